This design comes from an exercise in tuning for a short achievable clock period and few clock cycles on the open sky130 flow, not from production work.
Function was checked by simulation only, so behaviour that the tests miss may differ from the original.
Order is by start time. A run may have started before the one above it ended, and the first run may already hold edits.
Some runs may be left out. An edit can pass the tests and still lose a function that they never use.
No activity file was given, so power comes from the tool's default toggle rates.

## design/flow/design.v

```verilog
module m1h4_core (
    input              clk,
    input              rst,           
    input      [13:0]  ibound,        
    output     [12:0]  imem_addr,
    input      [111:0] imem_rdata,
    output     [12:0]  dmem_raddr,
    input      [31:0]  dmem_rdata,
    output             dmem_we,
    output     [12:0]  dmem_waddr,
    output     [31:0]  dmem_wdata,
    output             out_valid,
    output     [7:0]   out_byte,
    input              in_valid,
    input      [7:0]   in_byte,
    output             in_ready,
    output             stopped,
    output     [1:0]   cause,
    input      [3:0]   dbg_idx,
    output     [31:0]  dbg_data
);
    localparam [31:0] CAPACITY = 32'd8192;
    localparam [3:0]  PC_IDX   = 4'd14;
    localparam [3:0]  SP_IDX   = 4'd15;
    localparam [3:0] OP_JUMP  = 4'd1,  OP_COND = 4'd2,  OP_MOVE  = 4'd3,
                     OP_ADD   = 4'd4,  OP_SUB  = 4'd5,  OP_WRITE = 4'd6,
                     OP_READ  = 4'd7,  OP_LOAD = 4'd8,  OP_STORE = 4'd9,
                     OP_PUSH  = 4'd10, OP_POP  = 4'd11, OP_BREAK = 4'd12;
    localparam [2:0] K_NONE = 3'd0, K_REG = 3'd1, K_ADDR = 3'd2, K_CHAR = 3'd4;
    localparam [1:0] EX_NONE = 2'd0, EX_INVALID = 2'd1, EX_ACCESS = 2'd2, EX_NOINSTR = 2'd3;
    localparam [2:0] S_FETCH = 3'd0, S_IWAIT = 3'd1, S_DECODE = 3'd2, S_RDA = 3'd3,
                     S_RDB = 3'd4, S_EXEC = 3'd5, S_HALT = 3'd6;
    reg  [2:0]   state;
    reg  [111:0] ir;
    reg  [31:0]  opa, opb;
    reg          stopped_q;
    reg  [1:0]   cause_q;
    reg  [31:0] rf [0:15];
    wire [31:0] pc = rf[PC_IDX];
    wire [31:0] sp = rf[SP_IDX];
    wire [15:0] hdr = ir[111:96];
    wire [3:0]  op  = ir[111:108];
    wire [2:0]  k0  = ir[107:105];
    wire [2:0]  k1  = ir[104:102];
    wire [2:0]  k2  = ir[101:99];
    wire [31:0] v0  = ir[95:64];
    wire [31:0] v1  = ir[63:32];
    wire [31:0] v2  = ir[31:0];
    wire [31:0] r0v = rf[v0[3:0]];
    wire [31:0] r1v = rf[v1[3:0]];
    wire [31:0] r2v = rf[v2[3:0]];
    reg hdr_ok;
    always @(*) begin
        case (hdr)
            16'h1200, 16'h1400,                                         
            16'h2200, 16'h2600, 16'h2400,                               
            16'h3240, 16'h32C0, 16'h3280, 16'h3440, 16'h34C0, 16'h3480,  
            16'h4248, 16'h4258, 16'h4250, 16'h42C8, 16'h42D8, 16'h42D0,
            16'h4288, 16'h4298, 16'h4290,                               
            16'h5248, 16'h5258, 16'h5250, 16'h52C8, 16'h52D8, 16'h52D0,
            16'h5288, 16'h5298, 16'h5290,                               
            16'h6800, 16'h6600, 16'h6200,                               
            16'h7200,                                                   
            16'h8240, 16'h82C0,                                         
            16'h9240, 16'h92C0, 16'h9640, 16'h96C0,                     
            16'hA200, 16'hA600,                                         
            16'hB200,                                                   
            16'hC000:                                                   
                hdr_ok = 1'b1;
            default:
                hdr_ok = 1'b0;
        endcase
    end
    wire slot0_ok = (k0 == K_NONE) ? (v0 == 32'd0) :
                    (k0 == K_REG)  ? (v0[31:4] == 28'd0) :
                    (k0 == K_CHAR) ? (v0[31:8] == 24'd0) : 1'b1;
    wire slot1_ok = (k1 == K_NONE) ? (v1 == 32'd0) :
                    (k1 == K_REG)  ? (v1[31:4] == 28'd0) :
                    (k1 == K_CHAR) ? (v1[31:8] == 24'd0) : 1'b1;
    wire slot2_ok = (k2 == K_NONE) ? (v2 == 32'd0) :
                    (k2 == K_REG)  ? (v2[31:4] == 28'd0) :
                    (k2 == K_CHAR) ? (v2[31:8] == 24'd0) : 1'b1;
    wire well_formed = hdr_ok && slot0_ok && slot1_ok && slot2_ok;
    wire is_load = (op == OP_LOAD);
    wire is_pop  = (op == OP_POP);
    wire a_in_slot0 = (op == OP_COND) || (op == OP_WRITE) || (op == OP_PUSH);
    wire [2:0]  ka  = a_in_slot0 ? k0  : k1;
    wire [31:0] va  = a_in_slot0 ? v0  : v1;
    wire [31:0] rva = a_in_slot0 ? r0v : r1v;
    wire [31:0] load_addr = (k1 == K_REG) ? r1v : v1;      
    wire [31:0] pop_addr  = sp - 32'd1;
    wire        need_a = is_load || is_pop || (ka == K_ADDR);
    wire [31:0] addr_a = is_load ? load_addr : (is_pop ? pop_addr : va);
    wire        need_b = ((op == OP_ADD) || (op == OP_SUB)) && (k2 == K_ADDR);
    wire [31:0] addr_b = v2;
    wire        need_w = ((op == OP_MOVE) && (k0 == K_ADDR)) || (op == OP_STORE) || (op == OP_PUSH);
    wire [31:0] addr_w = (op == OP_PUSH)  ? sp :
                         (op == OP_STORE) ? ((k0 == K_REG) ? r0v : v0) : v0;
    wire [31:0] jump_target = (k0 == K_REG) ? r0v : v0;
    wire a_valid = ({18'd0, ibound} <= addr_a) && (addr_a < CAPACITY);
    wire b_valid = ({18'd0, ibound} <= addr_b) && (addr_b < CAPACITY);
    wire w_valid = ({18'd0, ibound} <= addr_w) && (addr_w < CAPACITY);
    wire access_fault = (need_a && !a_valid) || (need_b && !b_valid) || (need_w && !w_valid);
    wire jump_fault   = (op == OP_JUMP) && !(jump_target < {18'd0, ibound});
    wire [31:0] val_a = need_a ? opa : ((ka == K_REG) ? rva : va);
    wire [31:0] val_b = need_b ? opb : ((k2 == K_REG) ? r2v : v2);
    reg         dst_we;
    reg  [31:0] dst_val;
    always @(*) begin
        dst_we  = 1'b0;
        dst_val = val_a;
        case (op)
            OP_MOVE:  dst_we = (k0 == K_REG);
            OP_ADD:   begin dst_we = 1'b1; dst_val = val_a + val_b; end
            OP_SUB:   begin dst_we = 1'b1; dst_val = val_a - val_b; end
            OP_READ:  begin dst_we = 1'b1; dst_val = {24'd0, in_byte}; end
            OP_LOAD:  dst_we = 1'b1;
            OP_POP:   dst_we = 1'b1;
            default:  dst_we = 1'b0;
        endcase
    end
    wire [3:0] dst = v0[3:0];
    wire in_exec   = (state == S_EXEC);
    wire read_wait = (op == OP_READ) && !in_valid;     
    wire exec_go   = in_exec && !read_wait;
    wire [31:0] pc_base  = (dst_we && dst == PC_IDX) ? dst_val : pc;
    wire [31:0] pc_after = (op == OP_JUMP) ? jump_target :
                           ((op == OP_COND) && (val_a != 32'd0)) ? pc_base + 32'd2 :
                           pc_base + 32'd1;
    wire [31:0] sp_base  = (dst_we && dst == SP_IDX) ? dst_val : sp;
    integer i;
    always @(posedge clk) begin
        if (rst) begin
            for (i = 0; i < 16; i = i + 1)
                rf[i] <= 32'd0;
        end else if (exec_go) begin
            if (dst_we)
                rf[dst] <= dst_val;
            if (op == OP_PUSH)
                rf[SP_IDX] <= sp + 32'd1;
            if (op == OP_POP)
                rf[SP_IDX] <= sp_base - 32'd1;
            rf[PC_IDX] <= pc_after;
        end
    end
    always @(posedge clk) begin
        if (rst) begin
            state     <= S_FETCH;
            stopped_q <= 1'b0;
            cause_q   <= EX_NONE;
            ir        <= 112'd0;
            opa       <= 32'd0;
            opb       <= 32'd0;
        end else begin
            case (state)
                S_FETCH: begin
                    if (pc < {18'd0, ibound})
                        state <= S_IWAIT;
                    else begin
                        stopped_q <= 1'b1;
                        cause_q   <= EX_INVALID;
                        state     <= S_HALT;
                    end
                end
                S_IWAIT: begin
                    ir    <= imem_rdata;
                    state <= S_DECODE;
                end
                S_DECODE: begin
                    if (op == 4'd0) begin
                        stopped_q <= 1'b1;
                        cause_q   <= EX_NOINSTR;
                        state     <= S_HALT;
                    end else if (!well_formed || jump_fault) begin
                        stopped_q <= 1'b1;
                        cause_q   <= EX_INVALID;
                        state     <= S_HALT;
                    end else if (access_fault) begin
                        stopped_q <= 1'b1;
                        cause_q   <= EX_ACCESS;
                        state     <= S_HALT;
                    end else if (op == OP_BREAK) begin
                        stopped_q <= 1'b1;
                        cause_q   <= EX_NONE;
                        state     <= S_HALT;
                    end else if (need_a)
                        state <= S_RDA;
                    else if (need_b)
                        state <= S_RDB;
                    else
                        state <= S_EXEC;
                end
                S_RDA: begin
                    opa   <= dmem_rdata;
                    state <= need_b ? S_RDB : S_EXEC;
                end
                S_RDB: begin
                    opb   <= dmem_rdata;
                    state <= S_EXEC;
                end
                S_EXEC: begin
                    if (!read_wait)
                        state <= S_FETCH;
                end
                default: state <= S_HALT;
            endcase
        end
    end
    assign imem_addr  = pc[12:0];
    assign dmem_raddr = ((state == S_DECODE) && need_a) ? addr_a[12:0] : addr_b[12:0];
    assign dmem_we    = exec_go && need_w;
    assign dmem_waddr = addr_w[12:0];
    assign dmem_wdata = val_a;
    assign out_valid  = exec_go && (op == OP_WRITE);
    assign out_byte   = val_a[7:0];
    assign in_ready   = in_exec && (op == OP_READ);
    assign stopped    = stopped_q;
    assign cause      = cause_q;
    assign dbg_data   = rf[dbg_idx];
endmodule
```

## design/flow/config.mk

```make
export PLATFORM = sky130hd
export DESIGN_NAME = m1h4_core
export DESIGN_NICKNAME = m1h4_core
export VERILOG_FILES = /design/flow/design.v
export SDC_FILE = /design/flow/constraint.sdc
export NUM_CORES = 4
export LEC_CHECK = 0
export CAP_MARGIN = 20
export CORE_MARGIN = 2
export CORE_UTILIZATION = 40
export SLEW_MARGIN = 20
```

## design/flow/constraint.sdc

```tcl
create_clock -name core_clock -period 12.0 [get_ports {clk}]
set_input_delay 2.4000 -clock core_clock [delete_from_list [all_inputs] [get_ports {clk}]]
set_output_delay 2.4000 -clock core_clock [all_outputs]
set_load 0.01 [all_outputs]
```

## design/flow/run.sh

```bash
#!/bin/bash
# synth_recipe.tcl (not shown) runs the flow's synth.tcl, then flattens the netlist and writes it again
# the make line also repeats each setting of config.mk as NAME=value (left out here)
make -C /OpenROAD-flow-scripts/flow DESIGN_CONFIG=/design/flow/config.mk WORK_HOME=/design/flow/orfs CLKGATE_MAP_FILE= SYNTH_SCRIPT=/design/flow/synth_recipe.tcl finish
```

==> impl_results.md, run 1 <==
* Status: no timing/DRC/antenna violations
* Clk root buf: clkbuf_16
* # port buffers at 289
* Unique cell type count in the Yosys netlist at 121
* Sequential area share after synthesis at 35.1%
* Postcts setup bufs at 0
* CTS Hold Bufs at 0
* Die Footprint at 0.140 mm²
* Worst-path fanout max at 17
* Yosys top cell area share at 28.0%
* Synth Flop Type: edfxtp_1
* Ports at 290
* Clock latency reported for the late side of the worst-skew pair at about 0.74 ns
* GR Overflow Total at 0
* FP Rows at ~140
* Largest net degree at the start of global routing at 100
* Fraction of final layout cells sized beyond drive strength 1 at 17.8%
* Worst Skew at about 0.046 ns
* Worst IR Drop VDD at 0.128 mV
* Count leader, synth: nand2_1
* GP Congestion at around 1.1
* Synth-to-layout area growth at 13.7%
* Commonest cells in the synthesized netlist: 770 x nand2_1, 684 x nor2_1, 512 x edfxtp_1, 472 x mux4_2, 359 x a21oi_1
* Path category of the worst min-delay check: reg -> reg
* WS Path Type: reg -> reg
* Number of global-route vias before repair at around 50,000
* Worst endpoint required time at approximately 12 ns
* H-tree Lvls at 3
* RSZ-0062 raised after global routing: no
* CTS clk-pin slew, worst paths at 0.06 ns
* Vias/cell at 7.28
* Achievable Freq at 0.106 GHz
* Total power at 11.2 mW
* GRT Overall Usage at 43.6%
* Chip Width at about 370 µm
* Worst Setup End Kind: flip-flop
* Syn avg cell area at 9.99 µm²
* Part of the cycle the worst path needs at 78.3%
* TNS Setup at 0 ns
* Syn Nets at 5,780
* DRT iter0 DRCs at 10,500
* Routed WL at between 300,000 and 400,000 µm
* Fillers at 12,900
* Max-Slew Margin vs Limit at 8.98%
* Final HPWL DP at 225,000 µm
* Max Cap Viol at 0
* Final net count at ~5,800
* Clk buf depth at 3
* Power share of the clock group at 24.3%
* ANT nets after route at 0
* CTS tree: done
* Post-synth EDFFs at roughly 500
* Gate Count Post-Synth at 5,493
* Die Ht at 374 µm
* Routed wire per std cell at 42.3 µm
* Num CTS Buffers at 85
* Seq pwr share at 28.0%
* Clock Sinks at between 700 and 800
* CP startpoint kind: flip-flop
* Sw frac at 45.8%
* Synth top area cells: edfxtp_1 28%, mux4_2 19%, dfxtp_1 7.1%
* Net Sw Power at 5.11 mW
* Internal reg-to-reg setup slack at 2.61 ns
* Resize count post-CTS at 0
* Initial antenna violation count at 23
* Synthesis-stage register bit count at slightly above 700
* Vias at 54,000
* Fraction of registers with async set/reset at 0%
* Internal cell power at 6.06 mW
* Total power divided by cell area at between 150 and 200 mW/mm²
* Crit path DAT at between 9 and 10 ns
* Slew Limit Fails at 0
* Hold Fails Final Rpt at 0
* Final Setup Violations at 0
* Mapped cell area at 0.0549 mm²
* Core Box Area at 0.136 mm²
* DRC Markers at 0
* First-pass GRT wire length at roughly 430,000 µm
* Post-layout min period at 9.39 ns
* Initial DRT Pass Iterations at 6
* Worst-case hold slack at 0.461 ns
* Comb pwr share at 47.7%
* Biggest area consumer among synthesized cells: edfxtp_1
* Synth warn at 1
* Worst Tran Pin Value at approximately 1.4 ns
* Initial Util at 40.4%
* Pleak at a little over 20 nW
-- worst max-delay path, stage by stage, from the launching register on --
cell and delay (ns):
dfxtp_1 0.63, buf_4 0.37, clkinv_1 0.38, and2_1 0.37
a221o_1 0.34, o32ai_1 0.90, and3_1 0.32, nand4_1 0.52
nor2b_1 0.43, a21oi_1 0.13, xor2_1 0.19, ha_1 0.46
nand4_1 0.24, or2_2 0.40, o31ai_1 0.34, o21bai_1 0.12
o21ai_0 0.16, mux2i_1 0.21, nor3_4 0.84, a31oi_1 0.40
nor4_1 0.53, nor4bb_1 0.37, a211oi_1 0.10, or3_1 0.35
-- power by group through the flow --
stage          Combinational, mW  Sequential, mW  Clock [mW]
3_3_place_gp                5.06            3.15           0
2_1_floorplan               3.15            2.92           0
6_report                    5.33            3.13        2.71
5_1_grt                     5.51            3.13        2.80
3_5_place_dp                5.04            3.15           0
4_1_cts                     5.07            3.10        2.71
-- cells in the final DEF (no fill, tap or decap), types with 60 or more instances in the layout --
master	synthesis	routed
ha_1	113	113
xnor2_1	82	82
a22oi_1	81	81
nand2_1	770	748
nand3_1	112	105
mux2i_1	156	156
buf_4	48	200
mux4_2	472	472
clkbuf_16	0	87
inv_1	84	84
edfxtp_1	512	512
nor3_1	96	90
a21oi_1	359	356
o21ai_0	202	200
clkdlybuf4s50_1	0	284
nor2_1	684	678
dfxtp_1	194	184
nor4_1	62	60
-- area by class of cell --
cell class	count	area [µm²]	area share, %
Tap cell	1781	2230	3.57
Sequential cell	706	19300	30.9
Inverter	88	330	0.529
Clock inverter	49	508	0.814
Timing Repair Buffer	492	4460	7.14
Clock buffer	108	2300	3.68
Antenna cell	13	32.5	0.0521
Multi-Input combinational cell	4184	33300	53.3
-- final timing paths --
kind | endpoint | start | cells past startpoint
worst max-delay path | rf[15][31]$_DFFE_PP_ | flip-flop | 23
worst min-delay path | stopped_q$_SDFFE_PP0P_ | stopped_q$_SDFFE_PP0P_ | 2
worst max register to register | rf[15][31]$_DFFE_PP_ | flip-flop | 23
worst min register to register | stopped_q$_SDFFE_PP0P_ | stopped_q$_SDFFE_PP0P_ | 2
-- sequential cells by signal (all words and copies together) (netlist names), named ones only --
signal     flops
rf           512
ir           112
opa           32
opb           32
state          3
cause_q        2
stopped_q      1
-- metal layers --
metal  track usage, %  vias to the layer above  wire length [µm]
met3             19.3                     1093             51000
li1                 -                    21100                 -
met2             60.7                     5064            127000
met4             24.3                       16             21600
met1             56.0                    26800            115000
met5            0.206                        -               130
-- kinds of logic after synthesis --
logic type	count (synthesis)	synth area share, %
and+or+nand+nor	2078	17.1
AOI/OAI and AO/OA	1167	14.2
adders and majority gates	114	2.61
buffers and inverters	603	5.15
DFF	706	35.1
muxes	690	23.7
xor gates and xnor gates	135	2.17
-- through the flow --
step	worst slack [ns]	utilization, %	area, µm²	std cells
4_1_cts	2.88	45.9	62300	7407
3_5_place_dp	2.91	43.8	59500	7250
2_1_floorplan	5.01	-	54900	5493
6_report	2.61	46.0	62400	7421
5_1_grt	2.31	45.9	62400	7409
3_3_place_gp	2.78	43.8	59500	7249
Testbench counts, summed over its fixed seeds: cycles 246,941.
==> inputs of run 2 (changes only) <==
==> design/flow/design.v (replaced) <==
module m1h4_core (
    input              clk,
    input              rst,           
    input      [13:0]  ibound,        
    output     [12:0]  imem_addr,
    input      [111:0] imem_rdata,
    output     [12:0]  dmem_raddr,
    input      [31:0]  dmem_rdata,
    output             dmem_we,
    output     [12:0]  dmem_waddr,
    output     [31:0]  dmem_wdata,
    output             out_valid,
    output     [7:0]   out_byte,
    input              in_valid,
    input      [7:0]   in_byte,
    output             in_ready,
    output             stopped,
    output     [1:0]   cause,
    input      [3:0]   dbg_idx,
    output     [31:0]  dbg_data
);
    localparam [3:0] OP_JUMP  = 4'd1,  OP_COND = 4'd2,  OP_MOVE  = 4'd3,
                     OP_ADD   = 4'd4,  OP_SUB  = 4'd5,  OP_WRITE = 4'd6,
                     OP_READ  = 4'd7,  OP_LOAD = 4'd8,  OP_STORE = 4'd9,
                     OP_PUSH  = 4'd10, OP_POP  = 4'd11, OP_BREAK = 4'd12;
    localparam [2:0] K_NONE = 3'd0, K_REG = 3'd1, K_ADDR = 3'd2, K_CHAR = 3'd4;
    localparam [1:0] EX_NONE = 2'd0, EX_INVALID = 2'd1, EX_ACCESS = 2'd2, EX_NOINSTR = 2'd3;
    reg  [31:0]  rf [0:15];
    wire [31:0]  pc = rf[14];
    wire [31:0]  sp = rf[15];
    reg          stopped_q;
    reg  [1:0]   cause_q;
    reg  [31:0]  d_pc;            
    reg          late_q;          
    reg          e_valid;
    reg  [111:0] e_ir;
    reg          e_wf;            
    reg          e_ff;            
    reg          e_isread;        
    reg          e_fwd;           
    reg          e_reread;        
    reg  [1:0]   e_step;
    reg  [31:0]  opa_q;
    reg  [31:0]  fwd_q;
    function hdr_legal(input [15:0] hdr);
        case (hdr)
            16'h1200, 16'h1400,
            16'h2200, 16'h2600, 16'h2400,
            16'h3240, 16'h32C0, 16'h3280, 16'h3440, 16'h34C0, 16'h3480,
            16'h4248, 16'h4258, 16'h4250, 16'h42C8, 16'h42D8, 16'h42D0,
            16'h4288, 16'h4298, 16'h4290,
            16'h5248, 16'h5258, 16'h5250, 16'h52C8, 16'h52D8, 16'h52D0,
            16'h5288, 16'h5298, 16'h5290,
            16'h6800, 16'h6600, 16'h6200,
            16'h7200,
            16'h8240, 16'h82C0,
            16'h9240, 16'h92C0, 16'h9640, 16'h96C0,
            16'hA200, 16'hA600,
            16'hB200,
            16'hC000: hdr_legal = 1'b1;
            default:  hdr_legal = 1'b0;
        endcase
    endfunction
    function slot_ok(input [2:0] k, input [31:0] v);
        slot_ok = (k == K_NONE) ? (v == 32'd0) :
                  (k == K_REG)  ? (v[31:4] == 28'd0) :
                  (k == K_CHAR) ? (v[31:8] == 24'd0) : 1'b1;
    endfunction
    function addr_ok(input [31:0] a, input [13:0] ib);
        addr_ok = (a[31:13] == 19'd0) && ({1'b0, a[12:0]} >= ib);
    endfunction
    wire [3:0]  op  = e_ir[111:108];
    wire [2:0]  k0  = e_ir[107:105];
    wire [2:0]  k1  = e_ir[104:102];
    wire [2:0]  k2  = e_ir[101:99];
    wire [31:0] v0  = e_ir[95:64];
    wire [31:0] v1  = e_ir[63:32];
    wire [31:0] v2  = e_ir[31:0];
    wire [31:0] ra = rf[v0[3:0]];
    wire [31:0] rb = rf[v1[3:0]];
    wire [31:0] rc = rf[v2[3:0]];
    wire is_jump  = (op == OP_JUMP);
    wire is_cond  = (op == OP_COND);
    wire is_move  = (op == OP_MOVE);
    wire is_add   = (op == OP_ADD);
    wire is_sub   = (op == OP_SUB);
    wire is_write = (op == OP_WRITE);
    wire is_load  = (op == OP_LOAD);
    wire is_store = (op == OP_STORE);
    wire is_push  = (op == OP_PUSH);
    wire is_pop   = (op == OP_POP);
    wire is_break = (op == OP_BREAK);
    wire a_in_slot0 = is_cond || is_write || is_push;
    wire [2:0]  ka  = a_in_slot0 ? k0 : k1;
    wire [31:0] va  = a_in_slot0 ? v0 : v1;
    wire [31:0] rva = a_in_slot0 ? ra : rb;
    wire        need_a = is_load || is_pop || (ka == K_ADDR);
    wire        need_b = (is_add || is_sub) && (k2 == K_ADDR);
    wire        need_w = (is_move && (k0 == K_ADDR)) || is_store || is_push;
    wire        two    = need_a && need_b;
    wire [31:0] addr_a = is_load ? ((k1 == K_REG) ? rb : v1) : (is_pop ? sp - 32'd1 : va);
    wire [31:0] addr_w = is_push ? sp : ((is_store && (k0 == K_REG)) ? ra : v0);
    wire [31:0] jump_target = (k0 == K_REG) ? ra : v0;
    wire access_fault = (need_a && !addr_ok(addr_a, ibound)) ||
                        (need_b && !addr_ok(v2, ibound)) ||
                        (need_w && !addr_ok(addr_w, ibound));
    wire jump_fault   = is_jump && !(jump_target < {18'd0, ibound});
    wire e_mstall = e_valid && (((e_step == 2'd0) && (e_reread || two)) ||
                                ((e_step == 2'd2) && need_b));
    wire e_stall  = e_mstall || (e_valid && e_isread && !in_valid);
    wire [31:0] mem_in = ((e_step == 2'd0) && e_fwd) ? fwd_q : dmem_rdata;
    wire [31:0] mem_a  = (e_step == 2'd1) ? opa_q : mem_in;
    wire [31:0] val_a = need_a ? mem_a  : ((ka == K_REG) ? rva : va);
    wire [31:0] val_b = need_b ? mem_in : ((k2 == K_REG) ? rc  : v2);
    reg         dst_we;
    reg  [31:0] dst_val;
    always @(*) begin
        dst_we  = 1'b0;
        dst_val = val_a;
        case (op)
            OP_MOVE:  dst_we = (k0 == K_REG);
            OP_ADD:   begin dst_we = 1'b1; dst_val = val_a + val_b; end
            OP_SUB:   begin dst_we = 1'b1; dst_val = val_a - val_b; end
            OP_READ:  begin dst_we = 1'b1; dst_val = {24'd0, in_byte}; end
            OP_LOAD:  dst_we = 1'b1;
            OP_POP:   dst_we = 1'b1;
            default:  dst_we = 1'b0;
        endcase
    end
    wire [3:0] dst = v0[3:0];
    wire cond_true = (val_a != 32'd0);
    wire [31:0] pc_base  = (dst_we && dst == 4'd14) ? dst_val : pc;
    wire [31:0] pc_after = is_jump ? jump_target :
                           (is_cond && cond_true) ? pc_base + 32'd2 :
                           pc_base + 32'd1;
    wire [31:0] sp_base  = (dst_we && dst == 4'd15) ? dst_val : sp;
    wire f_inv   = e_ff || ((op != 4'd0) && (!e_wf || jump_fault));
    wire f_noi   = !e_ff && (op == 4'd0);
    wire f_acc   = !e_ff && (op != 4'd0) && e_wf && !jump_fault && access_fault;
    wire f_any   = e_ff || (op == 4'd0) || !e_wf || jump_fault || access_fault || is_break;
    wire stop_now = e_valid && !e_mstall && f_any;
    wire [1:0] cause_now = f_noi ? EX_NOINSTR : f_inv ? EX_INVALID : f_acc ? EX_ACCESS : EX_NONE;
    wire e_go = e_valid && !e_stall && !f_any;
    wire pcw       = dst_we && (dst == 4'd14);
    wire pcw_fast  = pcw && (is_move || is_add || is_sub) && (ka != K_ADDR) && (k2 != K_ADDR);
    wire fast_redir = e_valid && !e_mstall &&
                      ((is_jump && (k0 == K_REG)) || (is_cond && (ka != K_ADDR) && !cond_true) || pcw_fast);
    wire late_redir = (pcw && !pcw_fast) || (is_cond && (ka == K_ADDR) && !cond_true);
    wire [12:0] a13 = ((ka == K_REG) ? rva[12:0] : va[12:0]);
    wire [12:0] b13 = ((k2 == K_REG) ? rc[12:0]  : v2[12:0]);
    wire [12:0] t13 = is_jump ? ra[12:0] :
                      is_cond ? pc[12:0] + 13'd1 :
                      is_add  ? a13 + b13 + 13'd1 :
                      is_sub  ? a13 - b13 + 13'd1 :
                                a13 + 13'd1;
    wire [3:0]  d_op = imem_rdata[111:108];
    wire [2:0]  d_k0 = imem_rdata[107:105];
    wire [2:0]  d_k1 = imem_rdata[104:102];
    wire [2:0]  d_k2 = imem_rdata[101:99];
    wire [31:0] d_v0 = imem_rdata[95:64];
    wire [31:0] d_v1 = imem_rdata[63:32];
    wire [31:0] d_v2 = imem_rdata[31:0];
    wire d_wf = hdr_legal(imem_rdata[111:96]) && slot_ok(d_k0, d_v0) &&
                slot_ok(d_k1, d_v1) && slot_ok(d_k2, d_v2);
    wire d_ff = !(d_pc < {18'd0, ibound});
    wire d_load  = (d_op == OP_LOAD);
    wire d_pop   = (d_op == OP_POP);
    wire d_slot0 = (d_op == OP_COND) || (d_op == OP_WRITE) || (d_op == OP_PUSH);
    wire [2:0]  d_ka = d_slot0 ? d_k0 : d_k1;
    wire [31:0] d_va = d_slot0 ? d_v0 : d_v1;
    wire [3:0]  d_ri = d_v1[3:0];
    wire [12:0] d_rv = (d_ri == 4'd14) ? d_pc[12:0] : rf[d_ri][12:0];
    wire e_wr_static = e_valid && (((op == OP_MOVE) && (k0 == K_REG)) || is_add || is_sub ||
                                   (op == OP_READ) || is_load || is_pop);
    wire [12:0] d_popaddr = (e_valid && is_push) ? sp[12:0] :
                            (e_valid && is_pop)  ? sp[12:0] - 13'd2 :
                                                   sp[12:0] - 13'd1;
    wire [12:0] d_raddr = d_load ? ((d_k1 == K_REG) ? d_rv : d_v1[12:0]) :
                          d_pop  ? d_popaddr :
                          (d_ka == K_ADDR) ? d_va[12:0] : d_v2[12:0];
    wire d_reread = (d_load && (d_k1 == K_REG) && (d_ri != 4'd14) &&
                     ((e_wr_static && (dst == d_ri)) ||
                      ((d_ri == 4'd15) && e_valid && (is_push || is_pop)))) ||
                    (d_pop && e_wr_static && (dst == 4'd15));
    wire d_fwd = e_valid && need_w && (d_raddr == addr_w[12:0]);
    wire [31:0] d_pc1 = d_pc + 32'd1;
    wire [31:0] d_pc2 = d_pc + 32'd2;
    wire d_jumpa = (d_op == OP_JUMP) && (d_k0 == K_ADDR);
    wire d_cond  = (d_op == OP_COND);
    wire [31:0] pred = d_jumpa ? d_v0 : d_cond ? d_pc2 : d_pc1;
    wire hold = stopped_q || e_stall;
    wire [31:0] f_next = rst        ? 32'd0 :
                         late_q     ? pc :
                         hold       ? d_pc :
                         fast_redir ? pc_after : pred;
    assign imem_addr = rst        ? 13'd0 :
                       late_q     ? pc[12:0] :
                       hold       ? d_pc[12:0] :
                       fast_redir ? t13 : pred[12:0];
    wire d_to_e = !late_q && !(e_valid && (e_stall || fast_redir || late_redir));
    integer i;
    always @(posedge clk) begin
        if (rst) begin
            for (i = 0; i < 16; i = i + 1)
                rf[i] <= 32'd0;
        end else if (e_go) begin
            if (dst_we)
                rf[dst] <= dst_val;
            if (is_push)
                rf[15] <= sp + 32'd1;
            if (is_pop)
                rf[15] <= sp_base - 32'd1;
            rf[14] <= pc_after;
        end
    end
    always @(posedge clk) begin
        d_pc <= f_next;
        if (rst) begin
            stopped_q <= 1'b0;
            cause_q   <= EX_NONE;
            e_valid   <= 1'b0;
            e_step    <= 2'd0;
            late_q    <= 1'b0;
        end else if (stopped_q || stop_now) begin
            stopped_q <= 1'b1;
            if (!stopped_q) cause_q <= cause_now;
            e_valid   <= 1'b0;
            late_q    <= 1'b0;
        end else begin
            late_q <= e_go && late_redir;
            if (e_mstall) begin
                if (e_step == 2'd0 && e_reread) begin
                    e_step <= 2'd2;
                end else begin
                    opa_q  <= mem_in;
                    e_step <= 2'd1;
                end
            end else if (!e_stall) begin
                e_valid <= d_to_e;
                e_step  <= 2'd0;
            end
            if (d_to_e) begin
                e_ir     <= imem_rdata;
                e_wf     <= d_wf;
                e_ff     <= d_ff;
                e_isread <= d_wf && !d_ff && (d_op == OP_READ);
                e_fwd    <= d_fwd;
                e_reread <= d_reread;
                fwd_q    <= val_a;
            end
        end
    end
    wire e_port = e_valid && (((e_step == 2'd0) && (e_reread || two)) ||
                              ((e_step == 2'd2) && need_b));
    wire [12:0] e_raddr = ((e_step == 2'd0) && e_reread) ? addr_a[12:0] : v2[12:0];
    assign dmem_raddr = e_port ? e_raddr : d_raddr;
    assign dmem_we    = e_go && need_w;
    assign dmem_waddr = addr_w[12:0];
    assign dmem_wdata = val_a;
    assign out_valid  = e_go && is_write;
    assign out_byte   = val_a[7:0];
    assign in_ready   = e_valid && e_isread;
    assign stopped    = stopped_q || stop_now;
    assign cause      = stopped_q ? cause_q : cause_now;
    assign dbg_data   = rf[dbg_idx];
endmodule
==> run 2 against run 1 <==
  * Cell area increased by 16%
  * Wire length grew 19%
  * Still clean on timing, DRC and antenna
  * Sequential power rose by 8.3%
  * Non-clock buffer count rose by 74
  * Maximum frequency is 14% lower
  * Critical path depth down 8
  * Highest routed layer unchanged
  * Synthesized area rose by 16%
  * Combinational power increased by 3%
  * Die area increased by 16%
  * Via count is 17% higher
==> impl_results.md, run 2 <==
* Die Footprint at 0.163 mm² (was 0.140 mm²)
* Synth-to-layout area growth at 13.8% (was 13.7%)
* Path category of the worst min-delay check: reg -> reg (unchanged)
* Largest net degree at the start of global routing at 90 (was 100)
* Setup WS pre-CTS at 1.81 ns (was 2.91 ns)
* Mux contribution to synthesized area at 24.9% (was 23.7%)
* Biggest regs: rf: 512 flops, e_ir: 109 flops (was rf: 512 flops, ir: 112 flops)
* Max-Slew Margin vs Limit at 11.1% (was 8.98%)
* Hold Path Stages at 2 (unchanged)
* First-pass GRT wire length at 501,000 µm (was 425,000 µm)
* Total power divided by cell area at 166 mW/mm² (was 179 mW/mm²)
* CP startpoint kind: flip-flop (unchanged)
* FP Rows at 146 (was 135)
* GR Overflow Total at 0 (unchanged)
* Syn avg cell area at 10.3 µm² (was 9.99 µm²)
* Worst Setup End Kind: primary output (was flip-flop)
* Worst-case hold slack at 0.502 ns (was 0.461 ns)
* Commonest non-fill, non-tap cell in the layout: nor2_1 (was nand2_1)
* Placed Area at 0.0691 mm² (was 0.0595 mm²)
* Biggest area consumer among synthesized cells: edfxtp_1 (unchanged)
* Yosys top cell area share at 32.5% (was 28.0%)
* Slew Limit Fails at 0 (unchanged)
* Part of the cycle the worst path needs at 90.6% (was 78.3%)
* Final net count at 6,630 (was 5,844)
* RSZ-0062 raised after global routing: no (unchanged)
* Crit path DAT at 8.47 ns (was 9.87 ns)
* CTS Hold Bufs at 0 (unchanged)
* Final HPWL DP at 268,000 µm (was 225,000 µm)
* Global route hottest layer: met2 (unchanged)
* WS Path Type: reg -> out (was reg -> reg)
* Routed wire per std cell at 43.9 µm (was 42.3 µm)
* H-tree Lvls at 3 (unchanged)
* Routed WL at 373,000 µm (was 314,000 µm)
* Hold Fails Final Rpt at 0 (unchanged)
* Synth warn at 1 (unchanged)
* CTS clk-pin slew, worst paths at 0.07 ns (was 0.06 ns)
* Core Box Area at 0.158 mm² (was 0.136 mm²)
* Clock Sinks at 741 (was 706)
* Synthesis-stage register bit count at 741 (was 706)
* Most frequent cells in the layout: 842 x nor2_1, 690 x edfxtp_1, 535 x mux4_2, 450 x nand2_1, 293 x o21ai_0 (was 748 x nand2_1, 678 x nor2_1, 512 x edfxtp_1, 472 x mux4_2, 356 x a21oi_1)
* Status: no timing/DRC/antenna violations (unchanged)
* Worst endpoint required time at 9.60 ns (was 12.47 ns)
* Worst Tran Pin Value at 1.31 ns (was 1.36 ns)
* Pleak at 26.2 nW (was 20.7 nW)
* Clk root buf: clkbuf_16 (unchanged)
* Max Cap Viol at 0 (unchanged)
* Final worst setup slack at 1.13 ns (was 2.61 ns)
* GP Congestion at 1.07 (about the same)
* Ports at 290 (unchanged)
* Achievable Freq at 0.0920 GHz (was 0.106 GHz)
* Mapped cell area at 0.0638 mm² (was 0.0549 mm²)
* Vias at 63,200 (was 54,000)
* Total power at 12.1 mW (was 11.2 mW)
* Number of global-route vias before repair at 58,700 (was 50,200)
* Fillers at 14,900 (was 12,900)
* Initial DRT Pass Iterations at 7 (was 6)
* DRT iter0 DRCs at 11,800 (was 10,500)
* Worst-path fanout max at 50 (was 17)
* Initial antenna violation count at 38 (was 23)
* ANT nets after route at 0 (unchanged)
* GR Layer Usage met2 at 62.0% (was 60.7%)
* Syn Nets at 6,526 (was 5,780)
* Commonest cells in the synthesized netlist: 847 x nor2_1, 690 x edfxtp_1, 535 x mux4_2, 465 x nand2_1, 307 x clkbuf_1 (was 770 x nand2_1, 684 x nor2_1, 512 x edfxtp_1, 472 x mux4_2, 359 x a21oi_1)
* Synth top area cells: edfxtp_1 32%, mux4_2 19%, nor2_1 5.0% (was edfxtp_1 28%, mux4_2 19%, dfxtp_1 7.1%)
* TNS Setup at 0 ns (unchanged)
* Met1 Track Usage GR at 56.5% (was 56.0%)
* Sequential area share after synthesis at 34.1% (was 35.1%)
* Clock latency reported for the late side of the worst-skew pair at 0.77 ns (was 0.74 ns)
* Chip Width at 403 µm (was 374 µm)
* Die Ht at 403 µm (was 374 µm)
* CTS tree: done (unchanged)
* DRC Markers at 0 (unchanged)
* Gate Count Post-Synth at 6,199 (was 5,493)
* Post-synth EDFFs at 690 (was 512)
* Fraction of final layout cells sized beyond drive strength 1 at 18.9% (was 17.8%)
* Vias/cell at 7.45 (was 7.28)
* Post-synthesis compound-gate area fraction at 14.6% (was 14.2%)
* Fraction of registers with async set/reset at 0% (unchanged)
* Final Setup Violations at 0 (unchanged)
* Initial Util at 40.3% (was 40.4%)
* Most flop-heavy register: rf (unchanged)
* Post-layout min period at 10.87 ns (was 9.39 ns)
* # port buffers at 289 (unchanged)
* Resize count post-CTS at 0 (unchanged)
* Post-route cell area at 0.0726 mm² (was 0.0624 mm²)
* Worst IR Drop VDD at 0.128 mV (about the same)
* FF-to-FF path depth at 25 (was 23)
* Simple-gate share of the synthesized area at 15.5% (was 17.1%)
* Max reg flops at 512 (unchanged)
* Met3 Resource Use GR at 18.4% (was 19.3%)
* Synth Flop Type: edfxtp_1 (unchanged)
* Postcts setup bufs at 0 (unchanged)
* Area share of fa/ha/maj cells after synthesis at 3.06% (was 2.61%)
* Clk buf depth at 3 (unchanged)
* Post-synthesis xor/xnor area fraction at 2.87% (was 2.17%)
* Largest family of logic cells by synthesized area: multiplexers (unchanged)
* Worst Skew at 0.0447 ns (was 0.0457 ns)
* Num CTS Buffers at 92 (was 85)
* Unique cell type count in the Yosys netlist at 120 (was 121)
* GRT Overall Usage at 44.5% (was 43.6%)
* Count leader, synth: nor2_1 (was nand2_1)
-- run 2: cell types whose count changed after synthesis, moves of 63 or more --
cell / previous run / this run
a21oi_1: 359 / 291
dfxtp_1: 194 / 51
edfxtp_1: 512 / 690
mux2i_1: 156 / 296
mux4_2: 472 / 535
nand2_1: 770 / 465
nor2_1: 684 / 847
o21ai_0: 202 / 298
-- run 2: critical path, cell delays in order (launching register included) --
cell and delay, ns:
dfxtp_4 0.96, nor2b_1 1.02, a221oi_1 0.30, nor3_1 0.64, nor3_1 0.34, o41a_1 0.61
nand4bb_1 0.28, or4_1 0.49, nor4_4 0.53, a31oi_2 0.29, nor2_2 0.51, buf_4 0.37
o21ai_0 0.20, a21o_1 0.21, a21oi_1 0.28, clkdlybuf4s50_1 0.60
-- run 2: through the flow --
stage	std cells	utilization, %
global route	8454	45.8
finish	8480	45.8
detailed placement	8279	43.6
global placement	8275	43.6
CTS	8450	45.7
floorplan	6199	-
-- run 2: kinds of logic (layout without fill, tap and decap cells) --
kind of cell    after synthesis  after routing
simple gates               2117           2117
compound gates             1379           1379
mux                         903            903
flops                       741            741
buf+inv                     696            877
xor+xnor                    209            209
fa+ha+maj                   154            154
other cells                   0             28
-- run 2: area by class of cell --
type	instances	area [µm²]	share of cell area (%)
Inverter	140	526	0.724
Antenna cell	28	70.1	0.0966
Clock buffer	108	2390	3.30
Multi-Input combinational cell	4762	39200	54.1
Sequential cell	741	21800	30.0
Clock inverter	63	941	1.30
Timing Repair Buffer	566	5030	6.94
Tap cell	2072	2590	3.57
-- run 2: final timing paths --
| check | from | endpoint | slack [ns] |
|---|---|---|---|
| min reg2reg | cause_q[1]$_SDFFE_PP0P_ | cause_q[1]$_SDFFE_PP0P_ | 0.50 |
| max | flip-flop | imem_addr[7] | 1.13 |
| min | cause_q[1]$_SDFFE_PP0P_ | cause_q[1]$_SDFFE_PP0P_ | 0.50 |
| max reg2reg | flip-flop | rf[15][30]$_DFFE_PP_ | 2.13 |
-- run 2: power breakdown --
part | internal [mW] | leakage (nW) | total, mW | switching (mW)
combinational | 1.83 | 17.3 | 5.49 | 3.65
clock | 1.85 | 1.59 | 3.18 | 1.33
sequential | 3.02 | 7.38 | 3.39 | 0.371
total | 6.70 | 26.2 | 12.1 | 5.36
-- run 2: metal layers --
metal	share of wire, %	up-vias	wire (µm)
met5	0.049	-	184
met4	8.1	30	30300
met3	16	1353	59300
met2	40	6009	150000
met1	36	31500	132000
li1	-	24300	-
Testbench counts for the RTL of run 2, summed over its fixed seeds: cycles 62,951.
==> inputs of run 3 (changes only) <==
--- a/design/flow/design.v
+++ b/design/flow/design.v
@@ -33,3 +33,11 @@
     reg  [31:0]  d_pc;            
+    reg  [31:0]  d_pc1, d_pc2;    
+    reg  [31:0]  e_tgt;           
+    reg          e_pcwk;
+    reg          e_sstop;         
+    reg          e_czero;         
+    reg  [1:0]   e_scause;
     reg          late_q;          
+    reg          late_inc;        
+    reg  [13:0]  ib;              
     reg          e_valid;
@@ -81,2 +89,5 @@
     wire [31:0] rc = rf[v2[3:0]];
+    wire [2:0]  ka;
+    wire [31:0] va, rva;
+    wire [31:0] fa  = (ka == K_REG) ? rva : va;
     wire is_jump  = (op == OP_JUMP);
@@ -93,5 +104,5 @@
     wire a_in_slot0 = is_cond || is_write || is_push;
-    wire [2:0]  ka  = a_in_slot0 ? k0 : k1;
-    wire [31:0] va  = a_in_slot0 ? v0 : v1;
-    wire [31:0] rva = a_in_slot0 ? ra : rb;
+    assign ka  = a_in_slot0 ? k0 : k1;
+    assign va  = a_in_slot0 ? v0 : v1;
+    assign rva = a_in_slot0 ? ra : rb;
     wire        need_a = is_load || is_pop || (ka == K_ADDR);
@@ -103,9 +114,32 @@
     wire [31:0] jump_target = (k0 == K_REG) ? ra : v0;
-    wire access_fault = (need_a && !addr_ok(addr_a, ibound)) ||
-                        (need_b && !addr_ok(v2, ibound)) ||
-                        (need_w && !addr_ok(addr_w, ibound));
-    wire jump_fault   = is_jump && !(jump_target < {18'd0, ibound});
+    reg  [13:0] okq, ltq, stq;
+    reg         spok, spm1ok, splt, spst;
+    function lt_ib(input [31:0] a, input [13:0] b);
+        lt_ib = a < {18'd0, b};
+    endfunction
+    wire ok_v0 = (v0[3:0] == 4'd14) ? 1'b0 : (v0[3:0] == 4'd15) ? spok : okq[v0[3:0]];
+    wire ok_v1 = (v1[3:0] == 4'd14) ? 1'b0 : (v1[3:0] == 4'd15) ? spok : okq[v1[3:0]];
+    wire lt_v0 = (v0[3:0] == 4'd14) ? 1'b1 : (v0[3:0] == 4'd15) ? splt : ltq[v0[3:0]];
+    wire st_v0 = (v0[3:0] == 4'd14) ? 1'b0 : (v0[3:0] == 4'd15) ? spst : stq[v0[3:0]];
+    wire st_v1 = (v1[3:0] == 4'd14) ? 1'b0 : (v1[3:0] == 4'd15) ? spst : stq[v1[3:0]];
+    wire e_dj  = is_jump  && (k0 == K_REG);
+    wire e_dla = is_load  && (k1 == K_REG);
+    wire e_dsw = is_store && (k0 == K_REG);
+    wire dyn_fault = (e_dj && !lt_v0) || (e_dla && !ok_v1) || (e_dsw && !ok_v0) ||
+                     (is_push && !spok) || (is_pop && !spm1ok);
+    reg  [15:0] zq, zst;
+    wire [31:0] fb   = (k2 == K_REG) ? rc : v2;
+    wire [31:0] zb   = is_sub ? ~fb : is_move ? 32'd0 : fb;
+    wire [31:0] zc   = {fa[30:0] | zb[30:0], is_sub};
+    wire        nm_zero = ~|(fa ^ zb ^ zc);
+    wire        nm_ok  = (is_move || is_add || is_sub) && (ka != K_ADDR) && (k2 != K_ADDR);
+    wire c_zero  = (v0[3:0] == 4'd14) ? (pc == 32'd0) : zq[v0[3:0]];
+    wire c_stale = (v0[3:0] != 4'd14) && zst[v0[3:0]];
+    wire cond_fskip = (k0 == K_REG) ? !c_zero : !e_czero;
+    wire dyn_stale = (is_cond && (k0 == K_REG) && c_stale) ||
+                     ((e_dj || e_dsw) && st_v0) || (e_dla && st_v1) ||
+                     ((is_push || is_pop) && spst);
     wire e_mstall = e_valid && (((e_step == 2'd0) && (e_reread || two)) ||
                                 ((e_step == 2'd2) && need_b));
-    wire e_stall  = e_mstall || (e_valid && e_isread && !in_valid);
+    wire e_rwait  = e_valid && e_isread && !in_valid;    
     wire [31:0] mem_in = ((e_step == 2'd0) && e_fwd) ? fwd_q : dmem_rdata;
@@ -114,2 +148,3 @@
     wire [31:0] val_b = need_b ? mem_in : ((k2 == K_REG) ? rc  : v2);
+    wire [31:0] addsub = val_a + (val_b ^ {32{is_sub}}) + {31'd0, is_sub};
     reg         dst_we;
@@ -121,4 +156,4 @@
             OP_MOVE:  dst_we = (k0 == K_REG);
-            OP_ADD:   begin dst_we = 1'b1; dst_val = val_a + val_b; end
-            OP_SUB:   begin dst_we = 1'b1; dst_val = val_a - val_b; end
+            OP_ADD:   begin dst_we = 1'b1; dst_val = addsub; end
+            OP_SUB:   begin dst_we = 1'b1; dst_val = addsub; end
             OP_READ:  begin dst_we = 1'b1; dst_val = {24'd0, in_byte}; end
@@ -131,26 +166,17 @@
     wire cond_true = (val_a != 32'd0);
-    wire [31:0] pc_base  = (dst_we && dst == 4'd14) ? dst_val : pc;
-    wire [31:0] pc_after = is_jump ? jump_target :
-                           (is_cond && cond_true) ? pc_base + 32'd2 :
-                           pc_base + 32'd1;
-    wire [31:0] sp_base  = (dst_we && dst == 4'd15) ? dst_val : sp;
-    wire f_inv   = e_ff || ((op != 4'd0) && (!e_wf || jump_fault));
-    wire f_noi   = !e_ff && (op == 4'd0);
-    wire f_acc   = !e_ff && (op != 4'd0) && e_wf && !jump_fault && access_fault;
-    wire f_any   = e_ff || (op == 4'd0) || !e_wf || jump_fault || access_fault || is_break;
-    wire stop_now = e_valid && !e_mstall && f_any;
-    wire [1:0] cause_now = f_noi ? EX_NOINSTR : f_inv ? EX_INVALID : f_acc ? EX_ACCESS : EX_NONE;
-    wire e_go = e_valid && !e_stall && !f_any;
+    wire [31:0] sp_new = is_push ? sp + 32'd1 :
+                         (dst == 4'd15) ? mem_a - 32'd1 : sp - 32'd1;
+    wire e_dwait = e_valid && !e_sstop && dyn_stale;
+    wire f_any   = e_sstop || dyn_fault;
+    wire stop_now = e_valid && !e_mstall && !e_dwait && f_any;
+    wire [1:0] cause_now = e_sstop ? e_scause : e_dj ? EX_INVALID : EX_ACCESS;
+    wire e_ok = e_valid && !e_mstall && !e_dwait && !f_any;
+    wire e_go = e_ok && !e_rwait;
     wire pcw       = dst_we && (dst == 4'd14);
-    wire pcw_fast  = pcw && (is_move || is_add || is_sub) && (ka != K_ADDR) && (k2 != K_ADDR);
-    wire fast_redir = e_valid && !e_mstall &&
-                      ((is_jump && (k0 == K_REG)) || (is_cond && (ka != K_ADDR) && !cond_true) || pcw_fast);
+    wire pcw_fast  = e_pcwk;    
+    wire fast_redir = e_valid && !e_mstall && !e_dwait &&
+                      ((is_jump && (k0 == K_REG)) || (is_cond && (ka != K_ADDR) && !cond_fskip) || pcw_fast);
     wire late_redir = (pcw && !pcw_fast) || (is_cond && (ka == K_ADDR) && !cond_true);
-    wire [12:0] a13 = ((ka == K_REG) ? rva[12:0] : va[12:0]);
-    wire [12:0] b13 = ((k2 == K_REG) ? rc[12:0]  : v2[12:0]);
-    wire [12:0] t13 = is_jump ? ra[12:0] :
-                      is_cond ? pc[12:0] + 13'd1 :
-                      is_add  ? a13 + b13 + 13'd1 :
-                      is_sub  ? a13 - b13 + 13'd1 :
-                                a13 + 13'd1;
+    wire [31:0] pc1 = pc + 32'd1;
+    wire [31:0] fpc = is_jump ? ra : is_cond ? pc1 : e_tgt;
     wire [3:0]  d_op = imem_rdata[111:108];
@@ -164,4 +190,18 @@
                 slot_ok(d_k1, d_v1) && slot_ok(d_k2, d_v2);
-    wire d_ff = !(d_pc < {18'd0, ibound});
+    wire d_ff = !(d_pc < {18'd0, ib});
     wire d_load  = (d_op == OP_LOAD);
+    wire d_s0    = (d_op == OP_COND) || (d_op == OP_WRITE) || (d_op == OP_PUSH);
+    wire [2:0]  d_sa = d_s0 ? d_k0 : d_k1;
+    wire [31:0] d_sv = d_s0 ? d_v0 : d_v1;
+    wire d_aconst = (d_load && (d_k1 != K_REG)) ||
+                    ((d_op != OP_LOAD) && (d_op != OP_POP) && (d_sa == K_ADDR));
+    wire [31:0] d_aaddr = d_load ? d_v1 : d_sv;
+    wire d_needb  = ((d_op == OP_ADD) || (d_op == OP_SUB)) && (d_k2 == K_ADDR);
+    wire d_wconst = ((d_op == OP_MOVE) && (d_k0 == K_ADDR)) || ((d_op == OP_STORE) && (d_k0 != K_REG));
+    wire d_acc  = (d_aconst && !addr_ok(d_aaddr, ib)) || (d_needb && !addr_ok(d_v2, ib)) ||
+                  (d_wconst && !addr_ok(d_v0, ib));
+    wire d_jf   = (d_op == OP_JUMP) && (d_k0 != K_REG) && !lt_ib(d_v0, ib);
+    wire d_sstop = d_ff || (d_op == 4'd0) || !d_wf || d_jf || d_acc || (d_op == OP_BREAK);
+    wire [1:0] d_scause = d_ff ? EX_INVALID : (d_op == 4'd0) ? EX_NOINSTR :
+                          (!d_wf || d_jf) ? EX_INVALID : d_acc ? EX_ACCESS : EX_NONE;
     wire d_pop   = (d_op == OP_POP);
@@ -171,3 +211,15 @@
     wire [3:0]  d_ri = d_v1[3:0];
-    wire [12:0] d_rv = (d_ri == 4'd14) ? d_pc[12:0] : rf[d_ri][12:0];
+    reg  [12:0] d_rv;
+    always @(*) begin
+        case (d_ri)
+            4'd0:  d_rv = rf[0][12:0];   4'd1:  d_rv = rf[1][12:0];
+            4'd2:  d_rv = rf[2][12:0];   4'd3:  d_rv = rf[3][12:0];
+            4'd4:  d_rv = rf[4][12:0];   4'd5:  d_rv = rf[5][12:0];
+            4'd6:  d_rv = rf[6][12:0];   4'd7:  d_rv = rf[7][12:0];
+            4'd8:  d_rv = rf[8][12:0];   4'd9:  d_rv = rf[9][12:0];
+            4'd10: d_rv = rf[10][12:0];  4'd11: d_rv = rf[11][12:0];
+            4'd12: d_rv = rf[12][12:0];  4'd13: d_rv = rf[13][12:0];
+            4'd14: d_rv = d_pc[12:0];    default: d_rv = rf[15][12:0];
+        endcase
+    end
     wire e_wr_static = e_valid && (((op == OP_MOVE) && (k0 == K_REG)) || is_add || is_sub ||
@@ -179,3 +231,4 @@
                           d_pop  ? d_popaddr :
-                          (d_ka == K_ADDR) ? d_va[12:0] : d_v2[12:0];
+                          (d_op == OP_COND) ? d_v0[12:0] :
+                          (d_k1 == K_ADDR) ? d_v1[12:0] : d_v2[12:0];
     wire d_reread = (d_load && (d_k1 == K_REG) && (d_ri != 4'd14) &&
@@ -185,4 +238,5 @@
     wire d_fwd = e_valid && need_w && (d_raddr == addr_w[12:0]);
-    wire [31:0] d_pc1 = d_pc + 32'd1;
-    wire [31:0] d_pc2 = d_pc + 32'd2;
+    wire d_movepc = (imem_rdata[111:96] == 16'h32C0) && (d_v0 == 32'd14);
+    wire d_addpc  = (imem_rdata[111:96] == 16'h4258) && (d_v0 == 32'd14) && (d_v1 == 32'd14);
+    wire [31:0] d_tgt = d_movepc ? d_v1 + 32'd1 : d_pc1 + d_v2;
     wire d_jumpa = (d_op == OP_JUMP) && (d_k0 == K_ADDR);
@@ -190,12 +244,9 @@
     wire [31:0] pred = d_jumpa ? d_v0 : d_cond ? d_pc2 : d_pc1;
-    wire hold = stopped_q || e_stall;
-    wire [31:0] f_next = rst        ? 32'd0 :
-                         late_q     ? pc :
-                         hold       ? d_pc :
-                         fast_redir ? pc_after : pred;
-    assign imem_addr = rst        ? 13'd0 :
-                       late_q     ? pc[12:0] :
-                       hold       ? d_pc[12:0] :
-                       fast_redir ? t13 : pred[12:0];
-    wire d_to_e = !late_q && !(e_valid && (e_stall || fast_redir || late_redir));
+    wire hold = stopped_q || e_mstall || e_dwait;
+    wire use_pred = !late_q && !hold && !fast_redir;
+    wire [31:0] f_reg = late_q ? (late_inc ? pc1 : pc) :
+                        hold   ? d_pc : fpc;
+    wire [31:0] f_next = use_pred ? pred : f_reg;
+    assign imem_addr = f_next[12:0] & {13{~rst}};    
+    wire d_to_e = !late_q && !(e_valid && (e_mstall || e_dwait || e_rwait || fast_redir || late_redir));
     integer i;
@@ -209,10 +260,67 @@
             if (is_push)
-                rf[15] <= sp + 32'd1;
+                rf[15] <= sp_new;
             if (is_pop)
-                rf[15] <= sp_base - 32'd1;
-            rf[14] <= pc_after;
+                rf[15] <= sp_new;
+            rf[14] <= is_jump ? jump_target :
+                      is_cond ? (cond_true ? pc + 32'd2 : pc1) :
+                      pcw_fast ? fpc :
+                      pcw ? dst_val : pc1;
+        end else if (late_q && late_inc) begin
+            rf[14] <= pc1;
         end
     end
+    integer fi;
     always @(posedge clk) begin
-        d_pc <= f_next;
+        for (fi = 0; fi < 14; fi = fi + 1) begin
+            if (e_go && is_move && (k0 == K_REG) && (k1 == 3'd3) && (dst == fi)) begin
+                okq[fi] <= addr_ok(v1, ib);
+                ltq[fi] <= lt_ib(v1, ib);
+                stq[fi] <= rst;
+            end else begin
+                okq[fi] <= addr_ok(rf[fi], ib);
+                ltq[fi] <= lt_ib(rf[fi], ib);
+                stq[fi] <= rst || (e_go && dst_we && (dst == fi));
+            end
+        end
+        if (e_go && is_push) begin
+            spok   <= addr_ok(sp + 32'd1, ib);
+            spm1ok <= addr_ok(sp, ib);
+            splt   <= lt_ib(sp + 32'd1, ib);
+        end else if (e_go && is_pop && (dst != 4'd15)) begin
+            spok   <= addr_ok(sp - 32'd1, ib);
+            spm1ok <= addr_ok(sp - 32'd2, ib);
+            splt   <= lt_ib(sp - 32'd1, ib);
+        end else begin
+            spok   <= addr_ok(sp, ib);
+            spm1ok <= addr_ok(sp - 32'd1, ib);
+            splt   <= lt_ib(sp, ib);
+        end
+        spst <= rst || (e_go && dst_we && (dst == 4'd15));
+        for (fi = 0; fi < 16; fi = fi + 1) begin
+            if (e_go && dst_we && (dst == fi)) begin
+                zq[fi]  <= nm_zero;
+                zst[fi] <= rst || !nm_ok;
+            end else if (e_go && is_push && (fi == 15)) begin
+                zq[fi]  <= (sp == 32'hFFFFFFFF);
+                zst[fi] <= rst;
+            end else if (e_go && is_pop && (fi == 15)) begin
+                zq[fi]  <= (sp == 32'd1);
+                zst[fi] <= rst;
+            end else begin
+                zq[fi]  <= (rf[fi] == 32'd0);
+                zst[fi] <= rst;
+            end
+        end
+    end
+    always @(posedge clk) begin
+        if (rst) begin
+            d_pc  <= 32'd0;
+            d_pc1 <= 32'd1;
+            d_pc2 <= 32'd2;
+        end else begin
+            d_pc  <= f_next;
+            d_pc1 <= f_next + 32'd1;
+            d_pc2 <= f_next + 32'd2;
+        end
+        ib   <= ibound;
         if (rst) begin
@@ -223,2 +331,3 @@
             late_q    <= 1'b0;
+            late_inc  <= 1'b0;
         end else if (stopped_q || stop_now) begin
@@ -229,3 +338,4 @@
         end else begin
-            late_q <= e_go && late_redir;
+            late_q <= (e_go && late_redir) || e_rwait;
+            late_inc <= e_go && pcw && !pcw_fast;
             if (e_mstall) begin
@@ -237,3 +347,3 @@
                 end
-            end else if (!e_stall) begin
+            end else if (!e_dwait) begin
                 e_valid <= d_to_e;
@@ -248,2 +358,7 @@
                 e_reread <= d_reread;
+                e_tgt    <= d_tgt;
+                e_sstop  <= d_sstop;
+                e_czero  <= (d_v0 == 32'd0);
+                e_scause <= d_scause;
+                e_pcwk   <= d_movepc || d_addpc;
                 fwd_q    <= val_a;
@@ -256,6 +371,6 @@
     assign dmem_raddr = e_port ? e_raddr : d_raddr;
-    assign dmem_we    = e_go && need_w;
+    assign dmem_we    = e_ok && need_w;
     assign dmem_waddr = addr_w[12:0];
     assign dmem_wdata = val_a;
-    assign out_valid  = e_go && is_write;
+    assign out_valid  = e_ok && is_write;
     assign out_byte   = val_a[7:0];
--- a/design/flow/config.mk
+++ b/design/flow/config.mk
@@ -7,5 +7,7 @@
 export LEC_CHECK = 0
+export ABC_CLOCK_PERIOD_IN_PS = 4000
 export CAP_MARGIN = 20
 export CORE_MARGIN = 2
-export CORE_UTILIZATION = 40
+export CORE_UTILIZATION = 50
+export SETUP_SLACK_MARGIN = 5
 export SLEW_MARGIN = 20
==> run 3 against run 2 <==
  * The layout now fails its checks (max-capacitance violations, max-slew violations)
  * Global-route usage increased by 16 points
  * Flip-flop and latch count rose by 190
  * Via count increased by 36%
  * Sequential share of layout area down 2.3 points
  * Largest power group unchanged
  * Highest routed layer unchanged
==> impl_results.md, run 3 <==
* CTS clk-pin slew, worst paths at 0.07 ns (about the same)
* Core Box Area at 0.156 mm² (was 0.158 mm²)
* Total power divided by cell area at 238 mW/mm² (was 166 mW/mm²)
* Largest net degree at the start of global routing at 158 (was 90)
* Synth warn at 1 (unchanged)
* Status: complete, but fails checks (was no timing/DRC/antenna violations)
* Vias at 85,800 (was 63,200)
* GRT Overall Usage at 60.4% (was 44.5%)
* Top cell family by delay on the critical path: simple AND/OR/NAND/NOR gates (unchanged)
* Die Footprint at 0.161 mm² (was 0.163 mm²)
* FP Rows at 145 (was 146)
* Gate Count Post-Synth at 7,851 (was 6,199)
* Synth top area cells: edfxtp_1 28%, mux4_2 17%, ha_1 6.7% (was edfxtp_1 32%, mux4_2 19%, nor2_1 5.0%)
* Yosys top cell area share at 27.6% (was 32.5%)
* Pleak at 34.8 nW (was 26.2 nW)
* Worst-path fanout max at 46 (was 50)
* Ports at 290 (unchanged)
* Post-layout min period at 7.27 ns (was 10.87 ns)
* GP Congestion at 1.19 (was 1.07)
* Part of the cycle the worst path needs at 60.6% (was 90.6%)
* Synthesis-stage register bit count at 931 (was 741)
* GR Overflow Total at 0 (unchanged)
* Initial antenna violation count at 95 (was 38)
* Mapped cell area at 0.0788 mm² (was 0.0638 mm²)
* Biggest regs: rf: 512 flops, e_ir: 109 flops (unchanged)
* Routed WL at 501,000 µm (was 373,000 µm)
* Unique cell type count in the Yosys netlist at 105 (was 120)
* Chip Width at 401 µm (was 403 µm)
* Slowest stage delay, CP at 1.05 ns (was 1.02 ns)
* H-tree Lvls at 3 (unchanged)
* Worst endpoint required time at 12.69 ns (was 9.60 ns)
* DRT iter0 DRCs at 18,900 (was 11,800)
* Final worst setup slack at 4.73 ns (was 1.13 ns)
* Fraction of final layout cells sized beyond drive strength 1 at 22.6% (was 18.9%)
* Path category of the worst min-delay check: reg -> reg (unchanged)
* Initial Util at 50.4% (was 40.3%)
* RSZ-0062 raised after global routing: yes (was no)
* Fillers at 13,100 (was 14,900)
* CTS tree: done (unchanged)
* Capture point of the worst reg-to-reg path: zq[12]$_DFF_P_ (was rf[15][30]$_DFFE_PP_)
* TNS Setup at 0 ns (unchanged)
* Routed wire per std cell at 47.8 µm (was 43.9 µm)
* DRC Markers at 0 (unchanged)
* Number of global-route vias before repair at 77,200 (was 58,700)
* Final Setup Violations at 0 (unchanged)
* Clk buf depth at 3 (unchanged)
* Most flop-heavy register: rf (unchanged)
* Dpl cells at 9,936 (was 8,279)
* Fraction of registers with async set/reset at 0% (unchanged)
* Crit path DAT at 7.96 ns (was 8.47 ns)
* Max Cap Viol at 1 (was 0)
* Num CTS Buffers at 107 (was 92)
* Internal reg-to-reg setup slack at 4.73 ns (was 2.13 ns)
* CP max-delay cell: nor4_1 (was nor2b_1)
* Post-synth EDFFs at 725 (was 690)
* Count leader, synth: nor2_1 (unchanged)
* Syn Nets at 8,450 (was 6,526)
* Initial DRT Pass Iterations at 14 (was 7)
* # port buffers at 289 (unchanged)
* Clk root buf: clkbuf_16 (unchanged)
* WHS Endpoint: cause_q[0]$_SDFFE_PP0P_ (was cause_q[1]$_SDFFE_PP0P_)
* Final HPWL DP at 360,000 µm (was 268,000 µm)
* Slew Limit Fails at 4 (was 0)
* WP buf/inv at 2 (unchanged)
* Max-Slew Margin vs Limit at -6.02% (was 11.1%)
* Clock latency reported for the late side of the worst-skew pair at 0.84 ns (was 0.77 ns)
* Biggest area consumer among synthesized cells: edfxtp_1 (unchanged)
* FF-to-FF path depth at 13 (was 25)
* Clock Sinks at 931 (was 741)
* Commonest cells in the synthesized netlist: 1,021 x nor2_1, 725 x edfxtp_1, 613 x nand2_1, 594 x mux4_2, 424 x ha_1 (was 847 x nor2_1, 690 x edfxtp_1, 535 x mux4_2, 465 x nand2_1, 307 x clkbuf_1)
* First-pass GRT wire length at 665,000 µm (was 501,000 µm)
* Syn avg cell area at 10.0 µm² (was 10.3 µm²)
* Fin cells at 10,500 (was 8,480)
* Worst Setup End Kind: flip-flop (was primary output)
* Core Util, Final at 60.0% (was 45.8%)
* CTS Hold Bufs at 0 (unchanged)
* Hold Path Stages at 2 (unchanged)
* WS Path Type: reg -> reg (was reg -> out)
* Worst IR Drop VDD at 0.187 mV (was 0.128 mV)
* CP startpoint kind: flip-flop (unchanged)
* Hold_sp: cause_q[0]$_SDFFE_PP0P_ (was cause_q[1]$_SDFFE_PP0P_)
* ANT nets after route at 0 (unchanged)
* Sequential area share after synthesis at 32.9% (was 34.1%)
* Synth Flop Type: edfxtp_1 (unchanged)
* Most frequent cells in the layout: 1,006 x nor2_1, 725 x edfxtp_1, 594 x mux4_2, 592 x nand2_1, 505 x buf_4 (was 842 x nor2_1, 690 x edfxtp_1, 535 x mux4_2, 450 x nand2_1, 293 x o21ai_0)
* Final net count at 8,855 (was 6,630)
* Worst Skew at 0.0632 ns (was 0.0447 ns)
* Worst Tran Pin Value at 1.58 ns (was 1.31 ns)
* Synth-to-layout area growth at 19.0% (was 13.8%)
* Die Ht at 401 µm (was 403 µm)
* Total power at 22.3 mW (was 12.1 mW)
* Fail Reasons: max-capacitance violations, max-slew violations
* Hold Fails Final Rpt at 0 (unchanged)
* Max reg flops at 512 (unchanged)
* Achievable Freq at 0.138 GHz (was 0.0920 GHz)
* Vias/cell at 8.18 (was 7.45)
* Setup WS pre-CTS at 2.80 ns (was 1.81 ns)
* Commonest non-fill, non-tap cell in the layout: nor2_1 (unchanged)
* Crit-path cells: buf_8, buf_6, mux4_2, mux4_2, mux2i_2, mux2i_1, ha_1, xnor2_1, nor4_1, nand4_1, nor4_1, nand3_2, o41ai_1 (was nor2b_1, a221oi_1, nor3_1, nor3_1, o41a_1, nand4bb_1, or4_1, nor4_4, a31oi_2, nor2_2, buf_4, o21ai_0, a21o_1, a21oi_1, clkdlybuf4s50_1)
## run 3: cell types whose count changed in the layout (fill, tap and decap cells not counted), sizes merged, moves of 109 or more
cell,change
buf,+341
ha,+273
nor2,+173
dfxtp,+155
nand2,+148
xnor2,+140
a21oi,+109
## run 3: area by class of cell
class / instances / area, µm² / share of cell area, %
Sequential cell: 931 / 25900 / 27.7
Inverter: 135 / 519 / 0.554
Clock inverter: 63 / 921 / 0.982
Timing Repair Buffer: 899 / 8590 / 9.16
Tap cell: 2058 / 2570 / 2.75
Clock buffer: 138 / 3020 / 3.22
Multi-Input combinational cell: 6182 / 52000 / 55.4
Antenna cell: 85 / 213 / 0.227
## run 3: per-layer routing
metal	part of all wire [%]	track usage (%)
met5	0.55	10.4
met4	12	50.3
met3	19	37.4
met2	37	77.8
met1	32	68.8
## run 3: how the worst max path moves through the flow
stage	slack, ns	end	start	cells past startpoint
after floorplan	4.97	dmem_raddr[9]	imem_rdata[111]	10
after global placement	2.86	dmem_raddr[9]	imem_rdata[32]	9
after detailed placement	2.80	dmem_raddr[9]	imem_rdata[32]	9
after CTS	4.93	dmem_raddr[9]	imem_rdata[33]	13
after global routing	4.90	dmem_raddr[11]	imem_rdata[33]	13
final	4.73	zq[12]$_DFF_P_	flip-flop	13
## run 3: cells by family after synthesis
| kind of cell | count (synthesis) | share of synthesized area [%] |
|---|---|---|
| AND/OR/NAND/NOR | 2761 | 16.7 |
| AO/OA/AOI/OAI | 1661 | 14.1 |
| flip-flops | 931 | 32.9 |
| multiplexers | 923 | 21.3 |
| buffers and inverters | 741 | 3.83 |
| adder cells (fa/ha/maj) | 426 | 6.78 |
| XOR/XNOR | 408 | 4.53 |
## run 3: power by group
group / total (mW) / internal (mW) / switching (mW)
clock: 3.76 / 2.16 / 1.60
sequential: 4.70 / 4.02 / 0.677
combinational: 13.8 / 4.66 / 9.16
total: 22.3 / 10.8 / 11.4
## run 3: worst min-delay path, delay by kind of cell (launching register included)
| kind | cells | cell delay [ns] |
|---|---|---|
| flops | 1 | 0.32 |
| simple gates | 1 | 0.08 |
| mux | 1 | 0.07 |
## run 3: repair_timing
action | in CTS | in global routing
pin swaps | 79 | 57
setup buffers | 164 | 91
endpoints found under the setup margin | 685 | 451
gates resized for setup | 489 | 146
gates cloned | 12 | 2
## run 3: stage by stage
| stage | hold slack [ns] | area [µm²] |
|---|---|---|
| finish | 0.511 | 93800 |
| floorplan | 0.460 | 78800 |
| global route | 0.523 | 93600 |
| detailed placement | 0.496 | 84800 |
| CTS | 0.511 | 92200 |
| global placement | 0.475 | 84800 |
Testbench counts for the RTL of run 3, summed over its fixed seeds: cycles 63,109.
==> inputs of run 4 (changes only) <==
--- a/design/flow/design.v
+++ b/design/flow/design.v
@@ -240,3 +240,3 @@
     wire d_addpc  = (imem_rdata[111:96] == 16'h4258) && (d_v0 == 32'd14) && (d_v1 == 32'd14);
-    wire [31:0] d_tgt = d_movepc ? d_v1 + 32'd1 : d_pc1 + d_v2;
+    wire [31:0] d_tgt = (d_movepc ? d_v1 : d_pc1) + (d_movepc ? 32'd1 : d_v2);
     wire d_jumpa = (d_op == OP_JUMP) && (d_k0 == K_ADDR);
--- a/design/flow/config.mk
+++ b/design/flow/config.mk
@@ -8,6 +8,6 @@
 export ABC_CLOCK_PERIOD_IN_PS = 4000
-export CAP_MARGIN = 20
+export CAP_MARGIN = 35
 export CORE_MARGIN = 2
-export CORE_UTILIZATION = 50
+export CORE_UTILIZATION = 40
 export SETUP_SLACK_MARGIN = 5
-export SLEW_MARGIN = 20
+export SLEW_MARGIN = 35
==> run 4 against run 3 <==
  * Now clean on timing, DRC and antenna
  * Maximum frequency decreased by 1.6%
  * Worst hold slack got worse by 0.012 ns
  * Global-route usage decreased by 13 points
  * First-iteration DRC count decreased by 21%
  * Combinational power decreased by 48%
  * Critical path type is now in -> reg
  * Largest cell class unchanged
  * Highest routed layer unchanged
==> impl_results.md, run 4 <==
* Most flop-heavy register: rf (unchanged)
* Syn Nets at 8,261 (was 8,450)
* Commonest non-fill, non-tap cell in the layout: nor2_1 (unchanged)
* Largest net degree at the start of global routing at 127 (was 158)
* FP Rows at 162 (was 145)
* Crit path DAT at 7.94 ns (was 7.96 ns)
* Synth-to-layout area growth at 21.0% (was 19.0%)
* Final Setup Violations at 0 (unchanged)
* Synth warn at 1 (unchanged)
* Worst-case hold slack at 0.499 ns (was 0.511 ns)
* Clk buf depth at 3 (unchanged)
* CTS tree: done (unchanged)
* Count leader, synth: nor2_1 (unchanged)
* Worst-path fanout max at 4 (was 46)
* Slew Limit Fails at 0 (was 4)
* Most frequent cells in the layout: 941 x nor2_1, 725 x edfxtp_1, 605 x mux4_2, 526 x nand2_1, 453 x buf_4 (was 1,006 x nor2_1, 725 x edfxtp_1, 594 x mux4_2, 592 x nand2_1, 505 x buf_4)
* Max-Slew Margin vs Limit at 24.5% (was -6.02%)
* First-pass GRT wire length at 642,000 µm (was 665,000 µm)
* H-tree Lvls at 3 (unchanged)
* Clock latency reported for the late side of the worst-skew pair at 0.84 ns (about the same)
* Worst endpoint required time at 12.55 ns (was 12.69 ns)
* GRT Overall Usage at 46.9% (was 60.4%)
* Routed WL at 485,000 µm (was 501,000 µm)
* Fraction of final layout cells sized beyond drive strength 1 at 25.3% (was 22.6%)
* Worst Tran Pin Value at 1.12 ns (was 1.58 ns)
* DRT iter0 DRCs at 15,000 (was 18,900)
* Syn avg cell area at 10.3 µm² (was 10.0 µm²)
* Post-layout min period at 7.39 ns (was 7.27 ns)
* Path category of the worst min-delay check: reg -> reg (unchanged)
* Yosys top cell area share at 27.7% (was 27.6%)
* Synthesis-stage register bit count at 931 (unchanged)
* Fraction of registers with async set/reset at 0% (unchanged)
* CTS clk-pin slew, worst paths at 0.06 ns (was 0.07 ns)
* Sequential area share after synthesis at 32.9% (about the same)
* Register area at 0.0259 mm² (unchanged)
* Final HPWL DP at 347,000 µm (was 360,000 µm)
* Gate Count Post-Synth at 7,666 (was 7,851)
* GP Congestion at 1.10 (was 1.19)
* Die Footprint at 0.200 mm² (was 0.161 mm²)
* Max reg flops at 512 (unchanged)
* Hold Fails Final Rpt at 0 (unchanged)
* Biggest regs: rf: 512 flops, e_ir: 109 flops (unchanged)
* Max Cap Viol at 0 (was 1)
* Post-synth EDFFs at 725 (unchanged)
* Internal reg-to-reg setup slack at 4.99 ns (was 4.73 ns)
* Biggest area consumer among synthesized cells: edfxtp_1 (unchanged)
* DRC Markers at 0 (unchanged)
* TNS Setup at 0 ns (unchanged)
* WS Path Type: in -> reg (was reg -> reg)
* Mapped cell area at 0.0787 mm² (was 0.0788 mm²)
* Initial antenna violation count at 57 (was 95)
* Initial DRT Pass Iterations at 9 (was 14)
* Die Ht at 448 µm (was 401 µm)
* Vias/cell at 7.37 (was 8.18)
* Num CTS Buffers at 114 (was 107)
* Synth Flop Type: edfxtp_1 (unchanged)
* Worst IR Drop VDD at 0.146 mV (was 0.187 mV)
* CTS Hold Bufs at 0 (unchanged)
* Worst Setup End Kind: flip-flop (unchanged)
* Achievable Freq at 0.135 GHz (was 0.138 GHz)
* Dpl cells at 10,300 (was 9,936)
* Routed wire per std cell at 44.7 µm (was 47.8 µm)
* Fin cells at 10,800 (was 10,500)
* Final net count at 8,698 (was 8,855)
* Placed Area at 0.0853 mm² (was 0.0848 mm²)
* GR Overflow Total at 0 (unchanged)
* ANT nets after route at 0 (unchanged)
* Multi-input gate area at 0.0523 mm² (was 0.0520 mm²)
* Number of global-route vias before repair at 73,500 (was 77,200)
* Chip Width at 448 µm (was 401 µm)
* Status: no timing/DRC/antenna violations (was complete, but fails checks)
* Fillers at 18,000 (was 13,100)
* Total power divided by cell area at 159 mW/mm² (was 238 mW/mm²)
* Core Box Area at 0.195 mm² (was 0.156 mm²)
* Commonest cells in the synthesized netlist: 961 x nor2_1, 725 x edfxtp_1, 605 x mux4_2, 546 x nand2_1, 420 x ha_1 (was 1,021 x nor2_1, 725 x edfxtp_1, 613 x nand2_1, 594 x mux4_2, 424 x ha_1)
* RSZ-0062 raised after global routing: yes (unchanged)
* Ports at 290 (unchanged)
* Worst Skew at 0.0451 ns (was 0.0632 ns)
* # port buffers at 289 (unchanged)
* CP startpoint kind: input pin (was flip-flop)
* Synth top area cells: edfxtp_1 28%, mux4_2 17%, ha_1 6.7% (unchanged)
* Post-route cell area at 0.0953 mm² (was 0.0938 mm²)
* Pleak at 35.5 nW (was 34.8 nW)
* Unique cell type count in the Yosys netlist at 131 (was 105)
* Clk root buf: clkbuf_16 (unchanged)
* Clock Sinks at 931 (unchanged)
* Part of the cycle the worst path needs at 61.6% (was 60.6%)
* Initial Util at 40.3% (was 50.4%)
* Vias at 79,900 (was 85,800)
==> run 4: cell count changes after synthesis, sizes merged, moves of 21 or more <==
cell    delta
a211oi    -37
nor2b     -21
nand3     +24
mux2      +63
nor2      -57
and2      +34
nand2     -65
a21oi     -58
xnor2     -35
nand4     -41
inv       -36
==> run 4: area by class of cell <==
type | count | area share, %
multi-input cells | 6014 | 54.9
flip-flops and latches | 931 | 27.2
repair buffers | 944 | 10.0
well taps | 2624 | 3.45
clock buffers | 143 | 3.21
clock inverters | 70 | 0.775
inverters | 98 | 0.398
diodes | 22 | 0.0578
==> run 4: cells by family after synthesis <==
logic type	synth area share, %
AOI/OAI and AO/OA	13.2
buffers and inverters	3.94
and+or+nand+nor	16.5
adders and majority gates	6.74
muxes	22.8
xor gates and xnor gates	3.93
DFF	32.9
==> run 4: layer usage <==
metal	global-route usage (%)	part of all wire, %
met3	19.1	15
met5	0.733	0.063
met2	64.5	39
met4	35.8	10
met1	58.1	35
==> run 4: stage by stage <==
step,utilization (%),setup WS (ns),total power [mW]
after floorplan,-,4.51,7.63
after global placement,43.5,2.33,10.4
after detailed placement,43.7,2.25,10.5
after CTS,47.8,4.78,14.5
after global routing,48.8,4.49,15.3
final,48.8,4.61,15.1
==> run 4: repair_timing <==
action                                  in CTS  in global routing
pin swaps                                  125                 78
setup buffers                              229                 84
endpoints found under the hold margin        0                  0
endpoints found under the setup margin     772                253
gates resized for setup                    609                225
cloned                                      22                  7
==> run 4: path summary, 6_finish.rpt <==
kind | startpoint | endpoint | cells after the start
max | imem_rdata[88] | e_tgt[31]$_DFFE_PP_ | 25
min | cause_q[0]$_SDFFE_PP0P_ | cause_q[0]$_SDFFE_PP0P_ | 2
max reg2reg | rf[15][1]$_DFFE_PP_ | e_fwd$_DFFE_PP_ | 37
min reg2reg | cause_q[0]$_SDFFE_PP0P_ | cause_q[0]$_SDFFE_PP0P_ | 2
==> run 4: where the power goes <==
part / switching [mW] / internal, mW
clock network: 1.63 / 2.05
registers: 0.508 / 3.80
logic: 4.50 / 2.64
==> run 4: worst max-delay path, cell delays in order <==
cell and delay (ns):
buf_8 0.10, nor4_4 0.43, nand3_2 0.24, nor3_4 0.23, buf_6 0.15, nand4_1 0.13, or4b_4 0.52, or4_4 0.48
buf_12 0.16, buf_8 0.13, buf_12 0.13, mux2_4 0.30, ha_4 0.27, o21a_1 0.12, o2111ai_2 0.18, or4b_4 0.55
nand3_4 0.12, o31a_1 0.20, a41oi_2 0.19, a21oi_4 0.22, a31o_4 0.19, a211oi_2 0.06, o21bai_1 0.15, a21oi_1 0.11
xnor2_1 0.15
Testbench counts for the RTL of run 4, summed over its fixed seeds: cycles 63,109.
==> inputs of run 5 (changes only) <==
--- a/design/flow/config.mk
+++ b/design/flow/config.mk
@@ -7,3 +7,3 @@
 export LEC_CHECK = 0
-export ABC_CLOCK_PERIOD_IN_PS = 4000
+export ABC_CLOCK_PERIOD_IN_PS = 5000
 export CAP_MARGIN = 35
@@ -11,3 +11,3 @@
 export CORE_UTILIZATION = 40
-export SETUP_SLACK_MARGIN = 5
+export SETUP_SLACK_MARGIN = 3.5
 export SLEW_MARGIN = 35
==> run 5 against run 4 <==
  * Core utilization down 2.8 points
  * Critical path depth down 12
  * Wire length up 1.7%
  * Maximum frequency down 15%
  * Final cell count down 2.7%
  * Flip-flop and latch count unchanged
  * Clock skew up 0.041 ns
  * Critical path type is now in -> out
  * Highest routed layer unchanged
==> impl_results.md, run 5 <==
* Status: no timing/DRC/antenna violations (unchanged)
* Slew Limit Fails at 0 (unchanged)
* Setup WS pre-CTS at 1.26 ns (was 2.25 ns)
* Vias/cell at 7.32 (was 7.37)
* GR Overflow Total at 0 (unchanged)
* ANT nets after route at 0 (unchanged)
* Part of the cycle the worst path needs at 72.3% (was 61.6%)
* FP Rows at 162 (unchanged)
* Biggest regs: rf: 512 flops, e_ir: 109 flops (unchanged)
* Synth warn at 1 (unchanged)
* Synth-to-layout area growth at 14.1% (was 21.0%)
* Worst setup path start: imem_rdata[35] (was imem_rdata[88])
* Unique cell type count in the Yosys netlist at 131 (unchanged)
* Worst Tran Pin Value at 1.16 ns (was 1.12 ns)
* Hold_sp: cause_q[0]$_SDFFE_PP0P_ (unchanged)
* GRT Overall Usage at 48.2% (was 46.9%)
* TNS Setup at 0 ns (unchanged)
* Internal reg-to-reg setup slack at 3.89 ns (was 4.99 ns)
* Path category of the worst min-delay check: reg -> reg (unchanged)
* Max Cap Viol at 0 (unchanged)
* Biggest area consumer among synthesized cells: edfxtp_1 (unchanged)
* Largest net degree at the start of global routing at 98 (was 127)
* Initial DRT Pass Iterations at 9 (unchanged)
* Routed WL at 493,000 µm (was 485,000 µm)
* FF-to-FF path depth at 22 (was 37)
* Synthesis-stage register bit count at 931 (unchanged)
* Sequential area share after synthesis at 32.9% (unchanged)
* Clock Sinks at 931 (unchanged)
* CP startpoint kind: input pin (unchanged)
* Hold Fails Final Rpt at 0 (unchanged)
* DRC Markers at 0 (unchanged)
* Post-synth EDFFs at 725 (unchanged)
* Routed wire per std cell at 46.7 µm (was 44.7 µm)
* Mapped cell area at 0.0787 mm² (unchanged)
* Worst Setup End Kind: primary output (was flip-flop)
* Final net count at 8,400 (was 8,698)
* WHS Endpoint: cause_q[0]$_SDFFE_PP0P_ (unchanged)
* Dpl cells at 10,300 (about the same)
* Clock latency reported for the late side of the worst-skew pair at 0.85 ns (was 0.84 ns)
* # port buffers at 289 (unchanged)
* Final HPWL DP at 367,000 µm (was 347,000 µm)
* Worst-case hold slack at 0.501 ns (was 0.499 ns)
* Die Ht at 448 µm (unchanged)
* Ports at 290 (unchanged)
* Total power divided by cell area at 164 mW/mm² (was 159 mW/mm²)
* Capture point of the worst reg-to-reg path: rf[14][21]$_DFFE_PP_ (was e_fwd$_DFFE_PP_)
* WS Path Type: in -> out (was in -> reg)
* Most frequent cells in the layout: 943 x nor2_1, 725 x edfxtp_1, 605 x mux4_2, 534 x nand2_1, 419 x ha_1 (was 941 x nor2_1, 725 x edfxtp_1, 605 x mux4_2, 526 x nand2_1, 453 x buf_4)
* Num CTS Buffers at 114 (unchanged)
* Yosys top cell area share at 27.7% (unchanged)
* H-tree Lvls at 3 (unchanged)
* Final worst setup slack at 3.32 ns (was 4.61 ns)
* Achievable Freq at 0.115 GHz (was 0.135 GHz)
* Chip Width at 448 µm (unchanged)
* Most flop-heavy register: rf (unchanged)
* Fraction of final layout cells sized beyond drive strength 1 at 19.4% (was 25.3%)
* R2R Path Start: e_ir[109]$_DFFE_PP_ (was rf[15][1]$_DFFE_PP_)
* CTS clk-pin slew, worst paths at 0.06 ns (about the same)
* Fin cells at 10,600 (was 10,800)
* Commonest non-fill, non-tap cell in the layout: nor2_1 (unchanged)
* Syn avg cell area at 10.3 µm² (unchanged)
* GP Congestion at 1.07 (was 1.10)
* Clk buf depth at 3 (unchanged)
* Core Box Area at 0.195 mm² (unchanged)
* Worst Skew at 0.0866 ns (was 0.0451 ns)
* Max reg flops at 512 (unchanged)
* CTS tree: done (unchanged)
* Max-Slew Margin vs Limit at 21.8% (was 24.5%)
* Final Setup Violations at 0 (unchanged)
* Worst IR Drop VDD at 0.145 mV (was 0.146 mV)
* Crit path DAT at 6.28 ns (was 7.94 ns)
* RSZ-0062 raised after global routing: yes (unchanged)
* Number of global-route vias before repair at 71,500 (was 73,500)
* Total power at 14.7 mW (was 15.1 mW)
* Worst endpoint required time at 9.60 ns (was 12.55 ns)
* Initial antenna violation count at 50 (was 57)
* CTS Hold Bufs at 0 (unchanged)
* Synth Flop Type: edfxtp_1 (unchanged)
* Post-layout min period at 8.68 ns (was 7.39 ns)
* Hold Path Stages at 2 (unchanged)
* Commonest cells in the synthesized netlist: 961 x nor2_1, 725 x edfxtp_1, 605 x mux4_2, 546 x nand2_1, 420 x ha_1 (unchanged)
* Fraction of registers with async set/reset at 0% (unchanged)
* DRT iter0 DRCs at 13,000 (was 15,000)
* Count leader, synth: nor2_1 (unchanged)
* Synth top area cells: edfxtp_1 28%, mux4_2 17%, ha_1 6.7% (unchanged)
* Gate Count Post-Synth at 7,666 (unchanged)
* Clk root buf: clkbuf_16 (unchanged)
* Syn Nets at 8,261 (unchanged)
* Initial Util at 40.3% (unchanged)
* Worst-path fanout max at 13 (was 4)
* Vias at 77,300 (was 79,900)
* Die Footprint at 0.200 mm² (unchanged)
* First-pass GRT wire length at 653,000 µm (was 642,000 µm)
* Pleak at 32.8 nW (was 35.5 nW)
run 5: cell counts after synthesis:
Identical to the previous run, type by type.
run 5: final cells by class:
| type | count | area (µm²) |
|---|---|---|
| tap | 2624 | 3280 |
| multi-input combinational | 6014 | 50600 |
| fill | 18500 | 105000 |
| timing repair buffer | 646 | 5690 |
| clock inverter | 67 | 703 |
| clock buffer | 149 | 3120 |
| sequential | 931 | 25900 |
| antenna | 26 | 65.1 |
| inverter | 98 | 368 |
run 5: what timing repair did:
item                       CTS  global route
setup buffers                3             5
gates resized for setup     58            28
setup endpoints to repair   40            22
pin swaps                    3             8
run 5: power breakdown:
| group | internal (mW) | switching [mW] | leakage [nW] | total [mW] |
|---|---|---|---|---|
| logic | 2.30 | 4.39 | 22.0 | 6.69 |
| clock network | 2.00 | 1.66 | 1.83 | 3.65 |
| registers | 3.80 | 0.559 | 8.98 | 4.36 |
| total | 8.10 | 6.61 | 32.8 | 14.7 |
run 5: per-layer routing:
metal | share of wire (%) | up-vias | track usage [%]
met5 | 0.038 | - | 0
li1 | - | 30000 | -
met2 | 41 | 6711 | 68.3
met3 | 13 | 1644 | 15.4
met4 | 9.8 | 22 | 37.2
met1 | 36 | 38900 | 60.5
run 5: critical path: stages:
cell and delay (ns):
clkdlybuf4s15_1 0.51, buf_6 0.32, nand2_1 0.31, nor2_2 0.15
buf_4 0.36, a22o_1 0.21, a221oi_1 0.05, nand3_1 0.13
o22ai_2 0.18, o21ai_0 0.23, a21oi_1 0.13, o21ai_0 0.59
clkdlybuf4s50_1 0.69
run 5: metrics by stage:
step / cell area [µm²] / util [%]
final: 89800 / 46.0
after global routing: 89700 / 46.0
after CTS: 89400 / 45.8
after detailed placement: 85400 / 43.7
after global placement: 85200 / 43.6
after floorplan: 78700 / -
run 5: logic make-up (layout without fill, tap and decap cells):
logic type	Yosys count	in the layout	synth area share [%]
muxes	1005	1005	22.8
xor gates and xnor gates	353	353	3.93
adders and majority gates	423	423	6.74
and+or+nand+nor	2692	2692	16.5
buffers and inverters	721	960	3.94
AOI/OAI and AO/OA	1541	1541	13.2
other	0	26	0
DFF	931	931	32.9
run 5: worst max-delay path by stage:
| stage | to | slack, ns | cells past startpoint |
|---|---|---|---|
| after global placement | e_tgt[30]$_DFFE_PP_ | 1.21 | 24 |
| after floorplan | e_tgt[30]$_DFFE_PP_ | 3.74 | 24 |
| after global routing | dmem_raddr[5] | 3.38 | 13 |
| after CTS | dmem_wdata[19] | 3.50 | 8 |
| after detailed placement | e_tgt[30]$_DFFE_PP_ | 1.26 | 24 |
| final | dmem_raddr[5] | 3.32 | 13 |

static timing again, ports no longer ideal:
Ports are ideal in the flow. The routed layouts listed here were re-timed in OpenROAD.
Step 1 assumes that a clkbuf_16 drives the clock port and a buf_2 every other input.
Step 2 times the ports against the registers' clock, not the clock port: input delays grow and output delays shrink by t, the midpoint of the rising clock arrivals with the driver on.
a / b / c = no drivers / after step 1 / after step 2; a / b = the first two.
run	shift t [ns]	setup slack, ns	worst register clock-pin slew, ns	cell pins on the clock port's net
run 1	0.790	2.606 / 2.606 / 2.606	0.07 / 0.07	1
run 2	0.828	1.126 / 1.044 / 1.607	0.07 / 0.07	1
run 3	0.906	4.729 / 4.693 / 4.079	0.08 / 0.08	1
run 4	0.916	4.611 / 4.634 / 3.752	0.08 / 0.08	1
run 5	0.892	3.322 / 3.282 / 2.751	0.08 / 0.08	1
The setup slack of run 4, which loses most, moves by +0.023 ns with the drivers and by -0.859 ns with both steps.
